What follows belongs to an exercise in optimizing a design on an open flow for small area, a short achievable clock period and few clock cycles per item; a production flow would make more cautious choices. The RTL was checked by simulation tests, not by an equivalence proof against the original design. Runs are listed by start time; runs that overlapped did not see each other's results, and the first one shown may already differ from the original design. Some runs may be left out. An edit can pass the tests and still lose a function that they never use. Power and IR drop assume default switching activity.

$ cat flow/run.sh
#!/bin/bash
# synth_recipe.tcl (not shown) runs the flow's synth.tcl, then flattens the netlist and writes it again
# the make line also repeats each setting of config.mk as NAME=value (left out here)
make -C /OpenROAD-flow-scripts/flow DESIGN_CONFIG=/design/flow/config.mk WORK_HOME=/design/flow/orfs CLKGATE_MAP_FILE= SYNTH_SCRIPT=/design/flow/synth_recipe.tcl finish
$ cat flow/config.mk
export PLATFORM = sky130hd
export DESIGN_NAME = fxu64
export DESIGN_NICKNAME = fxu64
export VERILOG_FILES = /design/flow/design.v
export SDC_FILE = /design/flow/constraint.sdc
export NUM_CORES = 4
export LEC_CHECK = 0
export CAP_MARGIN = 20
export CORE_MARGIN = 2
export CORE_UTILIZATION = 25
export PLACE_DENSITY = 0.35
export SLEW_MARGIN = 20
$ cat flow/constraint.sdc
create_clock -name core_clock -period 15.0 [get_ports {clk}]
set_input_delay 3.0000 -clock core_clock [delete_from_list [all_inputs] [get_ports {clk}]]
set_output_delay 3.0000 -clock core_clock [all_outputs]
set_load 0.01 [all_outputs]
$ cat flow/design.v
module fxu64 (
    input  wire        clk,
    input  wire        rst,
    input  wire        cmd_valid,
    output wire        cmd_ready,
    input  wire [7:0]  cmd_op,
    input  wire [63:0] cmd_a,
    input  wire [63:0] cmd_b,
    input  wire [63:0] cmd_c,
    output wire        busy,
    output reg         done,
    output reg  [63:0] r0,
    output reg  [63:0] r1,
    output reg  [63:0] r2,
    output reg  [7:0]  status
);
    localparam integer F = 32;
    localparam [7:0] OP_MULW   = 8'h00, OP_DIVW  = 8'h01, OP_SHDIV = 8'h02,
                     OP_FADD   = 8'h10, OP_FSUB  = 8'h11, OP_FMUL  = 8'h12,
                     OP_FDIV   = 8'h13, OP_FREM  = 8'h14, OP_FNEG  = 8'h15,
                     OP_FCMP   = 8'h16, OP_FCLASS = 8'h17, OP_FCONST = 8'h18;
    localparam [63:0] NAN  = 64'h8000_0000_0000_0000;
    localparam [63:0] PINF = 64'h7FFF_FFFF_FFFF_FFFF;
    localparam [63:0] NINF = 64'h8000_0000_0000_0001;
    localparam [63:0] MAXF = 64'h7FFF_FFFF_FFFF_FFFE;
    localparam [63:0] MINF = 64'h8000_0000_0000_0002;
    localparam [7:0] ST_OK = 8'h00, ST_ILL = 8'h03, ST_DZ = 8'h04,
                     ST_DZ_ERR = 8'h05, ST_NV = 8'h08, ST_OF = 8'h10;
    localparam [1:0] S_IDLE = 2'd0, S_MUL = 2'd1, S_DIV = 2'd2, S_FIN = 2'd3;
    reg [1:0]  state;
    reg [7:0]  op;
    reg [63:0] ra, rb, rc;
    reg [6:0]  cnt;
    assign busy      = (state != S_IDLE);
    assign cmd_ready = !busy && !rst;
    wire accept = cmd_valid && cmd_ready;
    wire [63:0] in_abs_a = cmd_a[63] ? -cmd_a : cmd_a;
    wire [63:0] in_abs_b = cmd_b[63] ? -cmd_b : cmd_b;
    wire [63:0] in_abs_c = cmd_c[63] ? -cmd_c : cmd_c;
    wire [127:0] in_n128  = {cmd_b, cmd_a};
    wire [127:0] in_abs_n = cmd_b[63] ? -in_n128 : in_n128;
    wire in_is_mul = (cmd_op == OP_MULW) || (cmd_op == OP_FMUL);
    wire in_is_div = (cmd_op == OP_DIVW) || (cmd_op == OP_SHDIV) ||
                     (cmd_op == OP_FDIV) || (cmd_op == OP_FREM);
    reg  [63:0] mcand;
    reg  [63:0] mhi, mlo;
    wire [64:0] madd = {1'b0, mhi} + (mlo[0] ? {1'b0, mcand} : 65'd0);
    reg  [127:0] dq;
    reg  [63:0]  drem;
    reg  [63:0]  dvs;
    wire [64:0]  dtrial = {drem, dq[127]};
    wire [65:0]  dsub   = {1'b0, dtrial} - {2'b0, dvs};
    wire         dge    = !dsub[65];
    always @(posedge clk) begin
        if (rst) begin
            state <= S_IDLE;
        end else begin
            case (state)
                S_IDLE: if (accept) begin
                    op  <= cmd_op;
                    ra  <= cmd_a;
                    rb  <= cmd_b;
                    rc  <= cmd_c;
                    cnt <= 7'd0;
                    if (in_is_mul)      state <= S_MUL;
                    else if (in_is_div) state <= S_DIV;
                    else                state <= S_FIN;
                end
                S_MUL: begin
                    cnt <= cnt + 7'd1;
                    if (cnt == 7'd63) state <= S_FIN;
                end
                S_DIV: begin
                    cnt <= cnt + 7'd1;
                    if (cnt == 7'd127) state <= S_FIN;
                end
                default: state <= S_IDLE;
            endcase
        end
    end
    always @(posedge clk) begin
        if (state == S_IDLE) begin
            mcand <= in_abs_a;
            mhi   <= 64'd0;
            mlo   <= in_abs_b;
        end else if (state == S_MUL) begin
            {mhi, mlo} <= {madd, mlo[63:1]};
        end
    end
    always @(posedge clk) begin
        if (state == S_IDLE) begin
            drem <= 64'd0;
            case (cmd_op)
                OP_DIVW: begin
                    dq  <= in_abs_n;
                    dvs <= in_abs_c;
                end
                OP_SHDIV: begin
                    dq  <= {32'd0, cmd_a, 32'd0};
                    dvs <= cmd_b;
                end
                OP_FDIV: begin
                    dq  <= {64'd0, in_abs_a} << F;
                    dvs <= in_abs_b;
                end
                default: begin  
                    dq  <= {64'd0, in_abs_a};
                    dvs <= in_abs_b;
                end
            endcase
        end else if (state == S_DIV) begin
            drem <= dge ? dsub[63:0] : dtrial[63:0];
            dq   <= {dq[126:0], dge};
        end
    end
    wire a_nan  = (ra == NAN);
    wire a_pinf = (ra == PINF);
    wire a_ninf = (ra == NINF);
    wire a_inf  = a_pinf || a_ninf;
    wire a_zero = (ra == 64'd0);
    wire b_nan  = (rb == NAN);
    wire b_pinf = (rb == PINF);
    wire b_ninf = (rb == NINF);
    wire b_inf  = b_pinf || b_ninf;
    wire b_zero = (rb == 64'd0);
    wire any_nan = a_nan || b_nan;
    function [64:0] sat65;    
        input [64:0] v;
        begin
            if (!v[64] && (v[63:0] > MAXF))
                sat65 = {1'b1, PINF};
            else if (v[64] && (v[63:0] < MINF))
                sat65 = {1'b1, NINF};
            else
                sat65 = {1'b0, v[63:0]};
        end
    endfunction
    function [64:0] satmag;   
        input         neg;
        input [127:0] m;
        begin
            if (m > {64'd0, MAXF})
                satmag = {1'b1, neg ? NINF : PINF};
            else
                satmag = {1'b0, neg ? -m[63:0] : m[63:0]};
        end
    endfunction
    wire [64:0] sum65  = {ra[63], ra} + {rb[63], rb};
    wire [64:0] diff65 = {ra[63], ra} - {rb[63], rb};
    wire [64:0] sat_sum  = sat65(sum65);
    wire [64:0] sat_diff = sat65(diff65);
    wire         prod_neg = ra[63] ^ rb[63];
    wire [127:0] prod_mag = {mhi, mlo};
    wire [127:0] prod_s   = prod_neg ? -prod_mag : prod_mag;
    wire [127:0] fm_q     = prod_mag >> F;
    wire         fm_half  = prod_mag[F-1];
    wire         fm_stk   = |prod_mag[F-2:0];
    wire [127:0] fm_m     = fm_q + {127'd0, fm_half && (fm_stk || fm_q[0])};
    wire [64:0]  fm_res   = satmag(prod_neg, fm_m);
    wire [127:0] quo_mag  = dq;
    wire [63:0]  rem_mag  = drem;
    wire         dw_qneg  = rb[63] ^ rc[63];
    wire [127:0] dw_q     = dw_qneg ? -quo_mag : quo_mag;
    wire [63:0]  dw_r     = rb[63] ? -rem_mag : rem_mag;
    wire         dw_of    = !dw_qneg && quo_mag[127];
    wire [64:0]  fd_2r    = {rem_mag, 1'b0};
    wire         fd_up    = (fd_2r > {1'b0, dvs}) || ((fd_2r == {1'b0, dvs}) && quo_mag[0]);
    wire [127:0] fd_m     = quo_mag + {127'd0, fd_up};
    wire [64:0]  fd_res   = satmag(prod_neg, fd_m);
    wire [63:0]  fr_r     = ra[63] ? -rem_mag : rem_mag;
    wire        cmp_eq  = (ra == rb);
    wire        cmp_lt  = ($signed(ra) < $signed(rb));
    wire        cmp_ord = !any_nan;
    wire [63:0] cmp_vec = {58'd0,
                           cmp_ord && !cmp_lt,              
                           cmp_ord && !cmp_lt && !cmp_eq,   
                           cmp_ord && (cmp_lt || cmp_eq),   
                           cmp_ord && cmp_lt,               
                           !(cmp_ord && cmp_eq),            
                           cmp_ord && cmp_eq};              
    wire [63:0] cmp_code = !cmp_ord ? 64'd3 : cmp_eq ? 64'd0 : cmp_lt ? 64'd1 : 64'd2;
    reg [63:0] kconst;
    always @(*) begin
        case (ra[2:0])
            3'd0: kconst = 64'h0000_0000_0000_0001;
            3'd1: kconst = NAN;
            3'd2: kconst = PINF;
            3'd3: kconst = MAXF;
            3'd4: kconst = MINF;
            3'd5: kconst = 64'h7FFF_FFFF_0000_0000;
            3'd6: kconst = 64'h8000_0001_0000_0000;
            default: kconst = NINF;
        endcase
    end
    reg [63:0] n0, n1, n2;
    reg [7:0]  nst;
    reg        nwr;     
    always @(*) begin
        n0 = 64'd0; n1 = 64'd0; n2 = 64'd0; nst = ST_OK; nwr = 1'b1;
        case (op)
            OP_MULW: begin
                n0 = prod_s[63:0];
                n1 = prod_s[127:64];
            end
            OP_DIVW: begin
                if (rc == 64'd0) begin
                    nst = ST_DZ_ERR; nwr = 1'b0;
                end else begin
                    n0 = dw_q[63:0];
                    n1 = dw_q[127:64];
                    n2 = dw_r;
                    nst = dw_of ? ST_OF : ST_OK;
                end
            end
            OP_SHDIV: begin
                if (rb == 64'd0) begin
                    nst = ST_DZ_ERR; nwr = 1'b0;
                end else begin
                    n0 = quo_mag[63:0];
                    n1 = quo_mag[127:64];
                    n2 = rem_mag;
                end
            end
            OP_FADD: begin
                if (any_nan)                          n0 = NAN;
                else if ((a_pinf && b_ninf) || (a_ninf && b_pinf)) begin
                    n0 = NAN; nst = ST_NV;
                end
                else if (a_inf)                       n0 = ra;
                else if (b_inf)                       n0 = rb;
                else begin
                    n0 = sat_sum[63:0];
                    nst = sat_sum[64] ? ST_OF : ST_OK;
                end
            end
            OP_FSUB: begin
                if (any_nan)                          n0 = NAN;
                else if ((a_pinf && b_pinf) || (a_ninf && b_ninf)) begin
                    n0 = NAN; nst = ST_NV;
                end
                else if (a_inf)                       n0 = ra;
                else if (b_pinf)                      n0 = NINF;
                else if (b_ninf)                      n0 = PINF;
                else begin
                    n0 = sat_diff[63:0];
                    nst = sat_diff[64] ? ST_OF : ST_OK;
                end
            end
            OP_FMUL: begin
                if (any_nan)                          n0 = NAN;
                else if ((a_inf && b_zero) || (b_inf && a_zero)) begin
                    n0 = NAN; nst = ST_NV;
                end
                else if (a_inf || b_inf)              n0 = prod_neg ? NINF : PINF;
                else begin
                    n0 = fm_res[63:0];
                    nst = fm_res[64] ? ST_OF : ST_OK;
                end
            end
            OP_FDIV: begin
                if (any_nan)                          n0 = NAN;
                else if ((a_zero && b_zero) || (a_inf && b_inf)) begin
                    n0 = NAN; nst = ST_NV;
                end
                else if (a_inf)                       n0 = prod_neg ? NINF : PINF;
                else if (b_inf)                       n0 = 64'd0;
                else if (b_zero) begin
                    n0 = ra[63] ? NINF : PINF; nst = ST_DZ;
                end
                else begin
                    n0 = fd_res[63:0];
                    nst = fd_res[64] ? ST_OF : ST_OK;
                end
            end
            OP_FREM: begin
                if (any_nan)                          n0 = NAN;
                else if (a_inf || b_inf)              n0 = ra;
                else if (b_zero) begin
                    n0 = NAN; nst = ST_DZ;
                end
                else                                  n0 = fr_r;
            end
            OP_FNEG:   n0 = -ra;
            OP_FCMP: begin
                n0 = cmp_code;
                n1 = cmp_vec;
            end
            OP_FCLASS: n0 = {59'd0, !(a_nan || a_inf), a_ninf, a_pinf, a_inf, a_nan};
            OP_FCONST: n0 = kconst;
            default: begin
                nst = ST_ILL; nwr = 1'b0;
            end
        endcase
    end
    always @(posedge clk) begin
        if (rst) begin
            r0     <= 64'd0;
            r1     <= 64'd0;
            r2     <= 64'd0;
            status <= 8'd0;
            done   <= 1'b0;
        end else begin
            done <= (state == S_FIN);
            if (state == S_FIN) begin
                status <= nst;
                if (nwr) begin
                    r0 <= n0;
                    r1 <= n1;
                    r2 <= n2;
                end
            end
        end
    end
endmodule
==> results of run 1 <==
[report_power, final]
group	internal (mW)	switching, mW
Clock	1.70	1.31
Sequential	3.26	1.02
Combinational	2.91	8.75
[layout by cell type (no fill, tap or decap), types with 386 or more instances in the layout]
master              n
a21oi_1           913
nor3_1            459
xnor2_1           539
buf_4             498
edfxtp_1          527
nor2_1           1204
clkdlybuf4s50_1   398
o21ai_0           882
nand2_1          1154
xor2_1            386
[flip-flops by register name, indices dropped and copies added (netlist names)]
signal / count
op: 8
state: 2
mlo: 64
rb: 64
dvs: 64
mhi: 64
mcand: 64
dq: 128
rc: 64
ra: 64
r1: 64
done: 1
drem: 64
cnt: 7
status: 5
r0: 64
r2: 64
[kinds of logic (layout without fill, tap and decap cells)]
| kind of cell | Yosys count | after routing | share of synthesized area |
|---|---|---|---|
| simple gates | 4821 | 4821 | 0.274 |
| mux | 139 | 139 | 0.0168 |
| flops | 855 | 855 | 0.257 |
| buf+inv | 1290 | 1510 | 0.0563 |
| compound gates | 3509 | 3509 | 0.259 |
| other cells | 1 | 54 | 0.0000431 |
| xor+xnor | 939 | 939 | 0.0946 |
| fa+ha+maj | 287 | 287 | 0.0416 |
[cell type report]
class | count | area (sq um) | share of cell area
clock inverters | 66 | 602 | 0.00591
diodes | 51 | 128 | 0.00125
clock buffers | 158 | 3340 | 0.0328
well taps | 4578 | 5730 | 0.0563
inverters | 381 | 1440 | 0.0142
multi-input cells | 9698 | 60300 | 0.593
flip-flops and latches | 855 | 22400 | 0.220
repair buffers | 905 | 7840 | 0.0770
[tightest hold or removal path: stages, from the launching register on]
cell	delay, ns
dfxtp_1	0.31
nand2_1	0.05
a21oi_1	0.05
[routing by layer]
metal  GRT usage  wire length, microns
met3      0.0977                 73200
met1       0.510                296000
met2       0.537                283000
met5           0                   207
met4       0.215                 46900
[worst max path at each step]
| stage | end | start | slack [ns] |
|---|---|---|---|
| after floorplan | state[1] | state[0] | 5.43 |
| after global placement | r0[36] | drem[29] | 4.00 |
| after detailed placement | r0[36] | drem[29] | 3.79 |
| after CTS | r0[36] | drem[29] | 3.76 |
| after global routing | r0[36] | drem[29] | 3.11 |
| final | r0[36] | drem[29] | 3.16 |
[stage by stage]
| step | hold WS, ns | instance area [sq um] | total power, mW | util |
|---|---|---|---|---|
| 3_3_place_gp | 0.445 | 97600 | 15.4 | 0.282 |
| 5_1_grt | 0.477 | 102000 | 19.3 | 0.294 |
| 2_1_floorplan | 0.465 | 87000 | 9.50 | - |
| 3_5_place_dp | 0.447 | 97600 | 15.4 | 0.282 |
| 6_report | 0.454 | 102000 | 18.9 | 0.294 |
| 4_1_cts | 0.456 | 102000 | 18.4 | 0.293 |
==> flow_summary.ini, run 1 <==
[status]
status = no timing/DRC/antenna violations

[setup_path]
crit_fanout = 33
worst-path-buf-inv = 3
r2r-start = drem[29]
crit_slowest_cell = nor4_2
reg2reg_depth = 29
cp_slowest_stage_delay_ns = 0.98
required_ns = 15.76
reg2reg_slack_ns = 3.16
worstSetupPathType = reg -> reg
timing.rr.end = r0[36]
critPathLaunchType = flop
crit_cells = 29
cp-end-kind = flop
cp_data_arrival_time_ns = 12.60
crit_family = simple AND/OR/NAND/NOR gates

[sta]
post-route-min-period_ns = 11.84
fmax_mhz = 84.5
timing.final.crit_share = 0.789
hold_viol = 0
finalSetupTns_ns = 0
setup_ws_ns = 3.16
rsz0062_at_grt = false
setup_viol = 0
slew_headroom = 0.0404
slew_viol_final = 0
tightest_slew_ns = 1.42
skew_ns = 0.102

[global_routing]
grt_pass1_vias = 95487
grt_start_max_net_pins = 146
grt-ovfl-total = 0
antenna_found_initial = 108
grt_usage = 0.377
grt_pass1_wl_microns = 913000

[flow_run]
cap_violations = 0

[drt]
drt-vias-per-instance = 6.35
ant_nets = 0
num_vias = 106065
drt_wl_total_microns = 699000
routedWlPerCell_microns = 41.9
drt_iter0_markers = 16643
drc = 0
firstDrtPassIters = 9

[floorplanning]
rows = 216
io_pins = 406
die_height_microns = 594
dieWidth_microns = 594
die_area_sq_um = 353000
initial_core_util = 0.251
core_sq_um = 346000

[logic_synthesis]
syn_area_sq_um = 87000
yosysSeqAreaShare = 0.257
netlist_top_cells_count = nor2_1, nand2_1, a21oi_1
synthArstFlopShare = 0
netlist_instances = 11841
synth_area_leaders = edfxtp_1, dfxtp_1, xnor2_1, a21oi_1, nor2_1
yosys_warnings = 1
synth_seq_cells = 855
postSynthAreaPerCell_sq_um = 7.34
synth.most_common_cell = nor2_1
synth_ff_type = edfxtp_1
synth_top_area_cell = edfxtp_1
synth-edff-count = 527
ys_types = 98
yosysTopAreaCellShare = 0.182

[clock_network]
clk_pin_slew_ns = 0.07
cts_tree = done
ctsHoldBuffers = 0
cts_buffer_depth = 4
cts_sinks = 855
cts_made_buffers = 121
htree_levels = 3
clock_latency_ns = 0.94
cts-resized-gates = 0
post-cts-setup-buffers = 0
clockRootBuffer = clkbuf_16

[power]
power_leakage_nw = 35.3
power.density_nw_per_um2 = 186
ir_drop_mv = 0.160

[finish]
area_delta_synth_final_pct = 17.0
final_nets = 12452
drive_gt1_frac = 0.0824
finalNonFillerCells = 16692
num-fill-cells = 37729

[worst_hold_path]
hold_end = r1[7]
hold_start = r1[7]
worstHoldPathCells = 2
hp-class = reg -> reg

[placement]
place_congestion = 1.08
dp.cells = 16413
post-place-ws_ns = 3.79
hpwl_microns = 569000
portBuffers = 402
Testbench counts, summed over its fixed seeds: cycles 118,848, commands 2,400.
==> run 2: changes to the inputs <==
==> flow/design.v (replaced) <==
module fxu64 (
    input  wire        clk,
    input  wire        rst,
    input  wire        cmd_valid,
    output wire        cmd_ready,
    input  wire [7:0]  cmd_op,
    input  wire [63:0] cmd_a,
    input  wire [63:0] cmd_b,
    input  wire [63:0] cmd_c,
    output wire        busy,
    output reg         done,
    output reg  [63:0] r0,
    output reg  [63:0] r1,
    output reg  [63:0] r2,
    output reg  [7:0]  status
);
    localparam integer DK = 2;              
    localparam integer MUL_CYC   = 8;
    localparam integer FDIV_CYC  = 64 / DK;
    localparam integer SHDIV_CYC = 96 / DK;
    localparam integer DIVW_CYC  = 128 / DK;
    localparam [63:0] NAN  = 64'h8000_0000_0000_0000;
    localparam [63:0] PINF = 64'h7FFF_FFFF_FFFF_FFFF;
    localparam [63:0] NINF = 64'h8000_0000_0000_0001;
    localparam [7:0] ST_OK = 8'h00, ST_ILL = 8'h03, ST_DZ = 8'h04,
                     ST_DZ_ERR = 8'h05, ST_NV = 8'h08, ST_OF = 8'h10;
    reg       busy_r;
    reg       st_pre, st_it, st_fin;
    reg [6:0] cnt;
    assign busy      = busy_r;
    assign cmd_ready = !busy_r && !rst;
    wire i_mulw  = (cmd_op == 8'h00);
    wire i_divw  = (cmd_op == 8'h01);
    wire i_shdiv = (cmd_op == 8'h02);
    wire i_fadd  = (cmd_op == 8'h10);
    wire i_fsub  = (cmd_op == 8'h11);
    wire i_fmul  = (cmd_op == 8'h12);
    wire i_fdiv  = (cmd_op == 8'h13);
    wire i_frem  = (cmd_op == 8'h14);
    wire i_fneg  = (cmd_op == 8'h15);
    wire i_fcmp  = (cmd_op == 8'h16);
    wire i_fclass= (cmd_op == 8'h17);
    wire i_fconst= (cmd_op == 8'h18);
    wire i_mul   = i_mulw | i_fmul;
    wire i_pre   = i_divw | i_fdiv | i_frem;
    wire i_div   = i_pre | i_shdiv;
    wire i_simple = !(i_mul | i_div);
    reg o_mulw, o_fmul, o_divw, o_shdiv, o_fdiv, o_frem;
    reg o_fadd, o_fsub, o_fneg, o_fcmp, o_fclass, o_fconst, o_ill;
    wire o_mul = o_mulw | o_fmul;
    wire last     = (cnt == 7'd0);
    wire mul_it   = st_it && o_mul;
    wire div_it   = st_it && !o_mul;
    wire complete = st_fin;
    always @(posedge clk) begin
        if (rst) begin
            busy_r <= 1'b0;
            st_pre <= 1'b0;
            st_it  <= 1'b0;
            st_fin <= 1'b0;
            done   <= 1'b0;
        end else begin
            done <= complete;
            if (!busy_r) begin
                if (cmd_valid) begin
                    busy_r <= 1'b1;
                    st_pre <= i_pre;
                    st_it  <= i_mul | i_shdiv;
                    st_fin <= i_simple;
                end
            end else begin
                if (st_pre) begin
                    st_pre <= 1'b0;
                    st_it  <= 1'b1;
                end
                if (st_it && last) begin
                    st_it  <= 1'b0;
                    st_fin <= 1'b1;
                end
                if (st_fin) begin
                    st_fin <= 1'b0;
                    busy_r <= 1'b0;
                end
            end
        end
    end
    always @(posedge clk) begin
        if (!busy_r)
            cnt <= i_mul ? MUL_CYC - 1 : SHDIV_CYC - 1;
        else if (st_pre)
            cnt <= o_divw ? DIVW_CYC - 1 : FDIV_CYC - 1;
        else
            cnt <= cnt - 7'd1;
    end
    reg [64:0]  acc;
    reg [63:0]  xa;
    reg [127:0] dq;
    reg         a0;               
    reg [3:0]   bone, btwo, bneg;  
    reg         sn, sd;           
    reg         fa_nan, fa_pinf, fa_ninf, fa_zero;
    reg         fb_nan, fb_pinf, fb_ninf, fb_zero;
    reg         fdz;              
    reg         fbig;             
    wire ca_lo0 = (cmd_a[62:1] == 62'd0);
    wire ca_lo1 = (&cmd_a[62:1]);
    wire cb_lo0 = (cmd_b[62:1] == 62'd0);
    wire cb_lo1 = (&cmd_b[62:1]);
    function [11:0] bdec;         
        input [8:0] w;
        integer j;
        reg [2:0] b;
        begin
            for (j = 0; j < 4; j = j + 1) begin
                b = w[2 * j +: 3];
                bdec[j]     = b[1] ^ b[0];
                bdec[4 + j] = (b == 3'b011) || (b == 3'b100);
                bdec[8 + j] = b[2];
            end
        end
    endfunction
    function [72:0] brow;
        input        one, two, neg;
        input [63:0] a;
        reg   [72:0] m;
        begin
            m = ({73{one}} & {{9{a[63]}}, a}) | ({73{two}} & {{8{a[63]}}, a, 1'b0});
            brow = neg ? ~m : m;
        end
    endfunction
    wire [72:0] pp0 = brow(bone[0], btwo[0], bneg[0], xa);
    wire [72:0] pp1 = brow(bone[1], btwo[1], bneg[1], xa);
    wire [72:0] pp2 = brow(bone[2], btwo[2], bneg[2], xa);
    wire [72:0] pp3 = brow(bone[3], btwo[3], bneg[3], xa);
    wire [72:0] q0v = {{8{acc[64]}}, acc};
    wire [72:0] q1v = pp0;
    wire [72:0] q2v = {pp1[70:0], 2'b00};
    wire [72:0] q3v = {pp2[68:0], 1'b0, bneg[1], 2'b00};
    wire [72:0] q4v = {pp3[66:0], 1'b0, bneg[2], 4'b0000};
    wire [72:0] q5v = {66'd0, bneg[3], 6'd0};
    wire [72:0] s1 = q0v ^ q1v ^ q2v;
    wire [72:0] c1 = {((q0v & q1v) | (q0v & q2v) | (q1v & q2v)), 1'b0} ;
    wire [72:0] s2 = q3v ^ q4v ^ q5v;
    wire [72:0] c2 = {((q3v & q4v) | (q3v & q5v) | (q4v & q5v)), 1'b0};
    wire [72:0] s3 = s1 ^ c1 ^ s2;
    wire [72:0] c3 = {((s1 & c1) | (s1 & s2) | (c1 & s2)), 1'b0};
    wire [72:0] s4 = s3 ^ c3 ^ c2;
    wire [72:0] c4 = {((s3 & c3) | (s3 & c2) | (c3 & c2)), 1'b0};
    wire [72:0] tm;
    wire        tm_co;
    fxu64_bkadd #(.W(73), .L(7)) u_madd (.a(s4), .b(c4), .ci(bneg[0]), .s(tm), .co(tm_co));
    wire        fin_fdiv = st_fin && o_fdiv;
    wire        b1 = st_it ? dq[127]
                   : (st_fin && (o_fadd || o_fsub || o_fcmp)) ? a0
                   : fin_fdiv ? dq[0] : 1'b0;
    wire        mci = !(st_fin && (o_fadd || o_fdiv));
    wire [65:0] t;
    wire        t_co;
    fxu64_bkadd #(.W(66), .L(7)) u_main (.a({1'b0, acc[63:0], b1}), .b({2'b11, ~xa}), .ci(mci),
                                  .s(t), .co(t_co));
    wire [63:0]  dvr [0:DK];
    wire [127:0] dvq [0:DK];
    assign dvr[1] = t[65] ? {acc[62:0], dq[127]} : t[63:0];
    assign dvq[1] = {dq[126:0], !t[65]};
    genvar gk;
    generate
        for (gk = 1; gk < DK; gk = gk + 1) begin : dstage
            wire [65:0] ts;
            wire        tco;
            fxu64_bkadd #(.W(66), .L(7)) u_st (.a({1'b0, dvr[gk], dvq[gk][127]}), .b({2'b11, ~xa}),
                                        .ci(1'b1), .s(ts), .co(tco));
            assign dvr[gk + 1] = ts[65] ? {dvr[gk][62:0], dvq[gk][127]} : ts[63:0];
            assign dvq[gk + 1] = {dvq[gk][126:0], !ts[65]};
        end
    endgenerate
    wire [63:0]  dv_r = dvr[DK];
    wire [127:0] dv_q = dvq[DK];
    wire         n128_s;
    wire         n128_c;
    wire [127:0] n128;
    fxu64_cinc #(.W(128)) u_neg (.x(dq), .inv(n128_s), .ci(n128_c), .y(n128));
    wire [63:0] dmag = sd ? t[63:0] : xa;
    always @(posedge clk) begin
        if (!busy_r) begin
            o_mulw   <= i_mulw;
            o_fmul   <= i_fmul;
            o_divw   <= i_divw;
            o_shdiv  <= i_shdiv;
            o_fdiv   <= i_fdiv;
            o_frem   <= i_frem;
            o_fadd   <= i_fadd;
            o_fsub   <= i_fsub;
            o_fneg   <= i_fneg;
            o_fcmp   <= i_fcmp;
            o_fclass <= i_fclass;
            o_fconst <= i_fconst;
            o_ill    <= !(i_mul | i_div | i_fadd | i_fsub | i_fneg | i_fcmp |
                          i_fclass | i_fconst);
            sn <= i_divw ? cmd_b[63] : (i_fdiv | i_frem | i_fmul) ? cmd_a[63] : 1'b0;
            sd <= i_divw ? cmd_c[63] : (i_fdiv | i_frem | i_fmul) ? cmd_b[63] : 1'b0;
            fa_nan  <=  cmd_a[63] && ca_lo0 && !cmd_a[0];
            fa_ninf <=  cmd_a[63] && ca_lo0 &&  cmd_a[0];
            fa_pinf <= !cmd_a[63] && ca_lo1 &&  cmd_a[0];
            fa_zero <= !cmd_a[63] && ca_lo0 && !cmd_a[0];
            fb_nan  <=  cmd_b[63] && cb_lo0 && !cmd_b[0];
            fb_ninf <=  cmd_b[63] && cb_lo0 &&  cmd_b[0];
            fb_pinf <= !cmd_b[63] && cb_lo1 &&  cmd_b[0];
            fb_zero <= !cmd_b[63] && cb_lo0 && !cmd_b[0];
            fdz     <= i_divw ? (cmd_c == 64'd0) : (cmd_b == 64'd0);
            {bneg, btwo, bone} <= bdec({cmd_b[7:0], 1'b0});
            a0      <= cmd_a[0];
            if (i_fmul)
                acc <= 65'h0_8000_0000;
            else if (i_simple && !i_fneg)
                acc <= {2'b00, !cmd_a[63], cmd_a[62:1]};
            else
                acc <= 65'd0;
            if (i_mul || i_fneg)
                xa <= cmd_a;
            else if (i_divw)
                xa <= cmd_c;
            else if (i_simple)
                xa <= cmd_b ^ {!i_fadd, {63{i_fadd}}};
            else
                xa <= cmd_b;
            if (i_divw)
                dq <= {cmd_b, cmd_a};
            else if (i_shdiv || i_frem)
                dq <= {cmd_a, 64'd0};
            else if (i_fdiv)
                dq <= {{32{cmd_a[63]}}, cmd_a, 32'd0};
            else
                dq <= {cmd_b, cmd_b};
        end else if (st_pre) begin
            dq   <= o_fdiv ? {n128[63:0], 64'd0} : n128;
            acc  <= o_fdiv ? {1'b0, n128[127:64]} : 65'd0;
            xa   <= dmag;
            fbig <= (dmag[63:32] == 32'd0) && (n128[95:64] >= dmag[31:0]);
        end else if (mul_it) begin
            acc   <= tm[72:8];
            dq    <= {dq[127:64], tm[7:0], dq[63:8]};
            {bneg, btwo, bone} <= bdec(dq[15:7]);
        end else if (div_it) begin
            acc <= (last && !o_fdiv) ? 65'd0 : {1'b0, dv_r};
            dq  <= dv_q;
            if (last && !o_fdiv)
                xa <= dv_r;
        end
    end
    wire a_inf  = fa_pinf || fa_ninf;
    wire b_inf  = fb_pinf || fb_ninf;
    wire any_nan = fa_nan || fb_nan;
    wire sx = sn ^ sd;            
    wire        a_hi = !t[65] && (t[64] || t[63] || (&t[62:0]));               
    wire        a_lo =  t[65] && (!t[64] || !t[63] || (t[62:1] == 62'd0));     
    wire        a_of = a_hi || a_lo;
    wire [63:0] a_sat = a_hi ? PINF : a_lo ? NINF : t[63:0];
    wire        cmp_eq  = (t[64:0] == 65'd0);
    wire        cmp_lt  = t[65];
    wire        cmp_ord = !any_nan;
    wire [63:0] cmp_vec = {58'd0,
                           cmp_ord && !cmp_lt,
                           cmp_ord && !cmp_lt && !cmp_eq,
                           cmp_ord && (cmp_lt || cmp_eq),
                           cmp_ord && cmp_lt,
                           !(cmp_ord && cmp_eq),
                           cmp_ord && cmp_eq};
    wire [63:0] cmp_code = !cmp_ord ? 64'd3 : cmp_eq ? 64'd0 : cmp_lt ? 64'd1 : 64'd2;
    reg [63:0] kconst;
    always @(*) begin
        case ({acc[1:0], a0})
            3'd0: kconst = 64'h0000_0000_0000_0001;
            3'd1: kconst = NAN;
            3'd2: kconst = PINF;
            3'd3: kconst = 64'h7FFF_FFFF_FFFF_FFFE;
            3'd4: kconst = 64'h8000_0000_0000_0002;
            3'd5: kconst = 64'h7FFF_FFFF_0000_0000;
            3'd6: kconst = 64'h8000_0001_0000_0000;
            default: kconst = NINF;
        endcase
    end
    wire [63:0] p_lo   = dq[63:0];                   
    wire [63:0] p_hi   = acc[63:0];                  
    wire        fm_tie = (p_lo[31:0] == 32'd0);
    wire [63:0] fm_v   = {p_hi[31:0], p_lo[63:33], p_lo[32] & !fm_tie};
    wire        fm_fit = (acc[64:31] == 34'd0) || (&acc[64:31]);
    wire        fm_of  = !fm_fit || (fm_v == PINF) || (fm_v == NAN) || (fm_v == NINF);
    wire        fd_up  = !t[65];
    wire        fd_of  = fbig || dq[63] || ((&dq[62:1]) && (dq[0] || fd_up));
    assign n128_s = st_pre ? sn : (o_fdiv | o_divw) & sx;
    assign n128_c = st_pre ? sn : (o_fdiv | o_divw) & (sx ^ (o_fdiv & fd_up));
    wire [63:0] rem_s = sn ? t[63:0] : xa;
    reg [63:0] n0, n1, n2;
    reg [7:0]  nst;
    reg        nwr;
    always @(*) begin
        n0 = 64'd0; n1 = 64'd0; n2 = 64'd0; nst = ST_OK; nwr = 1'b1;
        if (o_mulw) begin
            n0 = p_lo;
            n1 = p_hi;
        end
        if (o_fmul) begin
            if (any_nan)                                    n0 = NAN;
            else if ((a_inf && fb_zero) || (b_inf && fa_zero)) begin
                n0 = NAN; nst = ST_NV;
            end
            else if (a_inf || b_inf)                        n0 = sx ? NINF : PINF;
            else if (fm_of) begin
                n0 = sx ? NINF : PINF; nst = ST_OF;
            end
            else                                            n0 = fm_v;
        end
        if (o_divw) begin
            if (fdz) begin
                nst = ST_DZ_ERR; nwr = 1'b0;
            end else begin
                n0 = n128[63:0];
                n1 = n128[127:64];
                n2 = rem_s;
                nst = (!sx && dq[127]) ? ST_OF : ST_OK;
            end
        end
        if (o_shdiv) begin
            if (fdz) begin
                nst = ST_DZ_ERR; nwr = 1'b0;
            end else begin
                n0 = n128[63:0];
                n1 = n128[127:64];
                n2 = xa;
            end
        end
        if (o_fdiv) begin
            if (any_nan)                                    n0 = NAN;
            else if ((fa_zero && fb_zero) || (a_inf && b_inf)) begin
                n0 = NAN; nst = ST_NV;
            end
            else if (a_inf)                                 n0 = sx ? NINF : PINF;
            else if (b_inf)                                 n0 = 64'd0;
            else if (fb_zero) begin
                n0 = sn ? NINF : PINF; nst = ST_DZ;
            end
            else if (fd_of) begin
                n0 = sx ? NINF : PINF; nst = ST_OF;
            end
            else                                            n0 = n128[63:0];
        end
        if (o_frem) begin
            if (any_nan)                                    n0 = NAN;
            else if (fa_pinf)                               n0 = PINF;
            else if (fa_ninf)                               n0 = NINF;
            else if (fb_zero) begin
                n0 = NAN; nst = ST_DZ;
            end
            else                                            n0 = rem_s;
        end
        if (o_fadd) begin
            if (any_nan)                                    n0 = NAN;
            else if ((fa_pinf && fb_ninf) || (fa_ninf && fb_pinf)) begin
                n0 = NAN; nst = ST_NV;
            end
            else if (a_inf)                                 n0 = fa_pinf ? PINF : NINF;
            else if (b_inf)                                 n0 = fb_pinf ? PINF : NINF;
            else begin
                n0 = a_sat; nst = a_of ? ST_OF : ST_OK;
            end
        end
        if (o_fsub) begin
            if (any_nan)                                    n0 = NAN;
            else if ((fa_pinf && fb_pinf) || (fa_ninf && fb_ninf)) begin
                n0 = NAN; nst = ST_NV;
            end
            else if (a_inf)                                 n0 = fa_pinf ? PINF : NINF;
            else if (fb_pinf)                               n0 = NINF;
            else if (fb_ninf)                               n0 = PINF;
            else begin
                n0 = a_sat; nst = a_of ? ST_OF : ST_OK;
            end
        end
        if (o_fneg)   n0 = t[63:0];
        if (o_fcmp) begin
            n0 = cmp_code;
            n1 = cmp_vec;
        end
        if (o_fclass) n0 = {59'd0, !(fa_nan || a_inf), fa_ninf, fa_pinf, a_inf, fa_nan};
        if (o_fconst) n0 = kconst;
        if (o_ill) begin
            nst = ST_ILL; nwr = 1'b0;
        end
    end
    always @(posedge clk) begin
        if (rst) begin
            r0     <= 64'd0;
            r1     <= 64'd0;
            r2     <= 64'd0;
            status <= 8'd0;
        end else if (complete) begin
            status <= nst;
            if (nwr) begin
                r0 <= n0;
                r1 <= n1;
                r2 <= n2;
            end
        end
    end
endmodule
module fxu64_bkadd #(parameter integer W = 64, parameter integer L = 6) (
    input  wire [W-1:0] a,
    input  wire [W-1:0] b,
    input  wire         ci,
    output wire [W-1:0] s,
    output wire         co
);
    reg [W-1:0] g, p;
    reg [W:0]   c;
    integer i, l;
    always @(*) begin
        g = a & b;
        p = a ^ b;
        for (l = 0; l < L; l = l + 1)
            for (i = 2 * (1 << l) - 1; i < W; i = i + 2 * (1 << l)) begin
                g[i] = g[i] | (p[i] & g[i - (1 << l)]);
                p[i] = p[i] & p[i - (1 << l)];
            end
        for (l = L - 2; l >= 0; l = l - 1)
            for (i = 3 * (1 << l) - 1; i < W; i = i + 2 * (1 << l)) begin
                g[i] = g[i] | (p[i] & g[i - (1 << l)]);
                p[i] = p[i] & p[i - (1 << l)];
            end
        c[0] = ci;
        for (i = 0; i < W; i = i + 1)
            c[i + 1] = g[i] | (p[i] & ci);
    end
    assign s  = a ^ b ^ c[W-1:0];
    assign co = c[W];
endmodule
module fxu64_cinc #(parameter integer W = 128) (
    input  wire [W-1:0] x,
    input  wire         inv,
    input  wire         ci,
    output wire [W-1:0] y
);
    localparam integer NB = W / 8;
    wire [W-1:0]  xp = x ^ {W{inv}};
    wire [NB:0]   bc;
    wire [W-1:0]  cy;
    assign bc[0] = ci;
    genvar g, i;
    generate
        for (g = 0; g < NB; g = g + 1) begin : blk
            assign bc[g + 1] = bc[g] & (&xp[8 * g + 7:8 * g]);
            assign cy[8 * g] = bc[g];
            for (i = 1; i < 8; i = i + 1) begin : bt
                assign cy[8 * g + i] = bc[g] & (&xp[8 * g + i - 1:8 * g]);
            end
        end
    endgenerate
    assign y = xp ^ cy;
endmodule
--- a/flow/config.mk
+++ b/flow/config.mk
@@ -7,6 +7,7 @@
 export LEC_CHECK = 0
-export CAP_MARGIN = 20
+export CAP_MARGIN = 35
 export CORE_MARGIN = 2
-export CORE_UTILIZATION = 25
-export PLACE_DENSITY = 0.35
-export SLEW_MARGIN = 20
+export CORE_UTILIZATION = 45
+export PLACE_DENSITY = 0.65
+export SETUP_SLACK_MARGIN = 5
+export SLEW_MARGIN = 35
==> flow_summary.ini, run 2 <==
[status]
status = no timing/DRC/antenna violations

[sta]
slew_headroom = 0.157
timing.final.crit_share = 0.663
fmax_mhz = 101
finalSetupTns_ns = 0
hold_viol = 0
setup_viol = 0
rsz0062_at_grt = false
tightest_slew_ns = 1.26
skew_ns = 0.0441
post-route-min-period_ns = 9.94
slew_viol_final = 0

[setup_path]
cp-end-kind = flop
crit_start = o_fsub
r2r-start = o_fsub
path_common_cell = nand2_1
reg2reg_depth = 33
critPathLaunchType = flop
cp_data_arrival_time_ns = 10.46
cp_slowest_stage_delay_ns = 0.74
critPathCapture = xa[12]
crit_slowest_cell = a21oi_1
crit_fanout = 57
required_ns = 15.52
timing.rr.end = xa[12]
reg2reg_slack_ns = 5.06
worstSetupPathType = reg -> reg

[logic_synthesis]
ys_types = 103
synth-edff-count = 295
postSynthAreaPerCell_sq_um = 7.62
yosysTopAreaCellShare = 0.143
synthArstFlopShare = 0
netlist_instances = 8129
synth_ff_type = edfxtp_1
netlist_top_cells_count = a21oi_1, nor2_1, nand2_1
synth_top_area_cell = edfxtp_1
yosysSeqAreaShare = 0.211
synth_area_leaders = edfxtp_1, ha_1, dfxtp_1, xnor2_1, fa_1
syn_area_sq_um = 62000
synth_seq_cells = 504
yosys_warnings = 3
synth.most_common_cell = a21oi_1

[placement]
portBuffers = 402
place_congestion = 1.21
hpwl_microns = 335000
dp.cells = 9932

[finish]
top_regs = dq x128, acc x65
area_delta_synth_final_pct = 16.1
final_nets = 8968
final_common_cell = a21oi_1
finalNonFillerCells = 10170
largest_reg_flops = 128
layout_common_cells = a21oi_1, nor2_1, nand2_1
regMostFlops = dq
num-fill-cells = 13188
drive_gt1_frac = 0.0840

[floorplanning]
die_area_sq_um = 141000
die_height_microns = 375
rows = 136
io_pins = 406
core_sq_um = 137000
dieWidth_microns = 375
initial_core_util = 0.452

[global_routing]
grt-ovfl-total = 0
grt_pass1_vias = 69711
grt_pass1_wl_microns = 595000
grt_usage = 0.608
grt_start_max_net_pins = 81
antenna_found_initial = 78

[clock_network]
clock_latency_ns = 0.73
clk_pin_slew_ns = 0.06
cts_buffer_depth = 3
htree_levels = 3
ctsHoldBuffers = 0
cts_sinks = 504
cts_tree = done
cts_made_buffers = 71
clockRootBuffer = clkbuf_16

[drt]
drt_iter0_markers = 17720
wl_met1_microns = 149000
drt_wl_total_microns = 446000
num_vias = 79345
drc = 0
routedWlPerCell_microns = 43.9
drt-vias-per-instance = 7.80
firstDrtPassIters = 17
topRoutingLayerUsed = met5
wl_met3_microns = 88300
ant_nets = 0
wl_met2_microns = 156000

[worst_hold_path]
hp-class = reg -> reg

[flow_run]
cap_violations = 0
-- run 2: changes by cell type after synthesis, sizes merged, moves of 163 or more --
cell	change
nand2	-483
nor4	-185
clkbuf	-188
nor3	-260
xor2	-163
nor2	-507
a21oi	-166
edfxtp	-232
nand3	-198
o21ai	-254
fa	+196
-- run 2: metal layers --
metal  global-route usage  vias to the layer above
met5               0.0974                        -
met4                0.490                       80
met3                0.424                     2629
met2                0.757                     8925
met1                0.690                    37441
li1                     -                    30270
-- run 2: worst max-delay path: cells and delay by family (launching register included) --
family | cells | cell delay, ns
flip-flops | 1 | 0.35
AND/OR/NAND/NOR | 7 | 1.39
buffers and inverters | 4 | 1.06
adder cells (fa/ha/maj) | 2 | 0.63
AO/OA/AOI/OAI | 20 | 6.10
-- run 2: logic make-up after synthesis --
family	Yosys count	share of synthesized area
fa+ha+maj	535	0.132
buf+inv	1126	0.0693
mux	118	0.0193
flops	504	0.211
compound gates	2829	0.297
other cells	1	0.0000605
simple gates	2329	0.174
xor+xnor	687	0.0974
-- run 2: cell type report --
type	instances	area, sq um	area share
timing repair buffer	764	6880	0.0957
multi-input combinational	6502	45600	0.634
clock buffer	103	2110	0.0294
clock inverter	27	365	0.00508
tap	1794	2240	0.0312
sequential	504	13000	0.181
antenna	89	223	0.00310
inverter	387	1460	0.0203
-- run 2: how the worst min path moves through the flow --
| stage | from | endpoint | slack, ns | cells past startpoint |
|---|---|---|---|---|
| floorplan | cnt[0] | cnt[0] | 0.37 | 1 |
| global placement | cnt[0] | cnt[0] | 0.38 | 1 |
| detailed placement | cnt[0] | cnt[0] | 0.40 | 1 |
| CTS | cnt[0] | cnt[0] | 0.41 | 1 |
| global route | cnt[0] | cnt[0] | 0.42 | 1 |
| finish | cnt[0] | cnt[0] | 0.40 | 1 |
-- run 2: timing repair --
item | 4_1_cts | 5_1_grt
pin swaps | 1 | 1
setup endpoints to repair | 129 | 123
setup buffers | 1 | 7
resized for setup | 15 | 6
cloned | 1 | 0
-- run 2: metrics by stage --
step,worst slack [ns],instance area [sq um],utilization,hold slack (ns)
floorplan,6.10,62000,-,0.371
global placement,3.67,68300,0.498,0.382
detailed placement,3.42,68700,0.502,0.398
CTS,5.01,71300,0.520,0.410
global route,5.04,71700,0.524,0.420
finish,5.06,71900,0.525,0.403
Testbench counts for the RTL of run 2, summed over its fixed seeds: cycles 34,829, commands 2,400.
Power of run 2 is not shown: default switching activity piles up to over one toggle a cycle in this logic, so the estimate is an artifact.
==> run 3: changes to the inputs <==
--- a/flow/design.v
+++ b/flow/design.v
@@ -16,3 +16,3 @@
 );
-    localparam integer DK = 2;              
+    localparam integer DK = 4;              
     localparam integer MUL_CYC   = 8;
@@ -27,3 +27,3 @@
     reg       busy_r;
-    reg       st_pre, st_it, st_fin;
+    reg       st_pre, st_pre2, st_it, st_fin;
     reg [6:0] cnt;
@@ -53,3 +53,3 @@
     wire div_it   = st_it && !o_mul;
-    wire complete = st_fin;
+    wire complete = st_fin || (mul_it && last);
     always @(posedge clk) begin
@@ -58,2 +58,3 @@
             st_pre <= 1'b0;
+            st_pre2 <= 1'b0;
             st_it  <= 1'b0;
@@ -67,3 +68,4 @@
                     st_pre <= i_pre;
-                    st_it  <= i_mul | i_shdiv;
+                    st_pre2 <= i_shdiv;
+                    st_it  <= i_mul;
                     st_fin <= i_simple;
@@ -72,4 +74,8 @@
                 if (st_pre) begin
-                    st_pre <= 1'b0;
-                    st_it  <= 1'b1;
+                    st_pre  <= 1'b0;
+                    st_pre2 <= 1'b1;
+                end
+                if (st_pre2) begin
+                    st_pre2 <= 1'b0;
+                    st_it   <= 1'b1;
                 end
@@ -77,3 +83,4 @@
                     st_it  <= 1'b0;
-                    st_fin <= 1'b1;
+                    if (o_mul) busy_r <= 1'b0;
+                    else       st_fin <= 1'b1;
                 end
@@ -88,5 +95,5 @@
         if (!busy_r)
-            cnt <= i_mul ? MUL_CYC - 1 : SHDIV_CYC - 1;
-        else if (st_pre)
-            cnt <= o_divw ? DIVW_CYC - 1 : FDIV_CYC - 1;
+            cnt <= MUL_CYC - 1;
+        else if (st_pre2)
+            cnt <= o_divw ? DIVW_CYC - 1 : o_shdiv ? SHDIV_CYC - 1 : FDIV_CYC - 1;
         else
@@ -97,3 +104,4 @@
     reg [127:0] dq;
-    reg         a0;               
+    reg [65:0]  d3;               
+    reg         a0, a1;           
     reg [3:0]   bone, btwo, bneg;  
@@ -151,28 +159,38 @@
     fxu64_bkadd #(.W(73), .L(7)) u_madd (.a(s4), .b(c4), .ci(bneg[0]), .s(tm), .co(tm_co));
-    wire        fin_fdiv = st_fin && o_fdiv;
-    wire        b1 = st_it ? dq[127]
-                   : (st_fin && (o_fadd || o_fsub || o_fcmp)) ? a0
-                   : fin_fdiv ? dq[0] : 1'b0;
-    wire        mci = !(st_fin && (o_fadd || o_fdiv));
-    wire [65:0] t;
-    wire        t_co;
-    fxu64_bkadd #(.W(66), .L(7)) u_main (.a({1'b0, acc[63:0], b1}), .b({2'b11, ~xa}), .ci(mci),
-                                  .s(t), .co(t_co));
-    wire [63:0]  dvr [0:DK];
-    wire [127:0] dvq [0:DK];
-    assign dvr[1] = t[65] ? {acc[62:0], dq[127]} : t[63:0];
-    assign dvq[1] = {dq[126:0], !t[65]};
-    genvar gk;
-    generate
-        for (gk = 1; gk < DK; gk = gk + 1) begin : dstage
-            wire [65:0] ts;
-            wire        tco;
-            fxu64_bkadd #(.W(66), .L(7)) u_st (.a({1'b0, dvr[gk], dvq[gk][127]}), .b({2'b11, ~xa}),
-                                        .ci(1'b1), .s(ts), .co(tco));
-            assign dvr[gk + 1] = ts[65] ? {dvr[gk][62:0], dvq[gk][127]} : ts[63:0];
-            assign dvq[gk + 1] = {dvq[gk][126:0], !ts[65]};
-        end
-    endgenerate
-    wire [63:0]  dv_r = dvr[DK];
-    wire [127:0] dv_q = dvq[DK];
+    reg         c_it, c_fa, c_fadd, c_fd;
+    always @(posedge clk) begin
+        c_it   <= busy_r && (st_pre2 || (st_it && !last));
+        c_fa   <= !busy_r && (i_fadd || i_fsub || i_fcmp);
+        c_fadd <= !busy_r && i_fadd;
+        c_fd   <= busy_r && st_it && last && o_fdiv;
+    end
+    wire [1:0]  bb  = ({2{c_it}} & dq[127:126]) | ({2{c_fa}} & {a1, a0}) |
+                      ({2{c_fd}} & {dq[0], 1'b0});
+    wire        mci = !c_fadd;
+    wire        mc2 = !c_fd;
+    wire [65:0] xa0 = {acc[63:0], bb};
+    wire [66:0] t;                        
+    wire [66:0] ta2, ta3;
+    wire        co1, co2, co3;
+    fxu64_bkadd #(.W(67), .L(7)) u_a1 (.a({1'b0, xa0}), .b({3'b111, ~xa}), .ci(mci),
+                                       .s(t), .co(co1));
+    fxu64_bkadd #(.W(67), .L(7)) u_a2 (.a({1'b0, xa0}), .b({2'b11, ~xa, 1'b1}), .ci(mc2),
+                                       .s(ta2), .co(co2));
+    fxu64_bkadd #(.W(67), .L(7)) u_a3 (.a({1'b0, xa0}), .b(~{1'b0, d3}), .ci(1'b1),
+                                       .s(ta3), .co(co3));
+    wire        ka1 = !t[66], ka2 = !ta2[66], ka3 = !ta3[66];
+    wire [63:0] ra  = ka3 ? ta3[63:0] : ka2 ? ta2[63:0] : ka1 ? t[63:0] : xa0[63:0];
+    wire [1:0]  qa  = {ka2, ka3 | (ka1 & !ka2)};
+    wire [65:0] xb0 = {ra, dq[125:124]};
+    wire [66:0] tb1, tb2, tb3;
+    wire        cb1, cb2, cb3;
+    fxu64_bkadd #(.W(67), .L(7)) u_b1 (.a({1'b0, xb0}), .b({3'b111, ~xa}), .ci(1'b1),
+                                       .s(tb1), .co(cb1));
+    fxu64_bkadd #(.W(67), .L(7)) u_b2 (.a({1'b0, xb0}), .b({2'b11, ~xa, 1'b1}), .ci(1'b1),
+                                       .s(tb2), .co(cb2));
+    fxu64_bkadd #(.W(67), .L(7)) u_b3 (.a({1'b0, xb0}), .b(~{1'b0, d3}), .ci(1'b1),
+                                       .s(tb3), .co(cb3));
+    wire        kb1 = !tb1[66], kb2 = !tb2[66], kb3 = !tb3[66];
+    wire [63:0] dv_r = kb3 ? tb3[63:0] : kb2 ? tb2[63:0] : kb1 ? tb1[63:0] : xb0[63:0];
+    wire [127:0] dv_q = {dq[123:0], qa, kb2, kb3 | (kb1 & !kb2)};
     wire         n128_s;
@@ -211,2 +229,3 @@
             a0      <= cmd_a[0];
+            a1      <= cmd_a[1];
             if (i_fmul)
@@ -214,3 +233,5 @@
             else if (i_simple && !i_fneg)
-                acc <= {2'b00, !cmd_a[63], cmd_a[62:1]};
+                acc <= {3'b000, !cmd_a[63], cmd_a[62:2]};
+            else if (i_shdiv)
+                acc <= {1'b0, cmd_b};
             else
@@ -234,6 +255,10 @@
         end else if (st_pre) begin
-            dq   <= o_fdiv ? {n128[63:0], 64'd0} : n128;
-            acc  <= o_fdiv ? {1'b0, n128[127:64]} : 65'd0;
+            dq   <= n128;
+            acc  <= {1'b0, dmag};
             xa   <= dmag;
-            fbig <= (dmag[63:32] == 32'd0) && (n128[95:64] >= dmag[31:0]);
+        end else if (st_pre2) begin
+            d3   <= t[65:0];
+            dq   <= o_fdiv ? {dq[63:0], 64'd0} : dq;
+            acc  <= o_fdiv ? {1'b0, dq[127:64]} : 65'd0;
+            fbig <= (xa[63:32] == 32'd0) && (dq[95:64] >= xa[31:0]);
         end else if (mul_it) begin
@@ -242,6 +267,6 @@
             {bneg, btwo, bone} <= bdec(dq[15:7]);
-        end else if (div_it) begin
+        end else begin
             acc <= (last && !o_fdiv) ? 65'd0 : {1'b0, dv_r};
             dq  <= dv_q;
-            if (last && !o_fdiv)
+            if (div_it && last && !o_fdiv)
                 xa <= dv_r;
@@ -253,4 +278,4 @@
     wire sx = sn ^ sd;            
-    wire        a_hi = !t[65] && (t[64] || t[63] || (&t[62:0]));               
-    wire        a_lo =  t[65] && (!t[64] || !t[63] || (t[62:1] == 62'd0));     
+    wire        a_hi = !t[66] && (t[64] || t[63] || (&t[62:0]));               
+    wire        a_lo =  t[66] && (!t[64] || !t[63] || (t[62:1] == 62'd0));     
     wire        a_of = a_hi || a_lo;
@@ -258,3 +283,3 @@
     wire        cmp_eq  = (t[64:0] == 65'd0);
-    wire        cmp_lt  = t[65];
+    wire        cmp_lt  = t[66];
     wire        cmp_ord = !any_nan;
@@ -270,3 +295,3 @@
     always @(*) begin
-        case ({acc[1:0], a0})
+        case ({acc[0], a1, a0})
             3'd0: kconst = 64'h0000_0000_0000_0001;
@@ -281,9 +306,9 @@
     end
-    wire [63:0] p_lo   = dq[63:0];                   
-    wire [63:0] p_hi   = acc[63:0];                  
-    wire        fm_tie = (p_lo[31:0] == 32'd0);
+    wire [63:0] p_lo   = {tm[7:0], dq[63:8]};        
+    wire [63:0] p_hi   = tm[71:8];                   
+    wire        fm_tie = (dq[39:8] == 32'd0);        
     wire [63:0] fm_v   = {p_hi[31:0], p_lo[63:33], p_lo[32] & !fm_tie};
-    wire        fm_fit = (acc[64:31] == 34'd0) || (&acc[64:31]);
+    wire        fm_fit = (tm[72:39] == 34'd0) || (&tm[72:39]);
     wire        fm_of  = !fm_fit || (fm_v == PINF) || (fm_v == NAN) || (fm_v == NINF);
-    wire        fd_up  = !t[65];
+    wire        fd_up  = ka2;
     wire        fd_of  = fbig || dq[63] || ((&dq[62:1]) && (dq[0] || fd_up));
--- a/flow/config.mk
+++ b/flow/config.mk
@@ -9,4 +9,4 @@
 export CORE_MARGIN = 2
-export CORE_UTILIZATION = 45
-export PLACE_DENSITY = 0.65
+export CORE_UTILIZATION = 35
+export PLACE_DENSITY = 0.5
 export SETUP_SLACK_MARGIN = 5
==> flow_summary.ini, run 3 <==
[status]
status = failed layout checks
violations = max-capacitance violations, max-slew violations

[global_routing]
grt_pass1_wl_microns = 881000
grt-ovfl-total = 0
grt_pass1_vias = 94476
grt_usage = 0.561
antenna_found_initial = 124
grt_start_max_net_pins = 138

[setup_path]
reg2reg_depth = 22
worstSetupPathType = reg -> reg
timing.rr.end = r0[8]
required_ns = 15.67
cp-end-kind = flop
crit_family = compound AO/OA/AOI/OAI gates
reg2reg_slack_ns = 4.80
crit_fanout = 18
critPathLaunchType = flop
cp_slowest_stage_delay_ns = 1.04
r2r-start = dq[0]
crit_slowest_cell = a2111oi_0
worst-path-buf-inv = 4
cp_data_arrival_time_ns = 10.87
path_cells = a222oi_1 -> inv_1 -> buf_4 -> ha_1 -> o21a_1 -> o31ai_4 -> a211o_1 -> inv_1 -> a2111oi_0 -> o2111ai_1 -> or4_1 -> a2111oi_0 -> nand4_1 -> a2111oi_1 -> and4_1 -> nand4_1 -> o41ai_1 -> nand2_1 -> buf_4 -> a21o_1 -> a21oi_1 -> a21oi_1

[finish]
layout_common_cells = nand2_1, a21oi_1, nor2_1
final_nets = 11900
seq_area_sq_um = 14500
area_delta_synth_final_pct = 18.8
top_regs = dq x128, d3 x66, acc x65
regMostFlops = dq
largest_reg_flops = 128
num-fill-cells = 23455
multi_input_area_sq_um = 62300
final_common_cell = nand2_1
drive_gt1_frac = 0.115

[drt]
num_vias = 105123
drt_iter0_markers = 20123
routedWlPerCell_microns = 48.3
firstDrtPassIters = 13
drt_wl_total_microns = 680000
drt-vias-per-instance = 7.47
ant_nets = 0
drc = 0

[logic_synthesis]
synth_area_leaders = edfxtp_1, ha_1, dfxtp_1, xnor2_1, a21oi_1
yosys_warnings = 3
syn_area_sq_um = 79900
synth_top_area_cell = edfxtp_1
yosysSeqAreaShare = 0.181
synth_seq_cells = 576
netlist_instances = 10594
postSynthAreaPerCell_sq_um = 7.54
synth_ff_type = edfxtp_1
netlist_top_cells_count = a21oi_1, nand2_1, nor2_1
synth-edff-count = 297
synth.most_common_cell = a21oi_1
ys_types = 104
synthArstFlopShare = 0
yosysTopAreaCellShare = 0.112

[placement]
place_congestion = 1.19
hpwl_microns = 530000
portBuffers = 402

[clock_network]
clk_pin_slew_ns = 0.06
cts_sinks = 576
htree_levels = 3
cts_buffer_depth = 3
cts_made_buffers = 83
clock_latency_ns = 0.80
clockRootBuffer = clkbuf_16
cts_tree = done

[sta]
post-route-min-period_ns = 10.20
slew_viol_final = 4
skew_ns = 0.0632
finalSetupTns_ns = 0
fmax_mhz = 98.1
setup_viol = 0
rsz0062_at_grt = false
hold_viol = 0
tightest_slew_ns = 1.71
slew_headroom = -0.142
timing.final.crit_share = 0.680

[worst_hold_path]
hold_end = cnt[0]
hp-class = reg -> reg
hold_start = cnt[0]
worstHoldPathCells = 1

[floorplanning]
die_area_sq_um = 232000
io_pins = 406
core_sq_um = 227000
initial_core_util = 0.352
dieWidth_microns = 482
rows = 175
die_height_microns = 482

[flow_run]
cap_violations = 1
[run 3: changes by cell type after synthesis, sizes merged, moves of 78 or more]
cell,previous run,this run
nand2,678,892
o211ai,44,178
clkbuf,617,723
a21o,90,188
a21oi,750,920
a22oi,332,415
a211oi,167,245
nor3,215,303
ha,335,598
nor2,708,833
inv,384,523
[run 3: worst max path at each step]
| stage | startpoint | to | depth (start not counted) |
|---|---|---|---|
| after floorplan | dq[126] | xa[10] | 34 |
| after global placement | dq[0] | xa[28] | 31 |
| after detailed placement | dq[0] | xa[58] | 31 |
| after CTS | bone[1] | r0[40] | 26 |
| after global routing | dq[0] | xa[27] | 35 |
| final | dq[0] | r0[8] | 22 |
[run 3: through the flow]
stage               setup slack, ns  cells  instance area [sq um]   util  hold WS [ns]
floorplan                      6.69  10596                  79900      -         0.367
global placement               2.85  13714                  89500  0.394         0.377
detailed placement             2.74  13736                  90300  0.397         0.383
CTS                            5.00  13921                  93800  0.413         0.398
global route                   4.98  13989                  94800  0.417         0.406
finish                         4.80  14073                  95000  0.418         0.394
[run 3: kinds of logic after synthesis]
group / after synthesis / synth area share
buffers and inverters: 1380 / 0.0656
adders and majority gates: 798 / 0.144
muxes: 133 / 0.0169
and+or+nand+nor: 3058 / 0.181
DFF: 576 / 0.181
other: 1 / 0.0000469
AOI/OAI and AO/OA: 3824 / 0.321
xor gates and xnor gates: 824 / 0.0903
[run 3: cell type report]
class                      instances  area share
antenna                           98     0.00258
clock buffer                     110      0.0246
clock inverter                    42     0.00526
inverter                         527      0.0209
multi-input combinational       8646       0.656
sequential                       576       0.153
tap                             3009      0.0396
timing repair buffer            1065      0.0984
[run 3: per-layer routing]
| layer | vias up | GRT usage | wire [microns] |
|---|---|---|---|
| li1 | 40248 | - | - |
| met1 | 51177 | 0.614 | 230000 |
| met2 | 10382 | 0.762 | 259000 |
| met3 | 3280 | 0.288 | 103000 |
| met4 | 36 | 0.553 | 86800 |
| met5 | - | 0.0104 | 1030 |
[run 3: what timing repair did]
action                                  4_1_cts  5_1_grt
cloned                                        6        1
setup buffers                                27       42
pin swaps                                    11       15
endpoints found under the setup margin      178      168
hold endpoints to repair                      0        0
resized for setup                            93       89
hold buffers                                  0        0
Testbench counts for the RTL of run 3, summed over its fixed seeds: cycles 22,496, commands 2,400.
Power of run 3 is left out for the same reason.
==> run 4: changes to the inputs <==
--- a/flow/design.v
+++ b/flow/design.v
@@ -16,3 +16,3 @@
 );
-    localparam integer DK = 4;              
+    localparam integer DK = 2;              
     localparam integer MUL_CYC   = 8;
@@ -53,3 +53,3 @@
     wire div_it   = st_it && !o_mul;
-    wire complete = st_fin || (mul_it && last);
+    wire complete = st_fin;
     always @(posedge clk) begin
@@ -83,4 +83,3 @@
                     st_it  <= 1'b0;
-                    if (o_mul) busy_r <= 1'b0;
-                    else       st_fin <= 1'b1;
+                    st_fin <= 1'b1;
                 end
@@ -159,11 +158,17 @@
     fxu64_bkadd #(.W(73), .L(7)) u_madd (.a(s4), .b(c4), .ci(bneg[0]), .s(tm), .co(tm_co));
-    reg         c_it, c_fa, c_fadd, c_fd;
+    reg         c_fadd, c_fd;
+    reg  [1:0]  bb;
+    wire        dv_q0;
     always @(posedge clk) begin
-        c_it   <= busy_r && (st_pre2 || (st_it && !last));
-        c_fa   <= !busy_r && (i_fadd || i_fsub || i_fcmp);
         c_fadd <= !busy_r && i_fadd;
         c_fd   <= busy_r && st_it && last && o_fdiv;
+        if (!busy_r)
+            bb <= (i_fadd || i_fsub || i_fcmp) ? cmd_a[1:0] : 2'b00;
+        else if (st_pre2)
+            bb <= o_fdiv ? dq[63:62] : dq[127:126];
+        else if (st_it && !last)
+            bb <= dq[125:124];
+        else
+            bb <= {st_it && o_fdiv && dv_q0, 1'b0};
     end
-    wire [1:0]  bb  = ({2{c_it}} & dq[127:126]) | ({2{c_fa}} & {a1, a0}) |
-                      ({2{c_fd}} & {dq[0], 1'b0});
     wire        mci = !c_fadd;
@@ -183,14 +188,5 @@
     wire [1:0]  qa  = {ka2, ka3 | (ka1 & !ka2)};
-    wire [65:0] xb0 = {ra, dq[125:124]};
-    wire [66:0] tb1, tb2, tb3;
-    wire        cb1, cb2, cb3;
-    fxu64_bkadd #(.W(67), .L(7)) u_b1 (.a({1'b0, xb0}), .b({3'b111, ~xa}), .ci(1'b1),
-                                       .s(tb1), .co(cb1));
-    fxu64_bkadd #(.W(67), .L(7)) u_b2 (.a({1'b0, xb0}), .b({2'b11, ~xa, 1'b1}), .ci(1'b1),
-                                       .s(tb2), .co(cb2));
-    fxu64_bkadd #(.W(67), .L(7)) u_b3 (.a({1'b0, xb0}), .b(~{1'b0, d3}), .ci(1'b1),
-                                       .s(tb3), .co(cb3));
-    wire        kb1 = !tb1[66], kb2 = !tb2[66], kb3 = !tb3[66];
-    wire [63:0] dv_r = kb3 ? tb3[63:0] : kb2 ? tb2[63:0] : kb1 ? tb1[63:0] : xb0[63:0];
-    wire [127:0] dv_q = {dq[123:0], qa, kb2, kb3 | (kb1 & !kb2)};
+    wire [63:0]  dv_r = ra;
+    wire [127:0] dv_q = {dq[125:0], qa};
+    assign dv_q0 = dv_q[0];
     wire         n128_s;
@@ -306,7 +302,7 @@
     end
-    wire [63:0] p_lo   = {tm[7:0], dq[63:8]};        
-    wire [63:0] p_hi   = tm[71:8];                   
-    wire        fm_tie = (dq[39:8] == 32'd0);        
+    wire [63:0] p_lo   = dq[63:0];                   
+    wire [63:0] p_hi   = acc[63:0];                  
+    wire        fm_tie = (p_lo[31:0] == 32'd0);
     wire [63:0] fm_v   = {p_hi[31:0], p_lo[63:33], p_lo[32] & !fm_tie};
-    wire        fm_fit = (tm[72:39] == 34'd0) || (&tm[72:39]);
+    wire        fm_fit = (acc[64:31] == 34'd0) || (&acc[64:31]);
     wire        fm_of  = !fm_fit || (fm_v == PINF) || (fm_v == NAN) || (fm_v == NINF);
==> flow/flow/run.sh (new file) <==
#!/bin/bash
set -euo pipefail
bash standard.sh SETUP_SLACK_MARGIN=8 finish > run_standard.log 2>&1
==> flow/standard.sh (new file) <==
#!/bin/bash
# synth_recipe.tcl (not shown) runs the flow's synth.tcl, then flattens the netlist and writes it again
# the make line also repeats each setting of config.mk as NAME=value (left out here)
make -C /OpenROAD-flow-scripts/flow DESIGN_CONFIG=/design/flow/config.mk WORK_HOME=/design/flow/orfs CLKGATE_MAP_FILE= SYNTH_SCRIPT=/design/flow/synth_recipe.tcl "${@:-finish}"
--- a/flow/config.mk
+++ b/flow/config.mk
@@ -11,3 +11,2 @@
 export PLACE_DENSITY = 0.5
-export SETUP_SLACK_MARGIN = 5
 export SLEW_MARGIN = 35
removed: flow/run.sh
==> flow_summary.ini, run 4 <==
[setup_path]
cp-end-kind = flop
required_ns = 15.47
crit_fanout = 40
worstSetupPathType = reg -> reg
crit_start = acc[8]
critPathLaunchType = flop
cp_data_arrival_time_ns = 7.73
r2r-start = acc[8]

[drt]
drt-vias-per-instance = 7.25
drt_wl_total_microns = 566000
firstDrtPassIters = 11
drt_iter0_markers = 16197
num_vias = 86043
drc = 0
routedWlPerCell_microns = 47.7
ant_nets = 0

[worst_hold_path]
hp-class = reg -> reg
hold_start = cnt[0]

[clock_network]
cts_sinks = 576
cts_made_buffers = 82
clock_latency_ns = 0.79
htree_levels = 3
cts_buffer_depth = 3
cts_tree = done
ctsHoldBuffers = 0
clk_pin_slew_ns = 0.07
clockRootBuffer = clkbuf_16

[logic_synthesis]
synth_area_leaders = edfxtp_1, dfxtp_1, ha_1, xnor2_1, fa_1
netlist_top_cells_count = nor2_1, nand2_1, a21oi_1
yosys_warnings = 3
synth.most_common_cell = nor2_1
ys_types = 123
synth_ff_type = edfxtp_1
postSynthAreaPerCell_sq_um = 7.68
syn_area_sq_um = 68600
synth_seq_cells = 576
synth-edff-count = 297
synthArstFlopShare = 0
yosysSeqAreaShare = 0.211
netlist_instances = 8932
synth_top_area_cell = edfxtp_1
yosysTopAreaCellShare = 0.130

[sta]
hold_viol = 0
rsz0062_at_grt = false
timing.final.crit_share = 0.484
tightest_slew_ns = 1.15
setup_viol = 0
fmax_mhz = 138
slew_headroom = 0.228
finalSetupTns_ns = 0
worst_hold_slack_ns = 0.418
post-route-min-period_ns = 7.26
skew_ns = 0.0373
slew_viol_final = 0

[finish]
drive_gt1_frac = 0.100
final_common_cell = nand2_1
layout_common_cells = nand2_1, nor2_1, a21oi_1
regMostFlops = dq
num-fill-cells = 20090
final_nets = 9907
finalCoreUtilization = 0.413
finalNonFillerCells = 11863
largest_reg_flops = 128
top_regs = dq x128, d3 x66, acc x65
area_delta_synth_final_pct = 17.4

[global_routing]
grt_pass1_wl_microns = 736000
grt_pass1_vias = 77407
use_met3 = 0.254
grt_start_max_net_pins = 119
grtUsageMet1 = 0.648
grt_usage = 0.547
busiest_layer = met2
grt-ovfl-total = 0
antenna_found_initial = 77
met2_usage = 0.720

[floorplanning]
dieWidth_microns = 447
io_pins = 406
rows = 162
core_sq_um = 195000
die_area_sq_um = 200000
die_height_microns = 447
initial_core_util = 0.352

[flow_run]
cap_violations = 0

[placement]
hpwl_microns = 424000
place_congestion = 1.13
portBuffers = 402
dp.cells = 11597

[status]
status = no timing/DRC/antenna violations
[run 4: cell types whose count changed in the layout (fill, tap and decap cells not counted), sizes merged, moves of 49 or more]
cell and change:
a211oi -49, a21o -67, a21oi -195, buf -178, ha -196, inv -86
nand2 -120, o211ai -99, o21a -61, o21ai -64, xor2 -115
[run 4: cell type report]
| type | count | area (sq um) | area share |
|---|---|---|---|
| multi-input cells | 7126 | 50400 | 0.625 |
| clock inverters | 43 | 439 | 0.00545 |
| repair buffers | 865 | 7640 | 0.0949 |
| inverters | 451 | 1730 | 0.0215 |
| flip-flops and latches | 576 | 14500 | 0.180 |
| well taps | 2624 | 3280 | 0.0408 |
| diodes | 67 | 168 | 0.00208 |
| clock buffers | 111 | 2390 | 0.0297 |
[run 4: cell families (layout without fill, tap and decap cells)]
logic type	Yosys count	in the layout	synth area share
buf+inv	1235	1470	0.0690
xor+xnor	708	708	0.0907
compound gates	3040	3040	0.298
simple gates	2642	2645	0.180
flops	576	576	0.211
other cells	1	70	0.0000547
mux	128	128	0.0191
fa+ha+maj	602	602	0.132
[run 4: worst paths after layout]
check / to / slack, ns / cells past startpoint
worst max-delay path: xa[45] / 7.74 / 19
worst min-delay path: cnt[0] / 0.42 / 1
worst max register to register: xa[45] / 7.74 / 19
worst min register to register: cnt[0] / 0.42 / 1
[run 4: critical path: stages (launching register included)]
cell      delay [ns]
dfxtp_1         0.43
buf_4           0.46
ha_1            0.28
inv_1           0.08
o21ai_0         0.25
a211oi_1        0.16
a32oi_1         0.26
buf_4           0.26
nand4_1         0.58
a21oi_1         0.57
nor2_1          0.14
o211ai_1        0.47
nand2_1         0.20
o211ai_1        0.51
a21o_2          0.52
buf_6           0.50
a211oi_1        0.14
a21oi_2         0.68
mux2_2          0.32
a21oi_1         0.07
[run 4: timing repair]
item / in CTS / in global routing
endpoints found under the setup margin: 90 / 84
pin swaps: 3 / 3
cloned: 2 / 1
gates resized for setup: 30 / 47
setup buffers: 8 / 27
[run 4: per-layer routing]
layer	part of all wire	routed length [microns]	vias to the layer above
met5	0.00045	254	-
met3	0.15	85200	2384
met4	0.12	66500	24
met1	0.36	201000	42065
met2	0.38	213000	8139
li1	-	-	33431
[run 4: per-stage QoR]
stage | setup slack [ns] | area, sq um
2_1_floorplan | 8.37 | 68600
3_3_place_gp | 6.93 | 76400
3_5_place_dp | 6.86 | 76800
4_1_cts | 8.02 | 79800
5_1_grt | 8.02 | 80400
6_report | 7.74 | 80500
Testbench counts for the RTL of run 4, summed over its fixed seeds: cycles 35,408, commands 2,400.
Power of run 4 is left out for the same reason.
==> run 5: changes to the inputs <==
--- a/flow/design.v
+++ b/flow/design.v
@@ -27,3 +27,3 @@
     reg       busy_r;
-    reg       st_pre, st_pre2, st_it, st_fin;
+    reg       st_pre, st_it, st_fin;
     reg [6:0] cnt;
@@ -58,3 +58,2 @@
             st_pre <= 1'b0;
-            st_pre2 <= 1'b0;
             st_it  <= 1'b0;
@@ -68,4 +67,3 @@
                     st_pre <= i_pre;
-                    st_pre2 <= i_shdiv;
-                    st_it  <= i_mul;
+                    st_it  <= i_mul | i_shdiv;
                     st_fin <= i_simple;
@@ -74,8 +72,4 @@
                 if (st_pre) begin
-                    st_pre  <= 1'b0;
-                    st_pre2 <= 1'b1;
-                end
-                if (st_pre2) begin
-                    st_pre2 <= 1'b0;
-                    st_it   <= 1'b1;
+                    st_pre <= 1'b0;
+                    st_it  <= 1'b1;
                 end
@@ -94,5 +88,5 @@
         if (!busy_r)
-            cnt <= MUL_CYC - 1;
-        else if (st_pre2)
-            cnt <= o_divw ? DIVW_CYC - 1 : o_shdiv ? SHDIV_CYC - 1 : FDIV_CYC - 1;
+            cnt <= i_mul ? MUL_CYC - 1 : SHDIV_CYC - 1;
+        else if (st_pre)
+            cnt <= o_divw ? DIVW_CYC - 1 : FDIV_CYC - 1;
         else
@@ -103,3 +97,2 @@
     reg [127:0] dq;
-    reg [65:0]  d3;               
     reg         a0, a1;           
@@ -165,5 +158,5 @@
         if (!busy_r)
-            bb <= (i_fadd || i_fsub || i_fcmp) ? cmd_a[1:0] : 2'b00;
-        else if (st_pre2)
-            bb <= o_fdiv ? dq[63:62] : dq[127:126];
+            bb <= (i_fadd || i_fsub || i_fcmp) ? cmd_a[1:0] : i_shdiv ? cmd_a[63:62] : 2'b00;
+        else if (st_pre)
+            bb <= o_fdiv ? n128[63:62] : n128[127:126];
         else if (st_it && !last)
@@ -183,3 +176,8 @@
                                        .s(ta2), .co(co2));
-    fxu64_bkadd #(.W(67), .L(7)) u_a3 (.a({1'b0, xa0}), .b(~{1'b0, d3}), .ci(1'b1),
+    wire [66:0] m3a = {1'b0, xa0};
+    wire [66:0] m3b = {3'b111, ~xa};
+    wire [66:0] m3c = {2'b11, ~xa, 1'b1};
+    wire [66:0] m3s = m3a ^ m3b ^ m3c;
+    wire [66:0] m3k = {((m3a & m3b) | (m3a & m3c) | (m3b & m3c)), 1'b1};
+    fxu64_bkadd #(.W(67), .L(7)) u_a3 (.a(m3s), .b(m3k), .ci(1'b1),
                                        .s(ta3), .co(co3));
@@ -230,4 +228,2 @@
                 acc <= {3'b000, !cmd_a[63], cmd_a[62:2]};
-            else if (i_shdiv)
-                acc <= {1'b0, cmd_b};
             else
@@ -251,10 +247,6 @@
         end else if (st_pre) begin
-            dq   <= n128;
-            acc  <= {1'b0, dmag};
+            dq   <= o_fdiv ? {n128[63:0], 64'd0} : n128;
+            acc  <= o_fdiv ? {1'b0, n128[127:64]} : 65'd0;
             xa   <= dmag;
-        end else if (st_pre2) begin
-            d3   <= t[65:0];
-            dq   <= o_fdiv ? {dq[63:0], 64'd0} : dq;
-            acc  <= o_fdiv ? {1'b0, dq[127:64]} : 65'd0;
-            fbig <= (xa[63:32] == 32'd0) && (dq[95:64] >= xa[31:0]);
+            fbig <= (dmag[63:32] == 32'd0) && (n128[95:64] >= dmag[31:0]);
         end else if (mul_it) begin
==> flow_summary.ini, run 5 <==
[setup_path]
r2r-start = dq[51]
critPathLaunchType = flop
cp_data_arrival_time_ns = 7.74
required_ns = 15.50
timing.rr.end = dq[127]
reg2reg_slack_ns = 7.76
crit_fanout = 22
reg2reg_depth = 16
worstSetupPathType = reg -> reg
cp-end-kind = flop
crit_start = dq[51]

[logic_synthesis]
synthMuxAreaShare = 0.0239
synth-xor-area-share = 0.0959
syn_area_sq_um = 65800
netlist_top_cells_count = a21oi_1, nor2_1, o21ai_0
yosysTopAreaCellShare = 0.104
synth_seq_cells = 509
synth_ff_type = dfxtp_1
yosysSeqAreaShare = 0.180
synth-edff-count = 167
synth_top_area_cell = dfxtp_1
synth.most_common_cell = a21oi_1
yosys_warnings = 3
postSynthAreaPerCell_sq_um = 7.57
synthArstFlopShare = 0
synth_compound_area_frac = 0.303
yosys.area_share.simple = 0.174
netlist_instances = 8691
synth_area_leaders = dfxtp_1, fa_1, ha_1, edfxtp_1, xnor2_1
synthAdderAreaFrac = 0.156
synth_comb_area_leader = compound AO/OA/AOI/OAI gates
ys_types = 108

[global_routing]
grt-ovfl-total = 0
grt_usage = 0.541
antenna_found_initial = 73
grt_pass1_wl_microns = 704000
grt_start_max_net_pins = 122
grt_pass1_vias = 75325

[drt]
routedWlPerCell_microns = 46.7
ant_nets = 0
drt_iter0_markers = 16160
drt_wl_total_microns = 541000
drt-vias-per-instance = 7.22
num_vias = 83675
firstDrtPassIters = 13
drc = 0

[sta]
tightest_slew_ns = 1.15
slew_headroom = 0.226
fmax_mhz = 138
timing.final.crit_share = 0.483
hold_viol = 0
worst_hold_slack_ns = 0.404
setup_ws_ns = 7.76
finalSetupTns_ns = 0
skew_ns = 0.0548
rsz0062_at_grt = true
setup_viol = 0
slew_viol_final = 0
post-route-min-period_ns = 7.24

[floorplanning]
core_sq_um = 187000
initial_core_util = 0.351
die_area_sq_um = 192000
die_height_microns = 438
dieWidth_microns = 438
rows = 159
io_pins = 406

[worst_hold_path]
hp-class = reg -> reg
hold_start = cnt[0]
worstHoldPathCells = 1
hold_end = cnt[0]

[finish]
area_delta_synth_final_pct = 19.4
drive_gt1_frac = 0.109
final_nets = 9823
layout_common_cells = a21oi_1, nor2_1, o21ai_0
fin_area_sq_um = 78600
regMostFlops = dq
final_common_cell = a21oi_1
top_regs = dq x128, acc x65
largest_reg_flops = 128

[clock_network]
clock_latency_ns = 0.80
cts_made_buffers = 78
htree_levels = 3
cts_sinks = 509
clockRootBuffer = clkbuf_16
clk_pin_slew_ns = 0.06
cts_tree = done
cts_buffer_depth = 3

[placement]
place_congestion = 1.14
post-place-ws_ns = 6.37
hpwl_microns = 411000
dpl_cell_area_sq_um = 74000
portBuffers = 402

[flow_run]
cap_violations = 0

[status]
status = no timing/DRC/antenna violations
[run 5: cells by family (layout without fill, tap and decap cells)]
family | Yosys count | in the layout
compound gates | 3073 | 3073
simple gates | 2429 | 2429
buf+inv | 1138 | 1464
xor+xnor | 721 | 721
fa+ha+maj | 665 | 665
flops | 509 | 509
mux | 155 | 155
other cells | 1 | 71
[run 5: worst max-delay path, stage by stage, from the launching register on]
cell and delay (ns):
dfxtp_1 0.57, or4_1 0.59, nor2_4 0.36, o211ai_1 0.54
o41ai_1 0.29, nand3_2 0.33, or4_1 0.79, nor3_4 0.55
nand4_1 0.41, buf_4 0.37, nor2_1 0.71, nor2_1 0.07
a211o_1 0.46, xor2_1 0.20, buf_4 0.26, mux2i_1 0.10
a221o_1 0.33
[run 5: layout make-up]
type | instances | area (sq um)
Multi-Input combinational cell | 7046 | 51000
Sequential cell | 509 | 11900
Timing Repair Buffer | 909 | 8180
Inverter | 411 | 1600
Clock inverter | 32 | 355
Clock buffer | 112 | 2310
Antenna cell | 68 | 170
Fill cell | 19498 | 109000
Tap cell | 2495 | 3120
[run 5: what timing repair did]
item / in CTS / in global routing
gates resized for setup: 113 / 106
pin swaps: 6 / 15
setup endpoints to repair: 184 / 76
setup buffers: 52 / 69
hold buffers: 0 / 0
endpoints found under the hold margin: 0 / 0
gates cloned: 0 / 1
[run 5: metal layers]
metal	routed length, microns	vias up	global-route usage
met3	85900	2066	0.271
met1	199000	41148	0.660
met5	391	-	0.00378
met2	199000	7826	0.698
met4	55800	50	0.448
li1	-	32585	-
[run 5: worst max path at each step]
stage,end,slack [ns]
after floorplan,cmd_ready,8.37
after global placement,fbig,5.88
after detailed placement,fbig,6.37
after CTS,fbig,7.82
after global routing,fbig,7.92
final,dq[127],7.76
[run 5: per-stage QoR]
step,cells,utilization
after floorplan,8693,-
after global placement,11243,0.393
after detailed placement,11246,0.395
after CTS,11442,0.413
after global routing,11529,0.419
final,11582,0.420
Testbench counts for the RTL of run 5, summed over its fixed seeds: cycles 34,829, commands 2,400.
Power of run 5 is left out for the same reason.
==> run 6: changes to the inputs <==
==> flow/flow/run.sh (replaced) <==
#!/bin/bash
set -euo pipefail
bash standard.sh SETUP_SLACK_MARGIN=8.3 finish > run_standard.log 2>&1
==> flow_summary.ini, run 6 <==
[clock_network]
ctsHoldBuffers = 0
cts_buffer_depth = 3
clock_latency_ns = 0.80
cts_sinks = 509
clockRootBuffer = clkbuf_16
cts_made_buffers = 78
htree_levels = 3
cts_tree = done
clk_pin_slew_ns = 0.06

[placement]
hpwl_microns = 411000
dp.cells = 11246
place_congestion = 1.14
post-place-ws_ns = 6.37
portBuffers = 402

[setup_path]
crit_family = compound AO/OA/AOI/OAI gates
crit_fanout = 34
cp_data_arrival_time_ns = 7.58
worst-path-buf-inv = 4
required_ns = 15.61
worstSetupPathType = reg -> reg
crit_slowest_cell = or4_1
cp_slowest_stage_delay_ns = 0.77
path_cells = clkinvlp_4 -> ha_4 -> and4_1 -> nand2_1 -> inv_1 -> a221o_1 -> a221o_1 -> buf_8 -> nand2b_4 -> o21a_1 -> buf_4 -> or4_1 -> nor2_1 -> ha_1 -> o21ai_0 -> nor2_1 -> nor2_1 -> o22ai_1 -> a21oi_1 -> a21oi_1
critPathLaunchType = flop
cp-end-kind = flop
path_common_cell = nor2_1

[sta]
worst_hold_slack_ns = 0.404
slew_viol_final = 0
skew_ns = 0.0591
timing.final.crit_share = 0.465
post-route-min-period_ns = 6.97
hold_viol = 0
setup_viol = 0
finalSetupTns_ns = 0
setup_ws_ns = 8.03
slew_headroom = 0.200
fmax_mhz = 143
rsz0062_at_grt = true
tightest_slew_ns = 1.20

[logic_synthesis]
netlist_top_cells_count = a21oi_1, nor2_1, o21ai_0
syn_area_sq_um = 65800
synth_ff_type = dfxtp_1
netlist_instances = 8691
ys_types = 108
synth_top_area_cell = dfxtp_1
yosysTopAreaCellShare = 0.104
yosys_warnings = 3
synth_seq_cells = 509
postSynthAreaPerCell_sq_um = 7.57
synth.most_common_cell = a21oi_1
synth_area_leaders = dfxtp_1, fa_1, ha_1, edfxtp_1, xnor2_1
synthArstFlopShare = 0
synth-edff-count = 167
yosysSeqAreaShare = 0.180

[floorplanning]
io_pins = 406
initial_core_util = 0.351
core_sq_um = 187000
die_area_sq_um = 192000
die_height_microns = 438
dieWidth_microns = 438
rows = 159

[finish]
final_common_cell = a21oi_1
largest_reg_flops = 128
finalNonFillerCells = 11643
seq_area_sq_um = 11900
final_nets = 9870
num-fill-cells = 19426
top_regs = dq x128, acc x65
regMostFlops = dq
layout_common_cells = a21oi_1, nor2_1, o21ai_0
drive_gt1_frac = 0.121
multi_input_area_sq_um = 51400
area_delta_synth_final_pct = 21.3

[global_routing]
grt_pass1_wl_microns = 706000
grt_pass1_vias = 75430
antenna_found_initial = 82
grt_usage = 0.543
grt_start_max_net_pins = 122
grt-ovfl-total = 0

[drt]
num_vias = 84362
drt_wl_total_microns = 548000
ant_nets = 0
routedWlPerCell_microns = 47.1
drc = 0
firstDrtPassIters = 12
drt_iter0_markers = 16933
drt-vias-per-instance = 7.25

[status]
status = no timing/DRC/antenna violations

[worst_hold_path]
hp-class = reg -> reg

[flow_run]
cap_violations = 0
-- run 6: changes by cell type in the layout (fill, tap and decap cells not counted), sizes merged --
cell	delta
bufinv	+1
diode	+14
inv	+2
clkinvlp	-2
buf	+35
clkbuf	+9
bufbuf	+1
clkinv	-1
dlygate4sd2	+1
clkdlybuf4s50	+1
-- run 6: kinds of logic after synthesis --
| logic type | after synthesis | synth area share |
|---|---|---|
| buf+inv | 1138 | 0.0659 |
| simple gates | 2429 | 0.174 |
| flops | 509 | 0.180 |
| fa+ha+maj | 665 | 0.156 |
| xor+xnor | 721 | 0.0959 |
| compound gates | 3073 | 0.303 |
| other cells | 1 | 0.0000570 |
| mux | 155 | 0.0239 |
-- run 6: repair_timing --
action / 4_1_cts / 5_1_grt
setup endpoints to repair: 216 / 137
setup buffers: 73 / 83
gates resized for setup: 177 / 180
pin swaps: 15 / 47
hold endpoints to repair: 0 / 0
gates cloned: 1 / 11
-- run 6: per-stage QoR --
step / util / cell area, sq um
finish: 0.426 / 79900
global route: 0.425 / 79700
CTS: 0.416 / 77900
detailed placement: 0.395 / 74000
global placement: 0.393 / 73600
floorplan: - / 65800
-- run 6: worst reg2reg max path, delay by kind of cell (launching register included) --
family                   cells  cell delay (ns)
flip-flops                   1             0.51
AO/OA/AOI/OAI                7             2.58
buffers and inverters        4             0.80
AND/OR/NAND/NOR              7             2.23
adder cells (fa/ha/maj)      2             0.68
-- run 6: final cells by class --
class,instances,share of cell area
multi-input combinational,7046,0.644
sequential,509,0.149
timing repair buffer,956,0.112
tap,2495,0.0391
clock buffer,112,0.0289
inverter,411,0.0201
clock inverter,32,0.00445
antenna,82,0.00257
-- run 6: worst paths after layout --
check                           depth (start not counted)  slack [ns]    from      to
worst max-delay path                                   20        8.03  xa[56]  r0[16]
worst min-delay path                                    1        0.40  cnt[0]  cnt[0]
worst max register to register                         20        8.03  xa[56]  r0[16]
worst min register to register                          1        0.40  cnt[0]  cnt[0]
-- run 6: per-layer routing --
metal / vias to the layer above / wire length [microns] / global-route usage / share of wire
met4: 39 / 58300 / 0.454 / 0.11
met5: - / 770 / 0.00202 / 0.0014
li1: 32693 / - / - / -
met1: 41386 / 201000 / 0.660 / 0.37
met3: 2139 / 87100 / 0.274 / 0.16
met2: 8105 / 201000 / 0.698 / 0.37
Power of run 6 is left out for the same reason.
==> run 7: changes to the inputs <==
==> flow/flow/run.sh (replaced) <==
#!/bin/bash
# Own flow: the standard layout (standard.sh: standard synthesis, floorplan,
# placement, CTS, routing, finish), unchanged except for two ORFS knobs:
#  - every input and output port still gets its own buffer, but buffer_ports
#    uses sky130_fd_sc_hd__buf_1 instead of its default delay buffer.
# The clock, the SDC and everything else are the standard flow's. make's full output goes
# to run_standard.log; each ORFS step keeps its own log under orfs/logs.
set -euo pipefail
bash standard.sh SETUP_SLACK_MARGIN=8.3 "BUFFER_PORTS_ARGS=-buffer_cell sky130_fd_sc_hd__buf_1" finish > run_standard.log 2>&1
==> flow_summary.ini, run 7 <==
[status]
status = no timing/DRC/antenna violations

[finish]
area_delta_synth_final_pct = 17.9
layout_common_cells = a21oi_1, nor2_1, o21ai_0
seq_area_sq_um = 11900
fin_area_sq_um = 77600
multi_input_area_sq_um = 51700
drive_gt1_frac = 0.125
regMostFlops = dq
num-fill-cells = 19770
finalCoreUtilization = 0.414
top_regs = dq x128, acc x65
final_common_cell = a21oi_1
largest_reg_flops = 128
final_nets = 9887

[global_routing]
grt_pass1_wl_microns = 718000
grt-ovfl-total = 0
antenna_found_initial = 60
grt_start_max_net_pins = 135
grt_usage = 0.554
grt_pass1_vias = 75790

[logic_synthesis]
synthArstFlopShare = 0
synth.most_common_cell = a21oi_1
netlist_top_cells_count = a21oi_1, nor2_1, o21ai_0
yosysTopAreaCellShare = 0.104
synth_top_area_cell = dfxtp_1
postSynthAreaPerCell_sq_um = 7.57
synth-edff-count = 167
netlist_instances = 8691
synth_area_leaders = dfxtp_1, fa_1, ha_1, edfxtp_1, xnor2_1
yosysSeqAreaShare = 0.180
syn_area_sq_um = 65800
synth_seq_cells = 509
ys_types = 108
yosys_warnings = 3
synth_ff_type = dfxtp_1

[clock_network]
cts_sinks = 509
clk_pin_slew_ns = 0.06
ctsHoldBuffers = 0
cts_tree = done
cts_buffer_depth = 3
clockRootBuffer = clkbuf_16
clock_latency_ns = 0.80
htree_levels = 3
cts_made_buffers = 77

[setup_path]
crit_fanout = 18
reg2reg_slack_ns = 8.04
cp_data_arrival_time_ns = 7.44
worstSetupPathType = reg -> reg
cp-end-kind = flop
cp_slowest_stage_delay_ns = 0.58
crit_family = compound AO/OA/AOI/OAI gates
crit_slowest_cell = nor4_2
path_common_cell = a21o_1
required_ns = 15.48
worst-path-buf-inv = 6
critPathLaunchType = flop

[floorplanning]
io_pins = 406
die_area_sq_um = 192000
core_sq_um = 187000
rows = 159
initial_core_util = 0.351
die_height_microns = 438
dieWidth_microns = 438

[sta]
hold_viol = 0
skew_ns = 0.0546
setup_viol = 0
worst_hold_slack_ns = 0.404
timing.final.crit_share = 0.464
slew_headroom = 0.228
rsz0062_at_grt = true
fmax_mhz = 144
slew_viol_final = 0
finalSetupTns_ns = 0
tightest_slew_ns = 1.15
post-route-min-period_ns = 6.96

[drt]
drt_wl_total_microns = 552000
drt_iter0_markers = 16160
ant_nets = 0
routedWlPerCell_microns = 47.4
drc = 0
drt-vias-per-instance = 7.25
firstDrtPassIters = 12
num_vias = 84385

[placement]
portBuffers = 402
place_congestion = 1.12
dpl_cell_area_sq_um = 71900
hpwl_microns = 418000

[flow_run]
cap_violations = 0

[worst_hold_path]
hp-class = reg -> reg
## run 7: cell families after synthesis
group	share of synthesized area
compound gates	0.303
xor+xnor	0.0959
fa+ha+maj	0.156
buf+inv	0.0659
flops	0.180
mux	0.0239
other cells	0.0000570
simple gates	0.174
## run 7: per-stage QoR
stage,instances,setup WS [ns]
after floorplan,8693,8.37
after global placement,11284,6.19
after detailed placement,11296,6.35
after CTS,11542,8.18
final,11644,8.04
after global routing,11583,8.07
## run 7: layer usage
metal | part of all wire | wire (microns) | GRT usage | vias to the layer above
li1 | - | - | - | 32704
met1 | 0.37 | 202000 | 0.675 | 41689
met2 | 0.37 | 202000 | 0.705 | 7898
met3 | 0.16 | 88400 | 0.283 | 2056
met4 | 0.11 | 58800 | 0.468 | 38
met5 | 0.0016 | 875 | 0.0217 | -
## run 7: area by class of cell
cell class	instances	share of cell area
diodes	65	0.00210
clock buffers	108	0.0296
clock inverters	36	0.00469
inverters	411	0.0204
multi-input cells	7048	0.666
flip-flops and latches	509	0.153
well taps	2495	0.0402
repair buffers	972	0.0838
## run 7: path summary, 6_finish.rpt
path / startpoint / endpoint / cells past startpoint
setup reg to reg: xa[50] / fbig / 30
hold reg to reg: cnt[0] / cnt[0] / 1
hold / removal: cnt[0] / cnt[0] / 1
setup / recovery: xa[50] / fbig / 30
## run 7: worst register-to-register path, delay by kind of cell (launching register included)
family | cells | cell delay [ns]
AOI/OAI and AO/OA | 15 | 2.86
and+or+nand+nor | 6 | 1.46
adders and majority gates | 3 | 0.97
buffers and inverters | 6 | 0.92
DFF | 1 | 0.50
## run 7: what timing repair did
item                                    CTS  global route
pin swaps                                28            38
setup buffers                            96            28
gates cloned                              6             3
resized for setup                       220           134
endpoints found under the setup margin  286           138
Power of run 7 is left out for the same reason.
==> run 8: changes to the inputs <==
--- a/flow/config.mk
+++ b/flow/config.mk
@@ -9,4 +9,4 @@
 export CORE_MARGIN = 2
-export CORE_UTILIZATION = 35
-export PLACE_DENSITY = 0.5
+export CORE_UTILIZATION = 40
+export PLACE_DENSITY = 0.6
 export SLEW_MARGIN = 35
==> flow_summary.ini, run 8 <==
[status]
status = no timing/DRC/antenna violations

[finish]
final_nets = 9787
area_delta_synth_final_pct = 15.6
num-fill-cells = 16576
layout_common_cells = a21oi_1, o21ai_0, nor2_1
drive_gt1_frac = 0.116
multi_input_area_sq_um = 51400
regMostFlops = dq
finalCoreUtilization = 0.467
seq_area_sq_um = 12000
top_regs = dq x128, acc x65
largest_reg_flops = 128
final_common_cell = a21oi_1

[global_routing]
grt_pass1_wl_microns = 663000
grt_start_max_net_pins = 123
grt_usage = 0.573
grt_pass1_vias = 74828
grt-ovfl-total = 0
antenna_found_initial = 98

[floorplanning]
io_pins = 406
initial_core_util = 0.404
dieWidth_microns = 410
core_sq_um = 163000
rows = 148
die_area_sq_um = 168000
die_height_microns = 410

[setup_path]
crit_fanout = 35
required_ns = 15.47
cp-end-kind = flop
critPathCapture = fbig
cp_data_arrival_time_ns = 7.76
critPathLaunchType = flop
crit_start = xa[63]
worst-path-buf-inv = 3
crit_family = compound AO/OA/AOI/OAI gates
r2r-start = xa[63]
crit_slowest_cell = edfxtp_1
crit_cells = 27
reg2reg_slack_ns = 7.71
timing.rr.end = fbig
worstSetupPathType = reg -> reg
reg2reg_depth = 27
cp_slowest_stage_delay_ns = 0.84
path_common_cell = a21o_1

[sta]
slew_headroom = 0.170
hold_viol = 0
setup_ws_ns = 7.71
setup_viol = 0
skew_ns = 0.0657
fmax_mhz = 137
slew_viol_final = 0
rsz0062_at_grt = true
finalSetupTns_ns = 0
post-route-min-period_ns = 7.29
tightest_slew_ns = 1.25
timing.final.crit_share = 0.486

[logic_synthesis]
netlist_top_cells_count = a21oi_1, nor2_1, o21ai_0
yosysTopAreaCellShare = 0.104
syn_area_sq_um = 65800
synth_area_leaders = dfxtp_1, fa_1, ha_1, edfxtp_1, xnor2_1
ys_types = 108
synth-edff-count = 167
synth_seq_cells = 509
synthArstFlopShare = 0
postSynthAreaPerCell_sq_um = 7.57
netlist_instances = 8691
synth.most_common_cell = a21oi_1
synth_ff_type = dfxtp_1
yosysSeqAreaShare = 0.180
synth_top_area_cell = dfxtp_1
yosys_warnings = 3

[drt]
drt-vias-per-instance = 7.47
num_vias = 83948
drt_wl_total_microns = 501000
ant_nets = 0
firstDrtPassIters = 17
routedWlPerCell_microns = 44.6
drt_iter0_markers = 16096
drc = 0

[placement]
place_congestion = 1.16
portBuffers = 402
hpwl_microns = 375000
post-place-ws_ns = 5.97

[worst_hold_path]
hp-class = reg -> reg
hold_start = cnt[0]

[clock_network]
cts_made_buffers = 73
clk_pin_slew_ns = 0.06
htree_levels = 3
clock_latency_ns = 0.78
ctsHoldBuffers = 0
cts_buffer_depth = 3
clockRootBuffer = clkbuf_16
cts_tree = done
cts_sinks = 509

[flow_run]
cap_violations = 0
[run 8: cell counts after synthesis]
No cell type changed its count.
[run 8: kinds of logic (layout without fill, tap and decap cells)]
| kind of cell | Yosys count | count (layout) | synth area share |
|---|---|---|---|
| compound gates | 3073 | 3073 | 0.303 |
| xor+xnor | 721 | 721 | 0.0959 |
| fa+ha+maj | 665 | 665 | 0.156 |
| buf+inv | 1138 | 1423 | 0.0659 |
| flops | 509 | 509 | 0.180 |
| mux | 155 | 155 | 0.0239 |
| other cells | 1 | 94 | 0.0000570 |
| simple gates | 2429 | 2429 | 0.174 |
[run 8: repair_timing]
| item | in CTS | in global routing |
|---|---|---|
| pin swaps | 14 | 19 |
| setup buffers | 98 | 26 |
| resized for setup | 212 | 117 |
| gates cloned | 1 | 6 |
| endpoints found under the hold margin | 0 | 0 |
| setup endpoints to repair | 252 | 124 |
[run 8: stage by stage]
stage	area (sq um)	instances	hold WS [ns]
after floorplan	65800	8693	0.371
after global placement	70200	10876	0.378
after detailed placement	70600	10880	0.392
after CTS	74700	11113	0.404
after global routing	75900	11175	0.416
final	76100	11244	0.400
[run 8: layout make-up]
type                    count  share of cell area
clock buffers             100              0.0275
diodes                     91             0.00299
clock inverters            34             0.00521
inverters                 411              0.0211
well taps                2175              0.0358
repair buffers            878              0.0750
flip-flops and latches    509               0.157
multi-input cells        7046               0.675
[run 8: worst min-delay path by stage]
stage / cells after the start / end / slack (ns)
2_1_floorplan: 1 / cnt[0] / 0.37
3_3_place_gp: 1 / cnt[0] / 0.38
3_5_place_dp: 1 / cnt[0] / 0.39
4_1_cts: 1 / cnt[0] / 0.40
5_1_grt: 1 / cnt[0] / 0.42
6_report: 1 / cnt[0] / 0.40
[run 8: per-layer routing]
layer / wire length, microns / track usage
met5: 2010 / 0.0632
met4: 54000 / 0.468
met3: 91200 / 0.374
met2: 178000 / 0.711
met1: 176000 / 0.667
Power of run 8 is left out for the same reason.
==> run 9: changes to the inputs <==
--- a/flow/design.v
+++ b/flow/design.v
@@ -151,3 +151,3 @@
     fxu64_bkadd #(.W(73), .L(7)) u_madd (.a(s4), .b(c4), .ci(bneg[0]), .s(tm), .co(tm_co));
-    reg         c_fadd, c_fd;
+    reg         c_fadd, c_fd, c_first;
     reg  [1:0]  bb;
@@ -157,2 +157,3 @@
         c_fd   <= busy_r && st_it && last && o_fdiv;
+        c_first <= busy_r && st_pre;
         if (!busy_r)
@@ -193,2 +194,5 @@
     fxu64_cinc #(.W(128)) u_neg (.x(dq), .inv(n128_s), .ci(n128_c), .y(n128));
+    always @(posedge clk)
+        if (c_first)
+            fbig <= (xa[63:32] == 32'd0) && (acc[31:0] >= xa[31:0]);
     wire [63:0] dmag = sd ? t[63:0] : xa;
@@ -250,3 +254,2 @@
             xa   <= dmag;
-            fbig <= (dmag[63:32] == 32'd0) && (n128[95:64] >= dmag[31:0]);
         end else if (mul_it) begin
--- a/flow/flow/run.sh
+++ b/flow/flow/run.sh
@@ -8,2 +8,2 @@
 set -euo pipefail
-bash standard.sh SETUP_SLACK_MARGIN=8.3 "BUFFER_PORTS_ARGS=-buffer_cell sky130_fd_sc_hd__buf_1" finish > run_standard.log 2>&1
+bash standard.sh SETUP_SLACK_MARGIN=8.5 "BUFFER_PORTS_ARGS=-buffer_cell sky130_fd_sc_hd__buf_1" finish > run_standard.log 2>&1
--- a/flow/config.mk
+++ b/flow/config.mk
@@ -9,4 +9,4 @@
 export CORE_MARGIN = 2
-export CORE_UTILIZATION = 40
-export PLACE_DENSITY = 0.6
+export CORE_UTILIZATION = 35
+export PLACE_DENSITY = 0.5
 export SLEW_MARGIN = 35
==> flow_summary.ini, run 9 <==
[global_routing]
antenna_found_initial = 99
grt_pass1_wl_microns = 711000
grt_pass1_vias = 74729
grt-ovfl-total = 0
grt_usage = 0.563
grt_start_max_net_pins = 126

[clock_network]
clk_pin_slew_ns = 0.06
clock_latency_ns = 0.79
cts_made_buffers = 76
htree_levels = 3
cts_tree = done
cts_sinks = 510
cts_buffer_depth = 3
clockRootBuffer = clkbuf_16

[finish]
area_delta_synth_final_pct = 18.8
layout_common_cells = nor2_1, a21oi_1, nand2_1
regMostFlops = dq
largest_reg_flops = 128
fin_area_sq_um = 76800
drive_gt1_frac = 0.126
final_nets = 9765
final_common_cell = nor2_1
top_regs = dq x128, acc x65

[setup_path]
required_ns = 15.40
crit_fanout = 8
worstSetupPathType = reg -> reg
critPathLaunchType = flop
cp_data_arrival_time_ns = 7.42
cp-end-kind = flop

[floorplanning]
core_sq_um = 183000
initial_core_util = 0.353
dieWidth_microns = 434
die_area_sq_um = 188000
rows = 157
die_height_microns = 434
io_pins = 406

[logic_synthesis]
yosysSeqAreaShare = 0.184
yosys_warnings = 3
synth_ff_type = dfxtp_1
ys_types = 102
netlist_top_cells_count = nor2_1, a21oi_1, nand2_1
yosysTopAreaCellShare = 0.106
synth_seq_cells = 510
synth_area_leaders = dfxtp_1, fa_1, ha_1, edfxtp_1, xnor2_1
syn_area_sq_um = 64700
synth-edff-count = 167
synthArstFlopShare = 0
synth.most_common_cell = nor2_1
postSynthAreaPerCell_sq_um = 7.56
netlist_instances = 8552
synth_top_area_cell = dfxtp_1

[drt]
drt_wl_total_microns = 547000
ant_nets = 1
drt-vias-per-instance = 7.34
routedWlPerCell_microns = 47.5
drc = 0
drt_iter0_markers = 16416
firstDrtPassIters = 12
num_vias = 84593

[placement]
dpl_cell_area_sq_um = 70900
place_congestion = 1.13
hpwl_microns = 410000
portBuffers = 402
post-place-ws_ns = 6.19

[sta]
setup_ws_ns = 7.99
tightest_slew_ns = 1.26
slew_viol_final = 0
fmax_mhz = 143
timing.final.crit_share = 0.468
setup_viol = 0
rsz0062_at_grt = true
slew_headroom = 0.162
skew_ns = 0.0960
post-route-min-period_ns = 7.01
hold_viol = 0
finalSetupTns_ns = 0

[worst_hold_path]
hp-class = reg -> reg

[status]
violations = antenna violations
status = failed layout checks

[flow_run]
cap_violations = 0
==> run 9: critical path, cell delays in order (launching register included) <==
cell and delay, ns:
edfxtp_1 0.56, inv_1 0.23, ha_1 0.37, a21o_1 0.17, a31o_2 0.24, a21oi_1 0.34
o21ai_1 0.38, a31o_2 0.49, a21o_1 0.20, buf_4 0.22, a21oi_1 0.31, nand3_1 0.26
buf_4 0.28, nor4_2 0.47, buf_4 0.24, o21ai_0 0.25, xnor2_4 0.40, a221oi_4 0.87
o21ai_4 0.34
==> run 9: path summary, 6_finish.rpt <==
| kind | slack (ns) | end | cells past startpoint | startpoint |
|---|---|---|---|---|
| setup / recovery | 7.99 | dq[85] | 18 | xa[1] |
| hold / removal | 0.40 | cnt[0] | 1 | cnt[0] |
| setup reg to reg | 7.99 | dq[85] | 18 | xa[1] |
| hold reg to reg | 0.40 | cnt[0] | 1 | cnt[0] |
==> run 9: repair_timing <==
action	CTS	global route
gates resized for setup	170	97
hold buffers	0	0
setup buffers	87	52
setup endpoints to repair	287	157
pin swaps	36	42
cloned	12	2
==> run 9: stage by stage <==
step	util	hold slack (ns)	cells
4_1_cts	0.411	0.407	11365
2_1_floorplan	-	0.371	8554
5_1_grt	0.418	0.436	11442
3_3_place_gp	0.383	0.389	11106
6_report	0.419	0.404	11529
3_5_place_dp	0.387	0.395	11126
==> run 9: final cells by class <==
cell class | count | area, sq um
Fill cell | 19203 | 106000
Multi-Input combinational cell | 6914 | 50700
Sequential cell | 510 | 11900
Timing Repair Buffer | 981 | 6870
Tap cell | 2464 | 3080
Clock buffer | 106 | 2140
Inverter | 413 | 1590
Clock inverter | 34 | 328
Antenna cell | 106 | 265
Timing Repair inverter | 1 | 8.76
==> run 9: cell families after synthesis <==
| kind of cell | synth area share |
|---|---|
| AOI/OAI and AO/OA | 0.298 |
| xor gates and xnor gates | 0.0989 |
| adders and majority gates | 0.159 |
| buffers and inverters | 0.0664 |
| DFF | 0.184 |
| muxes | 0.0154 |
| other | 0.0000580 |
| and+or+nand+nor | 0.178 |
==> run 9: layer usage <==
layer / share of wire / GRT usage
met1: 0.36 / 0.663
met2: 0.37 / 0.729
met3: 0.16 / 0.304
met4: 0.11 / 0.481
met5: 0.00091 / 0.0190
Testbench counts for the RTL of run 9, summed over its fixed seeds: cycles 34,829, commands 2,400.
Power of run 9 is left out for the same reason.
==> run 10: changes to the inputs <==
--- a/flow/flow/run.sh
+++ b/flow/flow/run.sh
@@ -8,2 +8,2 @@
 set -euo pipefail
-bash standard.sh SETUP_SLACK_MARGIN=8.5 "BUFFER_PORTS_ARGS=-buffer_cell sky130_fd_sc_hd__buf_1" finish > run_standard.log 2>&1
+bash standard.sh SETUP_SLACK_MARGIN=8.3 "BUFFER_PORTS_ARGS=-buffer_cell sky130_fd_sc_hd__buf_1" finish > run_standard.log 2>&1
==> flow_summary.ini, run 10 <==
[logic_synthesis]
yosys.area_share.simple = 0.178
netlist_instances = 8552
yosysSeqAreaShare = 0.184
synth_top_area_cell = dfxtp_1
postSynthAreaPerCell_sq_um = 7.56
synth_seq_cells = 510
synthMuxAreaShare = 0.0154
yosys_warnings = 3
synthArstFlopShare = 0
yosysTopAreaCellShare = 0.106
synth_compound_area_frac = 0.298
synth-xor-area-share = 0.0989
synth_ff_type = dfxtp_1
synth-edff-count = 167
synth_comb_area_leader = compound AO/OA/AOI/OAI gates
synthAdderAreaFrac = 0.159
synth.most_common_cell = nor2_1
ys_types = 102
syn_area_sq_um = 64700
netlist_top_cells_count = nor2_1, a21oi_1, nand2_1
synth_area_leaders = dfxtp_1, fa_1, ha_1, edfxtp_1, xnor2_1

[sta]
tightest_slew_ns = 1.18
setup_viol = 0
rsz0062_at_grt = true
post-route-min-period_ns = 7.06
slew_headroom = 0.215
finalSetupTns_ns = 0
fmax_mhz = 142
skew_ns = 0.0539
hold_viol = 0
timing.final.crit_share = 0.470
slew_viol_final = 0

[clock_network]
htree_levels = 3
clk_pin_slew_ns = 0.06
clockRootBuffer = clkbuf_16
cts_buffer_depth = 3
cts_made_buffers = 76
cts_tree = done
cts_sinks = 510
ctsHoldBuffers = 0
clock_latency_ns = 0.77

[setup_path]
crit_family = buffers and inverters
cp_slowest_stage_delay_ns = 0.97
crit_slowest_cell = a222oi_1
path_common_cell = buf_4
worst-path-buf-inv = 7
cp-end-kind = flop
critPathLaunchType = input port
crit_fanout = 40
reg2reg_slack_ns = 7.99
path_cells = buf_1 -> nor3_1 -> nand2_1 -> or3_1 -> or2_2 -> buf_4 -> inv_4 -> buf_12 -> nor2_1 -> buf_4 -> nand3_1 -> buf_4 -> nor2_4 -> buf_6 -> a222oi_1 -> o21ai_1
required_ns = 15.57
worstSetupPathType = in -> reg
cp_data_arrival_time_ns = 7.63

[finish]
area_delta_synth_final_pct = 17.1
layout_common_cells = nor2_1, a21oi_1, nand2_1
top_regs = dq x128, acc x65
finalCoreUtilization = 0.413
largest_reg_flops = 128
drive_gt1_frac = 0.115
final_common_cell = nor2_1
final_nets = 9735
regMostFlops = dq

[floorplanning]
core_sq_um = 183000
die_height_microns = 434
dieWidth_microns = 434
die_area_sq_um = 188000
rows = 157
initial_core_util = 0.353
io_pins = 406

[drt]
drt-vias-per-instance = 7.28
ant_nets = 0
drt_wl_total_microns = 546000
drc = 0
routedWlPerCell_microns = 47.6
num_vias = 83542
drt_iter0_markers = 16167
firstDrtPassIters = 13

[placement]
hpwl_microns = 408000
place_congestion = 1.12
portBuffers = 402

[global_routing]
grt_start_max_net_pins = 120
grt_usage = 0.558
grt_pass1_vias = 74801
antenna_found_initial = 93
grt_pass1_wl_microns = 708000
grt-ovfl-total = 0

[status]
status = no timing/DRC/antenna violations

[worst_hold_path]
hp-class = reg -> reg

[flow_run]
cap_violations = 0
run 10: cell type report:
class	count	area, sq um
Multi-Input combinational cell	6912	50100
Fill cell	19325	108000
Sequential cell	510	11900
Timing Repair Buffer	954	6300
Inverter	413	1570
Tap cell	2464	3080
Antenna cell	84	210
Clock inverter	39	409
Clock buffer	102	2200
run 10: worst register-to-register path: stages, from the launching register on:
cell and delay [ns]:
edfxtp_1 0.68, inv_1 0.33, ha_1 0.46, nand4_1 0.15, or2_2 0.31, o221ai_1 0.44, a221oi_1 0.24, a21boi_1 0.18
buf_4 0.23, o211a_1 0.49, nor4_4 0.37, buf_4 0.44, nand3_1 0.34, nor2b_1 0.16, ha_1 0.16, xor2_1 0.25
xnor2_1 0.32, a222oi_1 1.02, o21ai_1 0.23
run 10: layer usage:
layer  wire, microns  vias to the layer above  track usage
met5             997                        -       0.0159
met4           59800                       56        0.474
met3           88100                     2278        0.299
met2          203000                     8040        0.727
met1          194000                    41018        0.658
li1                -                    32150            -
run 10: worst paths after layout:
path	start	end	depth (start not counted)
max	cmd_op[5]	acc[33]	16
min	cnt[0]	cnt[0]	1
max reg2reg	xa[22]	acc[33]	18
min reg2reg	cnt[0]	cnt[0]	1
run 10: through the flow:
step | hold WS (ns) | cell area (sq um) | cells | setup slack, ns
floorplan | 0.371 | 64700 | 8554 | 8.34
global placement | 0.383 | 70200 | 11125 | 6.39
detailed placement | 0.387 | 70800 | 11145 | 6.42
CTS | 0.400 | 74500 | 11344 | 8.14
global route | 0.424 | 75600 | 11420 | 8.04
finish | 0.397 | 75700 | 11478 | 7.94
run 10: what timing repair did:
item | CTS | global route
cloned | 5 | 4
pin swaps | 10 | 26
setup buffers | 53 | 39
endpoints found under the setup margin | 224 | 116
resized for setup | 99 | 82
run 10: cells by family after synthesis:
family | Yosys count
AO/OA/AOI/OAI | 2939
AND/OR/NAND/NOR | 2478
adder cells (fa/ha/maj) | 665
flip-flops | 510
other | 1
multiplexers | 97
buffers and inverters | 1132
XOR/XNOR | 730
Power of run 10 is left out for the same reason.

[afterwards: timing with drivers on the ports]
How much do the figures lean on ideal ports? The routed layouts below were timed once more, with nothing changed but the port constraints.
Step 1 sets driving cells, clkbuf_16 on the clock port and buf_2 on the other inputs (assumed; they add their load-dependent delay and slew).
Step 2, shift: input delay + t, output delay - t, t = (earliest + latest rising clock arrival at the registers) / 2. This alone moves slack from input paths to output paths.
Three values: ideal, step 1, step 2; two values: the first two.
run | t, ns | setup WS [ns] | hold WS [ns]
run 1 | 1.005 | 3.161 / 3.161 / 3.161 | 0.454 / 0.454 / 0.454
run 2 | 0.803 | 5.061 / 5.061 / 5.061 | 0.403 / 0.403 / 0.403
run 3 | 0.882 | 4.803 / 4.803 / 4.803 | 0.394 / 0.394 / 0.394
run 4 | 0.869 | 7.742 / 7.742 / 7.155 | 0.418 / 0.418 / 0.418
run 5 | 0.873 | 7.762 / 7.762 / 7.390 | 0.404 / 0.404 / 0.404
run 6 | 0.871 | 8.031 / 8.031 / 7.554 | 0.404 / 0.404 / 0.404
run 7 | 0.887 | 8.038 / 8.038 / 7.555 | 0.404 / 0.404 / 0.404
run 8 | 0.847 | 7.706 / 7.706 / 7.442 | 0.400 / 0.400 / 0.400
run 9 | 0.846 | 7.985 / 7.985 / 7.458 | 0.404 / 0.404 / 0.404
run 10 | 0.839 | 7.943 / 7.976 / 7.184 | 0.397 / 0.397 / 0.397
For run 10, which loses most, drivers alone change the setup slack by +0.033 ns; drivers and shift together by -0.759 ns.
